Background: an optimization exercise with open tools, aiming at small area, a short achievable clock period and few clock cycles per item. Do not read the settings as production practice. Where RTL was checked, it was by simulation tests only, not by an equivalence proof against the original. Runs are listed by start time; runs that overlapped did not see each other's results, and the first one shown may already differ from the original design. Some runs may be left out. An edit can pass the tests and still lose a function that they never use. The RTL of run 7 was laid out without a check of its function. Power figures rest on the tool's default switching activity, not on a simulated workload.

## flow/design.v

```verilog
module rev_counter (
    input  wire         clk,
    input  wire         rst,
    input  wire [16:0]  tap,           
    input  wire [271:0] landmarks,     
    input  wire         req_valid,
    output wire         req_ready,
    input  wire [16:0]  req_seed,
    output wire         resp_valid,
    input  wire         resp_ready,
    output reg          resp_timeout,
    output reg  [17:0]  resp_count
);
    localparam [16:0] REF      = 17'h00001;
    localparam [17:0] MAX_ITER = 18'd131072;
    localparam [1:0] S_IDLE = 2'd0, S_RUN = 2'd1, S_DONE = 2'd2;
    reg [1:0]  state;
    reg [16:0] lbuf;
    reg [17:0] iter;
    wire [16:0] shr   = {1'b0, lbuf[16:1]};
    wire        top   = lbuf[0] ^ (^(shr & tap));
    wire [16:0] back  = {top, shr[15:0]};
    reg       hit;
    reg [3:0] hit_k;
    integer k;
    always @(*) begin
        hit   = 1'b0;
        hit_k = 4'd0;
        for (k = 15; k >= 0; k = k - 1) begin
            if (lbuf == landmarks[17*k +: 17]) begin
                hit   = 1'b1;
                hit_k = k[3:0];
            end
        end
    end
    assign req_ready  = (state == S_IDLE);
    assign resp_valid = (state == S_DONE);
    always @(posedge clk) begin
        if (rst) begin
            state <= S_IDLE;
        end else begin
            case (state)
                S_IDLE: if (req_valid) begin
                    lbuf         <= req_seed;
                    resp_count   <= 18'd0;
                    resp_timeout <= 1'b0;
                    iter         <= 18'd0;
                    state        <= S_RUN;
                end
                S_RUN: begin
                    if (lbuf == REF) begin
                        state <= S_DONE;
                    end else if (iter == MAX_ITER) begin
                        resp_timeout <= 1'b1;
                        resp_count   <= 18'd0;
                        state        <= S_DONE;
                    end else begin
                        iter <= iter + 18'd1;
                        if (hit) begin
                            resp_count <= resp_count + {1'b0, hit_k, 13'd0};
                            lbuf       <= REF;
                        end else begin
                            resp_count <= resp_count + 18'd1;
                            lbuf       <= back;
                        end
                    end
                end
                S_DONE: if (resp_ready) state <= S_IDLE;
                default: state <= S_IDLE;
            endcase
        end
    end
endmodule
```

## flow/run.sh

```bash
#!/bin/bash
# synth_recipe.tcl (not shown) runs the flow's synth.tcl, then flattens the netlist and writes it again
# the make line also repeats each setting of config.mk as NAME=value (left out here)
make -C /OpenROAD-flow-scripts/flow DESIGN_CONFIG=/design/flow/config.mk WORK_HOME=/design/flow/orfs CLKGATE_MAP_FILE= SYNTH_SCRIPT=/design/flow/synth_recipe.tcl finish
```

## flow/constraint.sdc

```tcl
create_clock -name core_clock -period 10.0 [get_ports {clk}]
set_input_delay 2.0000 -clock core_clock [delete_from_list [all_inputs] [get_ports {clk}]]
set_output_delay 2.0000 -clock core_clock [all_outputs]
set_load 0.01 [all_outputs]
```

## flow/config.mk

```make
export PLATFORM = sky130hd
export DESIGN_NAME = rev_counter
export DESIGN_NICKNAME = rev_counter
export VERILOG_FILES = /design/flow/design.v
export SDC_FILE = /design/flow/constraint.sdc
export NUM_CORES = 4
export LEC_CHECK = 0
export CAP_MARGIN = 20
export CORE_MARGIN = 2
export CORE_UTILIZATION = 40
export SLEW_MARGIN = 20
```

==> impl_metrics.toml, run 1 <==
[critical_path]
critPathArrivalTime_ps = 5350
crit_type = "in2reg"
r2r_end = "resp_count[17]"
r2r_cells = 17
crit_required_ps = 10170
cp-start-kind = "primary input"
rrSetupSlack_ps = 5900
r2r_start = "lbuf[6]"
cp-end-kind = "flip-flop"
crit_fanout = 3

[drt]
viasPerCell = 5.115
post-route-drc-count = 0
wl_per_cell_um = 21.42
drt-initial-drc-count = 416
ant_nets = 0
num_vias = 6736
wirelength_um = 28210
dr.pass1.iters = 5

[synth]
synth-simple-area-share_pct = 23.95
synth_fa_ha_area_share_pct = 1.554
yosysWarnings = 1
synth.area.top_cells = "edfxtp_1, xor2_1, xnor2_1"
syn_inst = 784
yosysMostFrequentCell = "xor2_1"
ys_ff_latch = 56
synthArstFlopShare_pct = 0
synth_top_area_share_pct = 23.42
syn_avg_cell_area_um2 = 8.830
synth_xor_area_share_pct = 38.97
synth_common_cells = "xor2_1, xnor2_1, nand2_1, edfxtp_1, nand3_1"
synth_compound_area_share_pct = 4.103
synth_top_area_cell = "edfxtp_1"
synthMuxAreaShare_pct = 1.084
netlist_area_um2 = 6923
yosysSeqAreaShare_pct = 24.00
yosysUniqueCellTypes = 53
synth-edff-count = 54
synth_comb_area_leader = "XOR/XNOR gates"
synth-main-ff-cell = "edfxtp_1"

[placement]
gp_congestion = 0.8378
port_buffers = 329
hpwl_um = 21870

[clock_network]
cts_hold_buf = 0
cts_tree = "built"
cts_max_level = 2
path_clk_slew_ps = 80
ctsRootBufferMaster = "clkbuf_16"
post_cts_resized = 0
worstSkewPairLatency_ps = 310
cts.sinks = 56
clockBufferDepth = 2
cts_setup_buffers = 0
cts_buffers = 5

[timing]
relSlewSlack_pct = 32.20
hold_violations = 0
rsz0062_at_grt = "no"
worst_pin_slew_ps = 1017
fin_crit_ps = 5185
final.period_utilization_pct = 51.85
setup-tns-final_ps = 0
skew_ps = 8.805
setup_viol = 0
hold_slack_ps = 609.6
slew_viol_final = 0
timing.fmax_mhz = 192.9

[floorplan]
fp.coreArea_um2 = 17120
start_util_pct = 40.45
num_rows = 48
die_x_um = 135.6
io_pins = 331
dieArea_um2 = 18380
fp.dieH_um = 135.6

[hold_path]
min_path_type = "reg2reg"
min_delay_path_depth = 2
hold_end = "lbuf[15]"
hp-start = "lbuf[16]"

[grt]
grt.overflow.total = 0
grt_max_degree = 46
antenna_found_initial = 3
grt_pass1_vias = 6711
grt_pass1_wl_um = 40940
track_usage_pct = 29.82

[power_and_ir_drop]
peakVddDrop_mv = 0.1089
powerDensity_nw_per_um2 = 83.60
cellLeakagePower_nw = 3.785

[run_status]
status = "no timing/DRC/antenna violations"

[run]
drv_cap = 0

[finish]
area.growth.synth_to_final_pct = 50.71
final_nets = 1407
drive_gt1_share_pct = 4.220
-- worst max-delay path by stage --
| stage | from | end | slack, ps | depth (start not counted) |
|---|---|---|---|---|
| final | landmarks[56] | resp_count[17] | 4810 | 15 |
| after global routing | landmarks[130] | resp_count[17] | 4580 | 16 |
| after detailed placement | landmarks[56] | resp_count[17] | 4520 | 15 |
| after global placement | landmarks[66] | resp_count[17] | 4570 | 15 |
| after floorplan | req_valid | iter[0] | 5360 | 3 |
| after CTS | landmarks[56] | resp_count[17] | 4820 | 15 |
-- critical path: stages --
cell	delay [ps]
clkdlybuf4s50_1	420
xor2_1	150
nor4_1	390
nand3_1	250
nor4_2	430
a22o_1	220
a31o_1	120
ha_1	170
inv_1	60
fa_1	400
nor2b_1	120
o21ai_0	110
a21o_1	200
a211o_1	250
nand2_1	70
-- layout by cell type (no fill, tap or decap), types with 4 or more instances in the layout --
cell type | netlist | final
nand2_1 | 73 | 73
nor2_1 | 41 | 41
nor4_1 | 31 | 31
or3_1 | 8 | 8
nor4_2 | 6 | 6
xor2_1 | 162 | 162
and3_1 | 7 | 7
nor4_4 | 4 | 4
nand2b_1 | 5 | 5
edfxtp_1 | 54 | 54
clkbuf_16 | 0 | 5
ha_1 | 7 | 7
nor3_1 | 20 | 20
a21oi_1 | 11 | 10
and2_1 | 5 | 5
o21ai_0 | 6 | 6
xnor2_1 | 146 | 146
a21o_1 | 4 | 4
inv_1 | 12 | 12
mux2i_1 | 6 | 6
nand3_1 | 52 | 52
nand4_1 | 35 | 35
buf_4 | 20 | 18
clkdlybuf4s50_1 | 0 | 329
a31o_1 | 4 | 4
-- routing by layer --
metal	vias to the layer above	part of all wire, %	global-route usage, %
li1	3302	-	-
met1	3121	40	36.93
met2	258	48	50.59
met3	53	8.3	6.809
met4	2	3.6	11.05
met5	-	0.039	0
-- kinds of logic (layout without fill, tap and decap cells) --
logic type,count (synthesis),count (layout)
AOI/OAI and AO/OA,40,40
other,0,2
adders and majority gates,8,8
DFF,56,56
muxes,7,7
and+or+nand+nor,303,303
xor gates and xnor gates,308,308
buffers and inverters,62,368
-- through the flow --
step                utilization [%]  total power [W]  worst slack (ps)  instance area, um2  std cells
floorplan                         -        0.0005052              5361                6923        784
global placement              59.88        0.0006855              4568               10250       1306
detailed placement            59.88        0.0006896              4520               10250       1306
CTS                           60.77        0.0008761              4819               10400       1314
global route                  60.94        0.0009153              4583               10430       1316
finish                        60.96        0.0008722              4815               10430       1317
-- registers in the layout (all words and copies together), names as in the netlist --
name	flops
resp_count	18
resp_timeout	1
state	2
lbuf	17
iter	18
-- cell type report --
type / count / area (um2)
timing repair buffer: 348 / 3456
tap: 225 / 281.5
multi-input combinational: 666 / 4833
clock inverter: 3 / 26.28
fill: 1550 / 6683
antenna: 2 / 5.005
sequential: 56 / 1662
inverter: 12 / 45.04
clock buffer: 5 / 125.1
-- power by group --
| part | internal (W) | total, W | switching (W) |
|---|---|---|---|
| clock | 0.0000949 | 0.000185 | 0.0000906 |
| combinational | 0.000221 | 0.000385 | 0.000163 |
| sequential | 0.000277 | 0.000302 | 0.0000250 |
Testbench counts, summed over its fixed seeds: cycles 579,842, items 128.
==> inputs of run 2 (changes only) <==
==> flow/design.v (replaced) <==
module rev_counter (
    input  wire         clk,
    input  wire         rst,
    input  wire [16:0]  tap,           
    input  wire [271:0] landmarks,     
    input  wire         req_valid,
    output wire         req_ready,
    input  wire [16:0]  req_seed,
    output wire         resp_valid,
    input  wire         resp_ready,
    output reg          resp_timeout,
    output wire [17:0]  resp_count
);
    localparam K = 8;
    localparam [3:0] S_IDLE = 4'd0, S_F1 = 4'd1, S_F2 = 4'd2, S_RUN = 4'd3,
                     S_T0 = 4'd4, S_T1 = 4'd5, S_T2 = 4'd6, S_T3 = 4'd7,
                     S_T4 = 4'd8, S_DONE = 4'd9;
    reg [3:0]  state;
    reg [16:0] tap_r;
    reg [16:0] A;           
    reg [K-1:0] Lr;         
    reg [16:0] Ab;          
    reg [K-1:0] Lb;         
    reg [K-1:0] hR;         
    reg [K-1:0] hL;         
    reg [14:0] bc;          
    reg [2:0]  win;         
    reg [3:0]  idx;         
    assign req_ready  = (state == S_IDLE);
    assign resp_valid = (state == S_DONE);
    assign resp_count = {bc, win};
    always @(posedge clk) tap_r <= tap;
    function [16:0] back1(input [16:0] b, input [16:0] t);
        reg [16:0] s;
        begin
            s     = {1'b0, b[16:1]};
            back1 = {b[0] ^ (^(s & t)), s[15:0]};
        end
    endfunction
    reg [16:0] stepK;
    integer q;
    always @(*) begin
        stepK = A;
        for (q = 0; q < K; q = q + 1)
            stepK = back1(stepK, tap_r);
    end
    wire [K+16:0] Z = {A, Lr};
    wire        cur_bit = ~hL[win];
    reg  [15:0] E;
    integer m;
    always @(*) begin
        for (m = 0; m < 16; m = m + 1) begin
            case (state)
                S_T0: E[m] = (m[3] == 1'b0);
                S_T1: E[m] = (m[3] == cur_bit) && (m[2] == 1'b0);
                S_T2: E[m] = (m[3] == idx[3]) && (m[2] == cur_bit) && (m[1] == 1'b0);
                S_T3: E[m] = (m[3] == idx[3]) && (m[2] == idx[2]) && (m[1] == cur_bit) && (m[0] == 1'b0);
                default: E[m] = 1'b1;
            endcase
        end
    end
    reg [K-1:0] cR, cL;
    integer i, k;
    always @(*) begin
        for (i = 0; i < K; i = i + 1) begin
            cR[i] = (Z[i +: 17] == 17'h00001);
            cL[i] = 1'b0;
            for (k = 0; k < 16; k = k + 1)
                cL[i] = cL[i] | (E[k] & (Z[i +: 17] == landmarks[17*k +: 17]));
        end
    end
    always @(posedge clk) begin
        hR <= cR;
        hL <= cL;
    end
    wire [K-1:0] hAny = hR | hL;
    reg  [2:0] first;
    integer f;
    always @(*) begin
        first = 3'd0;
        for (f = K - 1; f >= 0; f = f - 1)
            if (hAny[f]) first = f[2:0];
    end
    wire first_ref = hR[first];
    always @(posedge clk) begin
        Ab <= A;
        Lb <= Lr;
        if (rst) begin
            state <= S_IDLE;
        end else begin
            case (state)
                S_IDLE: if (req_valid) begin
                    A            <= req_seed;
                    bc           <= 15'd0;
                    win          <= 3'd0;
                    resp_timeout <= 1'b0;
                    state        <= S_F1;
                end
                S_F1: begin
                    A     <= stepK;
                    Lr    <= A[K-1:0];
                    state <= S_F2;
                end
                S_F2: begin
                    A     <= stepK;
                    Lr    <= A[K-1:0];
                    state <= S_RUN;
                end
                S_RUN: begin
                    if (bc[14]) begin
                        if (!hR[0]) begin
                            resp_timeout <= 1'b1;
                            bc           <= 15'd0;
                        end
                        state <= S_DONE;
                    end else if (|hAny) begin
                        win <= first;
                        if (first_ref) begin
                            state <= S_DONE;
                        end else begin
                            A     <= Ab;
                            Lr    <= Lb;
                            state <= S_T0;
                        end
                    end else begin
                        A  <= stepK;
                        Lr <= A[K-1:0];
                        bc <= bc + 15'd1;
                    end
                end
                S_T0: state <= S_T1;
                S_T1: begin idx[3] <= cur_bit; state <= S_T2; end
                S_T2: begin idx[2] <= cur_bit; state <= S_T3; end
                S_T3: begin idx[1] <= cur_bit; state <= S_T4; end
                S_T4: begin
                    bc[14:10] <= bc[14:10] + {1'b0, idx[3:1], cur_bit};
                    state     <= S_DONE;
                end
                S_DONE: if (resp_ready) state <= S_IDLE;
                default: state <= S_IDLE;
            endcase
        end
    end
endmodule
==> impl_metrics.toml, run 2 <==
[drt]
post-route-drc-count = 0
drt-initial-drc-count = 3400
viasPerCell = 5.926
dr.pass1.iters = 5
ant_nets = 0
num_vias = 30960
wirelength_um = 133200
wl_per_cell_um = 25.50

[power_and_ir_drop]
p_comb_share_pct = 88.3
peakVddDrop_mv = 0.6046
powerDensity_nw_per_um2 = 238.7
design_power_total_w = 0.008651
internal_power_w = 0.004057
power.share.switching_pct = 53.10
clkPwrFrac_pct = 4.3
sequentialPowerShare_pct = 7.4
cellLeakagePower_nw = 11.36
p_sw_w = 0.004594

[synth]
synth-main-ff-cell = "dfxtp_1"
synth_top_area_share_pct = 35.93
synth-edff-count = 47
syn_avg_cell_area_um2 = 7.618
yosysUniqueCellTypes = 71
yosysSeqAreaShare_pct = 8.012
yosysMostFrequentCell = "xnor2_1"
yosysWarnings = 1
syn_inst = 4313
synth_top_area_cell = "xnor2_1"
ys_ff_latch = 108
synth_common_cells = "xnor2_1, xor2_1, buf_1, nand4_1, nor4_1"
synthArstFlopShare_pct = 0
netlist_area_um2 = 32860
synth.area.top_cells = "xnor2_1, xor2_1, nand4_1"

[run_status]
status = "no timing/DRC/antenna violations"

[hold_path]
hp-start = "Ab[9]"
min_delay_path_depth = 2
min_path_type = "reg2reg"

[clock_network]
worstSkewPairLatency_ps = 390
cts_setup_buffers = 0
cts_buffers = 9
ctsRootBufferMaster = "clkbuf_16"
cts_tree = "built"
cts_hold_buf = 0
post_cts_resized = 0
path_clk_slew_ps = 80
cts.sinks = 108
clockBufferDepth = 2
cts_max_level = 3

[critical_path]
cp-start-kind = "flip-flop"
rrSetupSlack_ps = 4370
cp-end-kind = "flip-flop"
crit_type = "reg2reg"
r2r_start = "A[13]"
crit_fanout = 37
cpMostUsedCell = "xnor2_1"
r2r_cells = 17
startpoint = "A[13]"
cp_slowest_cell = "xnor2_1"
critical_path.max_stage_delay_ps = 890
crit_chain = "buf_4, nand2_1, xnor2_1, xnor2_1, xnor3_2, xnor2_1, buf_4, a311o_2, nand4_4, xnor2_4, xnor2_1, xor3_1, a21oi_2, xnor2_1, o32ai_2, xnor2_1, o21ai_1"
critPathArrivalTime_ps = 5770
crit_required_ps = 10140

[finish]
final_util_pct = 44.35
layout_common_cells = "xnor2_1, xor2_1, clkdlybuf4s50_1, nand4_1, nor4_1"
drive_gt1_share_pct = 2.842
final_nets = 4463
layout_commonest_cell = "xnor2_1"
fillers = 8203
area.growth.synth_to_final_pct = 10.29
fin_area_um2 = 36240

[timing]
hold_violations = 0
setup_viol = 0
setup-tns-final_ps = 0
skew_ps = 12.54
timing.fmax_mhz = 177.5
rsz0062_at_grt = "no"
final.period_utilization_pct = 56.34
fin_crit_ps = 5634
worst_pin_slew_ps = 1099
slew_viol_final = 0
relSlewSlack_pct = 26.47

[placement]
gp_congestion = 0.8940
hpwl_um = 85350
placed_area_um2 = 35910
port_buffers = 329

[grt]
grt_max_degree = 101
grt_pass1_wl_um = 200700
grt.overflow.total = 0
track_usage_pct = 30.40
grt_pass1_vias = 30080
antenna_found_initial = 11

[floorplan]
fp.dieH_um = 290.6
fp.coreArea_um2 = 81720
start_util_pct = 40.21
dieArea_um2 = 84450
io_pins = 331
die_x_um = 290.6
num_rows = 105

[run]
drv_cap = 0
run 2: cell types whose count changed after synthesis, sizes merged, moves of 59 or more:
| cell | previous run | this run |
|---|---|---|
| dfxtp | 2 | 61 |
| nor3 | 20 | 191 |
| nand2 | 73 | 148 |
| nand3 | 52 | 182 |
| nor4 | 41 | 197 |
| xnor2 | 146 | 1352 |
| nand4 | 35 | 298 |
| xor2 | 162 | 956 |
| buf | 42 | 412 |
| clkbuf | 8 | 162 |
run 2: area by class of cell:
type	instances	area, um2	area share [%]
Timing Repair Buffer	397	3949	10.90
Clock inverter	7	80.08	0.2210
Antenna cell	3	7.507	0.02072
Clock buffer	9	225.2	0.6215
Inverter	25	93.84	0.2590
Multi-Input combinational cell	3606	27910	77.02
Sequential cell	108	2633	7.264
Tap cell	1070	1339	3.694
run 2: metal layers:
metal	wire (um)	share of wire, %	up-vias	GRT usage [%]
met4	5243	3.9	14	12.14
met2	58590	44	1626	47.09
met5	84	0.063	-	0
met1	57470	43	15160	41.75
met3	11860	8.9	332	5.070
li1	-	-	13840	-
run 2: metrics by stage:
step | setup slack [ps] | hold slack [ps] | cells
global placement | 4483 | 511.0 | 5205
global route | 4020 | 547.9 | 5223
detailed placement | 4419 | 517.4 | 5205
CTS | 4381 | 524.2 | 5221
finish | 4366 | 520.4 | 5225
floorplan | 5648 | 342.7 | 4313
run 2: logic make-up after synthesis:
group	after synthesis	synth area share, %
flops	108	8.012
simple gates	1112	18.31
mux	19	0.6893
fa+ha+maj	6	0.2513
compound gates	155	3.523
xor+xnor	2314	62.11
buf+inv	599	7.106
run 2: critical path, delay by kind of cell (launching register included):
kind / cells / cell delay, ps
AO/OA/AOI/OAI: 4 / 590
XOR/XNOR: 9 / 3170
buffers and inverters: 2 / 990
flip-flops: 1 / 360
AND/OR/NAND/NOR: 2 / 270
run 2: power by group through the flow:
| stage | clock network [W] | registers [W] | logic (W) |
|---|---|---|---|
| 6_report | 0.000374 | 0.000638 | 0.00764 |
| 5_1_grt | 0.000398 | 0.000648 | 0.00825 |
| 4_1_cts | 0.000386 | 0.000643 | 0.00760 |
| 3_5_place_dp | 0 | 0.000653 | 0.00756 |
| 3_3_place_gp | 0 | 0.000652 | 0.00744 |
| 2_1_floorplan | 0 | 0.000601 | 0.00621 |
run 2: final timing paths:
kind              endpoint
setup / recovery     A[16]
setup reg to reg     A[16]
hold reg to reg       A[9]
hold / removal        A[9]
Testbench counts for the RTL of run 2, summed over its fixed seeds: cycles 73,567, items 128.
==> inputs of run 3 (changes only) <==
--- a/flow/design.v
+++ b/flow/design.v
@@ -11,38 +11,49 @@
     output reg          resp_timeout,
     output wire [17:0]  resp_count
 );
-    localparam K = 8;
+    localparam K  = 16;         
+    localparam KB = 4;          
+    localparam R  = 8;          
+    localparam CB = 17 - KB;    
     localparam [3:0] S_IDLE = 4'd0, S_F1 = 4'd1, S_F2 = 4'd2, S_RUN = 4'd3,
                      S_T0 = 4'd4, S_T1 = 4'd5, S_T2 = 4'd6, S_T3 = 4'd7,
-                     S_T4 = 4'd8, S_DONE = 4'd9;
-    reg [3:0]  state;
-    reg [16:0] tap_r;
-    reg [16:0] A;           
-    reg [K-1:0] Lr;         
-    reg [16:0] Ab;          
-    reg [K-1:0] Lb;         
-    reg [K-1:0] hR;         
-    reg [K-1:0] hL;         
-    reg [14:0] bc;          
-    reg [2:0]  win;         
-    reg [3:0]  idx;         
+                     S_T4 = 4'd8, S_DONE = 4'd9, S_INIT = 4'd10;
+    reg [3:0]    state;
+    reg [3:0]    icnt;        
+    reg [16:0]   row [1:R];
+    reg [16:0]   A;           
+    reg [K-1:0]  Lr;          
+    reg [16:0]   Ab;          
+    reg [K-1:0]  Lb;          
+    reg [K-1:0]  hR;          
+    reg [K-1:0]  hL;          
+    reg [CB:0]   bc;          
+    reg [KB-1:0] win;         
+    reg [3:1]    idx;         
     assign req_ready  = (state == S_IDLE);
     assign resp_valid = (state == S_DONE);
     assign resp_count = {bc, win};
-    always @(posedge clk) tap_r <= tap;
-    function [16:0] back1(input [16:0] b, input [16:0] t);
-        reg [16:0] s;
-        begin
-            s     = {1'b0, b[16:1]};
-            back1 = {b[0] ^ (^(s & t)), s[15:0]};
+    integer r, j;
+    always @(posedge clk) begin
+        row[1] <= {tap[15:0], 1'b1};
+        for (r = 2; r <= R; r = r + 1) begin
+            row[r][0] <= row[r-1][16];
+            for (j = 0; j < 16; j = j + 1)
+                row[r][j+1] <= row[r-1][j] ^ (row[r-1][16] & row[1][j+1]);
         end
-    endfunction
+    end
     reg [16:0] stepK;
-    integer q;
+    reg [16:0] cur;
+    integer bnk, q;
     always @(*) begin
-        stepK = A;
-        for (q = 0; q < K; q = q + 1)
-            stepK = back1(stepK, tap_r);
+        cur = A;
+        for (bnk = 0; bnk < K / R; bnk = bnk + 1) begin
+            stepK = cur >> R;
+            for (q = 1; q <= R; q = q + 1)
+                stepK[17-R+q-1] = ^(row[q] & cur);
+            cur = stepK;
+        end
+        stepK = cur;
     end
     wire [K+16:0] Z = {A, Lr};
     wire        cur_bit = ~hL[win];
@@ -74,25 +85,30 @@
         hL <= cL;
     end
     wire [K-1:0] hAny = hR | hL;
-    reg  [2:0] first;
+    reg  [KB-1:0] first;
     integer f;
     always @(*) begin
-        first = 3'd0;
+        first = {KB{1'b0}};
         for (f = K - 1; f >= 0; f = f - 1)
-            if (hAny[f]) first = f[2:0];
+            if (hAny[f]) first = f[KB-1:0];
     end
     wire first_ref = hR[first];
     always @(posedge clk) begin
         Ab <= A;
         Lb <= Lr;
         if (rst) begin
-            state <= S_IDLE;
+            state <= S_INIT;
+            icnt  <= 4'd0;
         end else begin
             case (state)
+                S_INIT: begin
+                    icnt <= icnt + 4'd1;
+                    if (icnt == R) state <= S_IDLE;
+                end
                 S_IDLE: if (req_valid) begin
                     A            <= req_seed;
-                    bc           <= 15'd0;
-                    win          <= 3'd0;
+                    bc           <= {(CB+1){1'b0}};
+                    win          <= {KB{1'b0}};
                     resp_timeout <= 1'b0;
                     state        <= S_F1;
                 end
@@ -107,10 +123,10 @@
                     state <= S_RUN;
                 end
                 S_RUN: begin
-                    if (bc[14]) begin
+                    if (bc[CB]) begin
                         if (!hR[0]) begin
                             resp_timeout <= 1'b1;
-                            bc           <= 15'd0;
+                            bc           <= {(CB+1){1'b0}};
                         end
                         state <= S_DONE;
                     end else if (|hAny) begin
@@ -125,7 +141,7 @@
                     end else begin
                         A  <= stepK;
                         Lr <= A[K-1:0];
-                        bc <= bc + 15'd1;
+                        bc <= bc + 1'b1;
                     end
                 end
                 S_T0: state <= S_T1;
@@ -133,8 +149,8 @@
                 S_T2: begin idx[2] <= cur_bit; state <= S_T3; end
                 S_T3: begin idx[1] <= cur_bit; state <= S_T4; end
                 S_T4: begin
-                    bc[14:10] <= bc[14:10] + {1'b0, idx[3:1], cur_bit};
-                    state     <= S_DONE;
+                    bc[CB:CB-4] <= bc[CB:CB-4] + {1'b0, idx[3:1], cur_bit};
+                    state       <= S_DONE;
                 end
                 S_DONE: if (resp_ready) state <= S_IDLE;
                 default: state <= S_IDLE;
==> impl_metrics.toml, run 3 <==
[run_status]
status = "no timing/DRC/antenna violations"

[placement]
hpwl_um = 175200
dpl.cell_count = 10390
detailedPlace.worstSlack_ps = 4108
port_buffers = 329
gp_congestion = 0.9386

[synth]
syn_avg_cell_area_um2 = 7.668
synthMuxAreaShare_pct = 0.4197
synth.area.top_cells = "xnor2_1, xor2_1, dfxtp_1"
syn_inst = 8592
ys_ff_latch = 263
synth_comb_area_leader = "XOR/XNOR gates"
yosysSeqAreaShare_pct = 8.828
synth_top_area_share_pct = 37.53
netlist_area_um2 = 65880
yosysWarnings = 2
synth_common_cells = "xnor2_1, xor2_1, nand4_1, nand2_1, buf_1"
synth-simple-area-share_pct = 17.94
synth-main-ff-cell = "dfxtp_1"
synth_top_area_cell = "xnor2_1"
synth_xor_area_share_pct = 63.09
synth_fa_ha_area_share_pct = 0.1823
yosysUniqueCellTypes = 75
synth-edff-count = 55
synth_compound_area_share_pct = 2.374
synthArstFlopShare_pct = 0
yosysMostFrequentCell = "xnor2_1"

[hold_path]
hold_end = "row[6][7]"
min_path_type = "reg2reg"
min_delay_path_depth = 1
hp-start = "row[5][6]"

[critical_path]
cp_slowest_cell = "clkdlybuf4s50_1"
r2r_start = "win[0]"
critPathArrivalTime_ps = 5940
crit_chain = "clkdlybuf4s50_1, xor2_1, nor4_1, nand3_1, o41ai_1, a31oi_1, nand3_1, a2111oi_0, nand4_1"
crit_type = "in2reg"
r2r_cells = 9
cp-start-kind = "primary input"
crit_required_ps = 10390
crit_fanout = 16
cpMostUsedCell = "nand3_1"
r2r_end = "hL[1]"
cp-end-kind = "flip-flop"
critical_path.max_stage_delay_ps = 1220
rrSetupSlack_ps = 4760

[clock_network]
cts.sinks = 263
clockBufferDepth = 3
cts_buffers = 34
post_cts_resized = 0
worstSkewPairLatency_ps = 570
cts_hold_buf = 0
cts_setup_buffers = 0
cts_max_level = 2
ctsRootBufferMaster = "clkbuf_16"
cts_tree = "built"
path_clk_slew_ps = 60

[floorplan]
io_pins = 331
num_rows = 148
fp.coreArea_um2 = 163100
start_util_pct = 40.38
die_x_um = 409.8
fp.dieH_um = 409.8
dieArea_um2 = 168000

[timing]
timing.fmax_mhz = 180.0
slew_viol_final = 0
final.period_utilization_pct = 55.56
rsz0062_at_grt = "no"
worst_pin_slew_ps = 1236
hold_violations = 0
setup_viol = 0
setup_ws_ps = 4444
skew_ps = 39.90
relSlewSlack_pct = 16.87
setup-tns-final_ps = 0
fin_crit_ps = 5556

[finish]
area.growth.synth_to_final_pct = 9.283
fillers = 16120
largest_reg_flops = 135
layout_commonest_cell = "xnor2_1"
top_register = "row"
final_nets = 8568
drive_gt1_share_pct = 6.141
final_util_pct = 44.13
stdcell_count = 10480
layout_common_cells = "xnor2_1, xor2_1, nand4_1, nand2_1, nor4_1"

[grt]
grt_pass1_wl_um = 424300
track_usage_pct = 32.70
antenna_found_initial = 69
grt_pass1_vias = 62700
grt_max_degree = 92
grt.overflow.total = 0

[run]
drv_cap = 0

[power_and_ir_drop]
peakVddDrop_mv = 0.5929
powerDensity_nw_per_um2 = 223.4
cellLeakagePower_nw = 23.17

[drt]
dr.pass1.iters = 6
viasPerCell = 6.130
wirelength_um = 289100
drt-initial-drc-count = 7468
ant_nets = 0
post-route-drc-count = 0
num_vias = 64250
wl_per_cell_um = 27.58
==> run 3: critical path: cells and delay by family <==
kind                      cells  cell delay [ps]
AOI/OAI and AO/OA             3             1790
buffers and inverters         1             1220
and+or+nand+nor               4              720
xor gates and xnor gates      1              190
==> run 3: cell families after synthesis <==
| kind of cell | Yosys count |
|---|---|
| compound gates | 207 |
| xor+xnor | 4717 |
| fa+ha+maj | 9 |
| buf+inv | 1138 |
| flops | 263 |
| mux | 20 |
| simple gates | 2238 |
==> run 3: worst max-delay path by stage <==
stage,start,endpoint,slack (ps),cells after the start
final,landmarks[266],hL[11],4440,9
after global routing,landmarks[266],hL[11],4480,9
after CTS,landmarks[135],hL[11],4670,10
after detailed placement,landmarks[135],hL[11],4110,10
after global placement,landmarks[135],hL[11],4060,10
after floorplan,landmarks[132],hL[0],6050,10
==> run 3: cell type report <==
cell class | count | area (um2) | share of cell area, %
Multi-Input combinational cell | 7191 | 55420 | 76.98
Timing Repair Buffer | 744 | 6792 | 9.433
Sequential cell | 263 | 5816 | 8.078
Tap cell | 2175 | 2721 | 3.780
Clock buffer | 48 | 954.7 | 1.326
Clock inverter | 11 | 147.6 | 0.2051
Antenna cell | 34 | 85.08 | 0.1182
Inverter | 15 | 56.30 | 0.07821
==> run 3: per-stage QoR <==
stage	cell area [um2]	power [W]	hold WS (ps)
2_1_floorplan	65880	0.01136	329.0
4_1_cts	71880	0.01580	468.9
3_5_place_dp	70770	0.01449	467.1
6_report	72000	0.01608	475.2
3_3_place_gp	70770	0.01421	468.7
5_1_grt	71960	0.01679	485.9
==> run 3: power breakdown <==
| part | total [W] | internal [W] | switching (W) | leakage, nW |
|---|---|---|---|---|
| registers | 0.00171 | 0.00142 | 0.000297 | 2.25 |
| logic | 0.0131 | 0.00573 | 0.00739 | 20.4 |
| clock network | 0.00125 | 0.000727 | 0.000519 | 0.533 |
==> run 3: metal layers <==
metal	global-route usage, %	vias to the layer above	share of wire (%)
li1	-	27320	-
met1	41.04	31070	38
met2	48.97	4528	42
met3	9.032	1267	13
met4	20.92	70	6.9
met5	0	-	0.16
Testbench counts for the RTL of run 3, summed over its fixed seeds: cycles 37,431, items 128.
==> inputs of run 4 (changes only) <==
--- a/flow/config.mk
+++ b/flow/config.mk
@@ -5,7 +5,9 @@
 export SDC_FILE = /design/flow/constraint.sdc
 export NUM_CORES = 4
 export LEC_CHECK = 0
+export ABC_CLOCK_PERIOD_IN_PS = 2500
 export CAP_MARGIN = 20
 export CORE_MARGIN = 2
 export CORE_UTILIZATION = 40
+export SETUP_SLACK_MARGIN = 5
 export SLEW_MARGIN = 20
==> impl_metrics.toml, run 4 <==
[synth]
synth_top_area_share_pct = 37.53
syn_avg_cell_area_um2 = 7.668
ys_ff_latch = 263
yosysMostFrequentCell = "xnor2_1"
synth-edff-count = 55
synth_top_area_cell = "xnor2_1"
yosysWarnings = 2
syn_inst = 8592
synth-main-ff-cell = "dfxtp_1"
synthArstFlopShare_pct = 0
netlist_area_um2 = 65880
yosysUniqueCellTypes = 75
synth.area.top_cells = "xnor2_1, xor2_1, dfxtp_1"
yosysSeqAreaShare_pct = 8.828
synth_common_cells = "xnor2_1, xor2_1, nand4_1, nand2_1, buf_1"

[placement]
detailedPlace.worstSlack_ps = 4108
gp_congestion = 0.9386
port_buffers = 329
hpwl_um = 175200

[power_and_ir_drop]
powerDensity_nw_per_um2 = 223.2
peakVddDrop_mv = 0.5897
design_power_total_w = 0.01608
cellLeakagePower_nw = 23.20

[drt]
wirelength_um = 289000
post-route-drc-count = 0
ant_nets = 0
drt-initial-drc-count = 7646
num_vias = 64410
wl_per_cell_um = 27.57
viasPerCell = 6.144
dr.pass1.iters = 6

[finish]
fillers = 16120
multiInputGateArea_um2 = 55440
top_register = "row"
drive_gt1_share_pct = 6.190
regArea_um2 = 5816
area.growth.synth_to_final_pct = 9.316
final_nets = 8568
layout_commonest_cell = "xnor2_1"
final_util_pct = 44.14
layout_common_cells = "xnor2_1, xor2_1, nand4_1, nand2_1, nor4_1"
largest_reg_flops = 135

[timing]
relSlewSlack_pct = 15.02
hold_violations = 0
skew_ps = 40.28
setup-tns-final_ps = 0
final.period_utilization_pct = 49.56
rsz0062_at_grt = "no"
timing.fmax_mhz = 201.8
worst_pin_slew_ps = 1263
slew_viol_final = 0
setup_ws_ps = 5044
setup_viol = 0
hold_slack_ps = 473.1
fin_crit_ps = 4956

[grt]
grt_max_degree = 92
track_usage_pct = 32.70
grt_pass1_wl_um = 424300
grt.overflow.total = 0
antenna_found_initial = 70
grt_pass1_vias = 62730

[clock_network]
cts_buffers = 34
cts_setup_buffers = 0
worstSkewPairLatency_ps = 570
cts_tree = "built"
cts_max_level = 2
cts.sinks = 263
ctsRootBufferMaster = "clkbuf_16"
clockBufferDepth = 3
cts_hold_buf = 0
path_clk_slew_ps = 70

[floorplan]
fp.dieH_um = 409.8
fp.coreArea_um2 = 163100
die_x_um = 409.8
io_pins = 331
dieArea_um2 = 168000
num_rows = 148
start_util_pct = 40.38

[critical_path]
cp-start-kind = "flip-flop"
crit_chain = "mux4_2, mux4_2, inv_2, nand2_1, a211o_2, a32oi_2, o311ai_0, nor4_2, o311ai_1"
worst-path-stages = 9
cp_slowest_cell = "nor4_2"
r2r_start = "win[0]"
cpMostUsedCell = "mux4_2"
startpoint = "win[0]"
rrSetupSlack_ps = 5040
crit_required_ps = 10390
crit_type = "reg2reg"
critical_path.max_stage_delay_ps = 840
crit_fanout = 16
cp-end-kind = "flip-flop"
crit_family = "compound AO/OA/AOI/OAI gates"
r2r_end = "hL[1]"
critPathArrivalTime_ps = 5340
crit_end = "hL[1]"
worst-path-buf-inv = 1
r2r_cells = 9

[run]
drv_cap = 0

[run_status]
status = "no timing/DRC/antenna violations"

[hold_path]
min_path_type = "reg2reg"
## run 4: what timing repair did
item | in CTS | in global routing
setup endpoints to repair | 8 | 7
gates resized for setup | 6 | 13
pin swaps | 0 | 1
## run 4: cells by family after synthesis
group,after synthesis,synth area share (%)
adder cells (fa/ha/maj),9,0.1823
buffers and inverters,1138,7.164
AND/OR/NAND/NOR,2238,17.94
XOR/XNOR,4717,63.09
multiplexers,20,0.4197
AO/OA/AOI/OAI,207,2.374
flip-flops,263,8.828
## run 4: cell type report
class / count / area share (%)
well taps: 2175 / 3.779
flip-flops and latches: 263 / 8.075
inverters: 15 / 0.07818
repair buffers: 744 / 9.430
clock inverters: 11 / 0.2050
diodes: 36 / 0.1251
clock buffers: 48 / 1.326
multi-input cells: 7191 / 76.98
## run 4: worst reg2reg max path: cells and delay by family (launching register included)
family,cells,cell delay [ps]
flip-flops,1,610
buffers and inverters,1,280
AND/OR/NAND/NOR,2,940
AO/OA/AOI/OAI,4,1680
multiplexers,2,1290
## run 4: worst min-delay path by stage
stage	startpoint	to	slack, ps	cells after the start
after CTS	row[5][6]	row[6][7]	470	1
final	row[5][6]	row[6][7]	470	1
after global placement	Lb[11]	Lr[11]	470	2
after global routing	row[5][6]	row[6][7]	490	1
after detailed placement	row[5][0]	row[6][1]	470	1
after floorplan	row[2][16]	row[3][0]	330	0
## run 4: through the flow
stage	std cells	cell area, um2
2_1_floorplan	8592	65880
6_report	10480	72020
3_3_place_gp	10390	70770
5_1_grt	10470	71980
4_1_cts	10450	71880
3_5_place_dp	10390	70770
## run 4: where the power goes
group / switching, W / internal, W
combinational: 0.00738 / 0.00573
clock: 0.000521 / 0.000727
sequential: 0.000298 / 0.00142
total: 0.00820 / 0.00788
## run 4: metal layers
layer | GRT usage, % | vias to the layer above | routed length [um]
li1 | - | 27310 | -
met1 | 41.01 | 31210 | 109500
met2 | 48.99 | 4594 | 122700
met3 | 9.028 | 1229 | 36790
met4 | 20.96 | 64 | 19570
met5 | 0 | - | 409
==> inputs of run 5 (changes only) <==
==> flow/design.v (replaced) <==
module rev_counter (
    input  wire         clk,
    input  wire         rst,
    input  wire [16:0]  tap,           
    input  wire [271:0] landmarks,     
    input  wire         req_valid,
    output wire         req_ready,
    input  wire [16:0]  req_seed,
    output wire         resp_valid,
    input  wire         resp_ready,
    output reg          resp_timeout,
    output wire [17:0]  resp_count
);
    localparam K  = 16;         
    localparam KB = 4;          
    localparam R  = 8;          
    localparam CB = 17 - KB;    
    localparam H  = 10;         
    localparam [1:0] T_LM = 2'd0, T_REF = 2'd1, T_TO = 2'd2;
    localparam [1:0] S_INIT = 2'd0, S_IDLE = 2'd1, S_RUN = 2'd2, S_DONE = 2'd3;
    reg [1:0]    state;
    reg [3:0]    icnt;        
    reg [16:0]   row [1:R];
    assign req_ready  = (state == S_IDLE);
    assign resp_valid = (state == S_DONE);
    integer r, j;
    always @(posedge clk) begin
        row[1] <= {tap[15:0], 1'b1};
        for (r = 2; r <= R; r = r + 1) begin
            row[r][0] <= row[r-1][16];
            for (j = 0; j < 16; j = j + 1)
                row[r][j+1] <= row[r-1][j] ^ (row[r-1][16] & row[1][j+1]);
        end
    end
    reg [16:0]  A;
    reg [K-1:0] Lr;
    reg [1:0]   wv;           
    reg [16:0] stepK;
    reg [16:0] cur;
    integer bnk, q;
    always @(*) begin
        cur = A;
        for (bnk = 0; bnk < K / R; bnk = bnk + 1) begin
            stepK = cur >> R;
            for (q = 1; q <= R; q = q + 1)
                stepK[17-R+q-1] = ^(row[q] & cur);
            cur = stepK;
        end
        stepK = cur;
    end
    wire [K+16:0] Z = {A, Lr};
    reg [K-1:0] cR, cP;
    integer i, k;
    always @(*) begin
        for (i = 0; i < K; i = i + 1) begin
            cR[i] = (Z[i +: 17] == 17'h00001);
            cP[i] = 1'b0;
            for (k = 0; k < 16; k = k + 1)
                cP[i] = cP[i] | (Z[i +: H] == landmarks[17*k +: H]);
        end
    end
    reg [K-1:0]  P, Q;        
    reg [K+16:0] Zc;          
    reg          cv;          
    reg [CB:0]   b1;          
    reg [K-1:0] dmask;        
    wire [K-1:0] pend = (P | Q) & ~dmask;
    reg [KB-1:0] first;
    integer f;
    always @(*) begin
        first = {KB{1'b0}};
        for (f = K - 1; f >= 0; f = f - 1)
            if (pend[f]) first = f[KB-1:0];
    end
    wire [K-1:0] first_oh = {{(K-1){1'b0}}, 1'b1} << first;
    wire         last_blk = b1[CB];                  
    wire         stall    = cv && !last_blk && |(pend & ~first_oh);
    reg          tv;
    reg [1:0]    tk;
    reg [17:0]   tc;          
    reg [16:0]   Vw;
    reg          ev;
    reg [1:0]    ek;
    reg [17:0]   ec;          
    reg [15:0]   eq;
    reg [15:0] cEq;
    integer e;
    always @(*)
        for (e = 0; e < 16; e = e + 1)
            cEq[e] = (Vw == landmarks[17*e +: 17]);
    reg [3:0] hidx;
    integer h;
    always @(*) begin
        hidx = 4'd0;
        for (h = 15; h >= 0; h = h - 1)
            if (eq[h]) hidx = h[3:0];
    end
    wire lm_hit = (ek == T_LM) && |eq;
    wire finish = ev && ((ek != T_LM) || lm_hit);
    assign resp_count = ec;
    always @(posedge clk) begin
        if (rst) begin
            state <= S_INIT;
            icnt  <= 4'd0;
            wv    <= 2'b00;
            cv    <= 1'b0;
            tv    <= 1'b0;
            ev    <= 1'b0;
        end else begin
            case (state)
                S_INIT: begin
                    icnt <= icnt + 4'd1;
                    if (icnt == R) state <= S_IDLE;
                end
                S_IDLE: if (req_valid) begin
                    A     <= req_seed;
                    wv    <= 2'b01;
                    cv    <= 1'b0;
                    tv    <= 1'b0;
                    ev    <= 1'b0;
                    b1    <= {(CB+1){1'b0}};
                    dmask <= {K{1'b0}};
                    state <= S_RUN;
                end
                S_RUN: begin
                    if (!stall) begin
                        A  <= stepK;
                        Lr <= A[K-1:0];
                        wv <= {wv[0], 1'b1};
                        P  <= cP;
                        Q  <= cR;
                        Zc <= Z;
                        cv <= wv[1];
                        if (cv) b1 <= b1 + 1'b1;
                        dmask <= {K{1'b0}};
                    end else begin
                        dmask <= dmask | first_oh;
                    end
                    tv <= cv && (last_blk || |pend);
                    tk <= last_blk ? (Q[0] ? T_REF : T_TO) : (Q[first] ? T_REF : T_LM);
                    tc <= {b1[CB-1:0], last_blk ? {KB{1'b0}} : first};
                    Vw <= Zc[first +: 17];
                    ev <= tv;
                    ek <= tk;
                    ec <= tc;
                    eq <= cEq;
                    if (finish) begin
                        resp_timeout <= (ek == T_TO);
                        if (ek == T_TO)
                            ec <= 18'd0;
                        else if (ek == T_LM)
                            ec <= {ec[17:13] + {1'b0, hidx}, ec[12:0]};   
                        else
                            ec <= ec;
                        state <= S_DONE;
                    end
                end
                S_DONE: if (resp_ready) state <= S_IDLE;
                default: state <= S_IDLE;
            endcase
        end
    end
endmodule
==> flow/flow/run.sh (new file) <==
#!/bin/bash
# Standard synthesis and layout (standard.sh), with two changes to how the
# layout is made: ports are buffered with buf_1 instead of the default
# delay buffer, and setup repair aims below the 10 ns clock (margin).
set -euo pipefail
export BUFFER_PORTS_ARGS="-buffer_cell sky130_fd_sc_hd__buf_1"
export SETUP_SLACK_MARGIN=7
bash standard.sh finish > flow.log 2>&1
==> flow/standard.sh (new file) <==
#!/bin/bash
# synth_recipe.tcl (not shown) runs the flow's synth.tcl, then flattens the netlist and writes it again
# the make line also repeats each setting of config.mk as NAME=value (left out here)
make -C /OpenROAD-flow-scripts/flow DESIGN_CONFIG=/design/flow/config.mk WORK_HOME=/design/flow/orfs CLKGATE_MAP_FILE= SYNTH_SCRIPT=/design/flow/synth_recipe.tcl "${@:-finish}"
--- a/flow/config.mk
+++ b/flow/config.mk
@@ -5,9 +5,7 @@
 export SDC_FILE = /design/flow/constraint.sdc
 export NUM_CORES = 4
 export LEC_CHECK = 0
-export ABC_CLOCK_PERIOD_IN_PS = 2500
 export CAP_MARGIN = 20
 export CORE_MARGIN = 2
 export CORE_UTILIZATION = 40
-export SETUP_SLACK_MARGIN = 5
 export SLEW_MARGIN = 20
removed: flow/run.sh
==> impl_metrics.toml, run 5 <==
[timing]
rsz0062_at_grt = "yes"
worst_pin_slew_ps = 1064
hold_slack_ps = 437.5
relSlewSlack_pct = 29.06
timing.fmax_mhz = 264.3
setup_viol = 0
slew_viol_final = 0
hold_violations = 0
fin_crit_ps = 3783
skew_ps = 45.70
setup-tns-final_ps = 0
final.period_utilization_pct = 37.83

[run_status]
status = "no timing/DRC/antenna violations"

[critical_path]
crit_required_ps = 10440
cp-start-kind = "primary input"
crit_type = "in2reg"
cp_slowest_cell = "nand4_1"
crit_fanout = 5
crit_chain = "buf_6, buf_12, buf_8, buf_8, xor2_2, nor4_2, nand4_1, nand4_1, nor2_2, nand3_4"
critPathArrivalTime_ps = 4220
cp-end-kind = "flip-flop"
critical_path.max_stage_delay_ps = 660

[grt]
grt_pass1_wl_um = 328500
grt.overflow.total = 0
grt_pass1_vias = 47160
grt_max_degree = 106
track_usage_pct = 34.11
antenna_found_initial = 12

[drt]
wl_per_cell_um = 28.20
wirelength_um = 239500
num_vias = 51550
ant_nets = 0
post-route-drc-count = 0
dr.pass1.iters = 8
drt-initial-drc-count = 7389
viasPerCell = 6.071

[synth]
synth-edff-count = 184
syn_inst = 6068
syn_avg_cell_area_um2 = 8.293
yosysWarnings = 2
synth_compound_area_share_pct = 1.835
synth-simple-area-share_pct = 16.62
ys_ff_latch = 330
netlist_area_um2 = 50320
synth_fa_ha_area_share_pct = 0.3630
synthMuxAreaShare_pct = 2.424
synth_top_area_cell = "xnor2_1"
yosysSeqAreaShare_pct = 16.79
synth_xor_area_share_pct = 56.23
synth.area.top_cells = "xnor2_1, xor2_1, edfxtp_1"
synth_top_area_share_pct = 28.52
yosysMostFrequentCell = "xnor2_1"
synth_comb_area_leader = "XOR/XNOR gates"
yosysUniqueCellTypes = 68
synthArstFlopShare_pct = 0
synth-main-ff-cell = "edfxtp_1"
synth_common_cells = "xnor2_1, xor2_1, clkbuf_1, nor4_1, nand4_1"

[clock_network]
clockBufferDepth = 3
cts_tree = "built"
cts.sinks = 330
path_clk_slew_ps = 70
cts_max_level = 2
cts_buffers = 35
worstSkewPairLatency_ps = 600
ctsRootBufferMaster = "clkbuf_16"

[power_and_ir_drop]
cellLeakagePower_nw = 25.19
peakVddDrop_mv = 0.4160
powerDensity_nw_per_um2 = 148.3

[floorplan]
die_x_um = 358.7
dieArea_um2 = 128700
io_pins = 331
start_util_pct = 40.18
fp.coreArea_um2 = 125200
fp.dieH_um = 358.7
num_rows = 130

[run]
drv_cap = 0

[finish]
largest_reg_flops = 135
top_register = "row"
drive_gt1_share_pct = 23.92
layout_common_cells = "xnor2_1, xor2_1, buf_4, nand4_1, nand2_1"
final_nets = 7133
area.growth.synth_to_final_pct = 34.05
layout_commonest_cell = "xnor2_1"

[hold_path]
min_path_type = "reg2reg"

[placement]
hpwl_um = 138100
port_buffers = 329
gp_congestion = 0.9365
[run 5: layout make-up]
class | instances | area [um2]
timing repair buffer | 1422 | 13790
clock inverter | 9 | 145.1
clock buffer | 55 | 1025
inverter | 18 | 86.33
multi-input combinational | 5002 | 41870
fill | 10870 | 57790
antenna | 6 | 15.01
tap | 1650 | 2064
sequential | 330 | 8469
[run 5: per-layer routing]
layer,up-vias,part of all wire [%],global-route usage (%)
met4,10,8.2,21.74
li1,21530,-,-
met5,-,0.028,0
met1,24650,38,45.84
met3,1127,15,9.589
met2,4240,40,47.49
[run 5: path summary, 6_finish.rpt]
path	startpoint	cells after the start	slack, ps	end
setup / recovery	landmarks[55]	10	6220	P[15]
hold / removal	tk[0]	0	440	ek[0]
setup reg to reg	Zc[31]	8	6360	P[15]
hold reg to reg	tk[0]	0	440	ek[0]
[run 5: report_power, final]
group	total (W)	leakage, nW	switching [W]	internal, W
Combinational	0.00680	21.7	0.00320	0.00359
Sequential	0.00186	2.95	0.000228	0.00163
Clock	0.00135	0.567	0.000603	0.000747
[run 5: metrics by stage]
step / power [W] / utilization [%] / setup slack, ps / cells / instance area, um2
global placement: 0.006519 / 42.32 / 4598 / 7579 / 53000
CTS: 0.009170 / 49.75 / 6457 / 8126 / 62310
global route: 0.01041 / 53.86 / 6280 / 8490 / 67450
floorplan: 0.005559 / - / 6257 / 6068 / 55350
finish: 0.01001 / 53.86 / 6217 / 8492 / 67460
detailed placement: 0.006596 / 42.32 / 4465 / 7579 / 53000
[run 5: worst max-delay path: cells and delay by family]
kind,cells,cell delay [ps]
AND/OR/NAND/NOR,5,1600
buffers and inverters,4,460
XOR/XNOR,1,140
[run 5: cells by family (layout without fill, tap and decap cells)]
kind of cell	Yosys count	in the layout
buffers and inverters	748	1504
AO/OA/AOI/OAI	123	123
XOR/XNOR	3198	3198
adder cells (fa/ha/maj)	14	14
other	0	6
AND/OR/NAND/NOR	1536	1548
flip-flops	330	330
multiplexers	119	119
[run 5: repair_timing]
action,in CTS,in global routing
pin swaps,123,194
hold endpoints to repair,0,0
setup buffers,451,347
setup endpoints to repair,209,242
hold buffers,0,0
gates cloned,32,13
gates resized for setup,773,452
Testbench counts for the RTL of run 5, summed over its fixed seeds: cycles 38,967, items 128.
==> inputs of run 6 (changes only) <==
==> flow/design.v (replaced) <==
module rev_counter (
    input  wire         clk,
    input  wire         rst,
    input  wire [16:0]  tap,           
    input  wire [271:0] landmarks,     
    input  wire         req_valid,
    output wire         req_ready,
    input  wire [16:0]  req_seed,
    output wire         resp_valid,
    input  wire         resp_ready,
    output reg          resp_timeout,
    output wire [17:0]  resp_count
);
    localparam K  = 16;         
    localparam KB = 4;          
    localparam R  = 8;          
    localparam CB = 17 - KB;    
    localparam H  = 10;         
    localparam [1:0] T_LM = 2'd0, T_REF = 2'd1, T_TO = 2'd2;
    reg          s_init, s_idle, s_run, s_done;
    reg [3:0]    icnt;        
    reg [16:0]   row [1:R];
    assign req_ready  = s_idle;
    assign resp_valid = s_done;
    integer r, j;
    always @(posedge clk) begin
        row[1] <= {tap[15:0], 1'b1};
        for (r = 2; r <= R; r = r + 1) begin
            row[r][0] <= row[r-1][16];
            for (j = 0; j < 16; j = j + 1)
                row[r][j+1] <= row[r-1][j] ^ (row[r-1][16] & row[1][j+1]);
        end
    end
    reg [16:0]  A;
    reg [K-1:0] Lr;
    reg [1:0]   wv;           
    reg [16:0] stepK;
    reg [16:0] cur;
    integer bnk, q;
    always @(*) begin
        cur = A;
        for (bnk = 0; bnk < K / R; bnk = bnk + 1) begin
            stepK = cur >> R;
            for (q = 1; q <= R; q = q + 1)
                stepK[17-R+q-1] = ^(row[q] & cur);
            cur = stepK;
        end
        stepK = cur;
    end
    wire [K+16:0] Z = {A, Lr};
    reg [K-1:0] cR, cP;
    integer i, k;
    always @(*) begin
        for (i = 0; i < K; i = i + 1) begin
            cR[i] = (Z[i +: 17] == 17'h00001);
            cP[i] = 1'b0;
            for (k = 0; k < 16; k = k + 1)
                cP[i] = cP[i] | (Z[i +: H] == landmarks[17*k +: H]);
        end
    end
    reg [K-1:0]  P, Q;        
    reg [K+16:0] Zc;          
    reg          cv;          
    reg [CB:0]   b1;          
    reg [K-1:0] dmask;        
    wire [K-1:0] pend = (P | Q) & ~dmask;
    reg [KB-1:0] first;
    integer f;
    always @(*) begin
        first = {KB{1'b0}};
        for (f = K - 1; f >= 0; f = f - 1)
            if (pend[f]) first = f[KB-1:0];
    end
    wire [K-1:0] first_oh = {{(K-1){1'b0}}, 1'b1} << first;
    wire         last_blk = b1[CB];                  
    reg [K-1:0] pre_or;
    integer g;
    always @(*) begin
        pre_or[0] = 1'b0;
        for (g = 1; g < K; g = g + 1)
            pre_or[g] = pre_or[g-1] | pend[g-1];
    end
    wire         stall    = cv && !last_blk && |(pend & pre_or);
    reg          tv;
    reg [1:0]    tk;
    reg [17:0]   tc;          
    reg [16:0]   Vw;
    reg          ev;
    reg [1:0]    ek;
    reg [17:0]   ec;          
    reg [15:0]   eq;
    reg [15:0] cEq;
    integer e;
    always @(*)
        for (e = 0; e < 16; e = e + 1)
            cEq[e] = (Vw == landmarks[17*e +: 17]);
    reg [3:0] hidx;
    integer h;
    always @(*) begin
        hidx = 4'd0;
        for (h = 15; h >= 0; h = h - 1)
            if (eq[h]) hidx = h[3:0];
    end
    wire lm_hit = (ek == T_LM) && |eq;
    wire finish = ev && ((ek != T_LM) || lm_hit);
    assign resp_count = ec;
    always @(posedge clk) begin
        tk <= last_blk ? (Q[0] ? T_REF : T_TO) : (Q[first] ? T_REF : T_LM);
        tc <= {b1[CB-1:0], last_blk ? {KB{1'b0}} : first};
        Vw <= Zc[first +: 17];
        ek <= tk;
        eq <= cEq;
    end
    always @(posedge clk) begin
        if (rst) begin
            s_init <= 1'b1;
            s_idle <= 1'b0;
            s_run  <= 1'b0;
            s_done <= 1'b0;
            icnt   <= 4'd0;
            wv     <= 2'b00;
            cv     <= 1'b0;
            tv     <= 1'b0;
            ev     <= 1'b0;
        end else begin
            if (s_init) begin
                icnt <= icnt + 4'd1;
                if (icnt == R) begin
                    s_init <= 1'b0;
                    s_idle <= 1'b1;
                end
            end
            if (s_idle && req_valid) begin
                A      <= req_seed;
                wv     <= 2'b01;
                cv     <= 1'b0;
                tv     <= 1'b0;
                ev     <= 1'b0;
                b1     <= {(CB+1){1'b0}};
                dmask  <= {K{1'b0}};
                s_idle <= 1'b0;
                s_run  <= 1'b1;
            end
            if (s_run) begin
                if (!stall) begin
                    A  <= stepK;
                    Lr <= A[K-1:0];
                    wv <= {wv[0], 1'b1};
                    P  <= cP;
                    Q  <= cR;
                    Zc <= Z;
                    cv <= wv[1];
                    if (cv) b1 <= b1 + 1'b1;
                    dmask <= {K{1'b0}};
                end else begin
                    dmask <= dmask | first_oh;
                end
                tv <= cv && (last_blk || |pend);
                ev <= tv;
                ec <= tc;
                if (finish) begin
                    resp_timeout <= (ek == T_TO);
                    if (ek == T_TO)
                        ec <= 18'd0;
                    else if (ek == T_LM)
                        ec <= {ec[17:13] + {1'b0, hidx}, ec[12:0]};   
                    else
                        ec <= ec;
                    s_run  <= 1'b0;
                    s_done <= 1'b1;
                end
            end
            if (s_done && resp_ready) begin
                s_done <= 1'b0;
                s_idle <= 1'b1;
            end
        end
    end
endmodule
--- a/flow/flow/run.sh
+++ b/flow/flow/run.sh
@@ -4,5 +4,5 @@
 # delay buffer, and setup repair aims below the 10 ns clock (margin).
 set -euo pipefail
 export BUFFER_PORTS_ARGS="-buffer_cell sky130_fd_sc_hd__buf_1"
-export SETUP_SLACK_MARGIN=7
+export SETUP_SLACK_MARGIN=6.5
 bash standard.sh finish > flow.log 2>&1
--- a/flow/config.mk
+++ b/flow/config.mk
@@ -7,5 +7,5 @@
 export LEC_CHECK = 0
 export CAP_MARGIN = 20
 export CORE_MARGIN = 2
-export CORE_UTILIZATION = 40
+export CORE_UTILIZATION = 55
 export SLEW_MARGIN = 20
==> impl_metrics.toml, run 6 <==
[run_status]
status = "no timing/DRC/antenna violations"

[critical_path]
cp-start-kind = "primary input"
cp-end-kind = "flip-flop"
crit_fanout = 17
crit_required_ps = 10390
crit_type = "in2reg"
critPathArrivalTime_ps = 4120

[synth]
yosysMostFrequentCell = "xnor2_1"
synth_fa_ha_area_share_pct = 0.2800
synth-edff-count = 130
syn_avg_cell_area_um2 = 8.119
synthArstFlopShare_pct = 0
ys_ff_latch = 332
yosysSeqAreaShare_pct = 15.88
synth-main-ff-cell = "dfxtp_1"
synth_common_cells = "xnor2_1, xor2_1, clkbuf_1, nor4_1, nand4_1"
synth_xor_area_share_pct = 56.47
synth-simple-area-share_pct = 17.16
synthMuxAreaShare_pct = 1.890
synth_comb_area_leader = "XOR/XNOR gates"
netlist_area_um2 = 50050
synth_top_area_cell = "xnor2_1"
yosysWarnings = 2
synth_top_area_share_pct = 28.44
synth_compound_area_share_pct = 2.365
syn_inst = 6165
synth.area.top_cells = "xnor2_1, xor2_1, dfxtp_1"
yosysUniqueCellTypes = 65

[drt]
ant_nets = 0
viasPerCell = 6.333
wirelength_um = 200300
wl_per_cell_um = 27.31
dr.pass1.iters = 6
drt-initial-drc-count = 6768
num_vias = 46460
post-route-drc-count = 0

[floorplan]
num_rows = 110
fp.dieH_um = 305.7
start_util_pct = 55.52
fp.coreArea_um2 = 90150
die_x_um = 305.7
dieArea_um2 = 93430
io_pins = 331

[clock_network]
path_clk_slew_ps = 70
clockBufferDepth = 3
cts_tree = "built"
cts_hold_buf = 0
cts.sinks = 332
worstSkewPairLatency_ps = 560
ctsRootBufferMaster = "clkbuf_16"
cts_max_level = 2
cts_buffers = 34

[power_and_ir_drop]
cellLeakagePower_nw = 19.41
design_power_total_w = 0.009150
powerDensity_nw_per_um2 = 167.1
peakVddDrop_mv = 0.5448

[finish]
final_nets = 6453
largest_reg_flops = 135
regArea_um2 = 7949
top_register = "row"
layout_commonest_cell = "xnor2_1"
area.growth.synth_to_final_pct = 9.414
layout_common_cells = "xnor2_1, xor2_1, nand4_1, nor4_1, nand2_1"
fillers = 8158
fin_area_um2 = 54760
drive_gt1_share_pct = 8.458
multiInputGateArea_um2 = 39590
final_util_pct = 60.75
diodes = 0

[timing]
rsz0062_at_grt = "yes"
hold_slack_ps = 334.0
setup-tns-final_ps = 0
final.period_utilization_pct = 37.28
worst_pin_slew_ps = 1157
setup_viol = 0
hold_violations = 0
skew_ps = 33.19
relSlewSlack_pct = 22.13
slew_viol_final = 0
fin_crit_ps = 3728
timing.fmax_mhz = 268.3

[grt]
grt_pass1_wl_um = 294200
antenna_found_initial = 1
grt_max_degree = 105
grt.overflow.total = 0
grt_pass1_vias = 43850
track_usage_pct = 41.16

[placement]
gp_congestion = 0.9502
hpwl_um = 127900
placed_area_um2 = 52070
port_buffers = 329

[hold_path]
min_path_type = "reg2reg"

[run]
drv_cap = 0
run 6: changes by cell type after synthesis, moves of 21 or more:
cell,delta
dfxtp_1,+56
nor2_1,+26
nand2_1,+22
clkbuf_1,+21
a21oi_1,+54
a211oi_1,+28
edfxtp_1,-54
mux2i_1,-24
run 6: logic make-up after synthesis:
group | Yosys count
AOI/OAI and AO/OA | 187
xor gates and xnor gates | 3188
adders and majority gates | 11
buffers and inverters | 766
DFF | 332
muxes | 90
and+or+nand+nor | 1591
run 6: final cells by class:
class | instances | area share (%)
tap | 1176 | 2.687
clock buffer | 45 | 1.819
clock inverter | 17 | 0.3518
inverter | 15 | 0.1097
multi-input combinational | 5068 | 72.29
sequential | 332 | 14.51
timing repair buffer | 682 | 8.223
timing repair inverter | 1 | 0.009139
run 6: final timing paths:
path	from	to	slack (ps)	cells after the start
worst max register to register	Lr[3]	P[1]	6420	6
worst min-delay path	tk[1]	ek[1]	330	0
worst min register to register	tk[1]	ek[1]	330	0
worst max-delay path	landmarks[196]	P[7]	6270	8
run 6: metrics by stage:
step / setup slack [ps] / instances
after floorplan: 6500 / 6165
final: 6272 / 7336
after global placement: 5554 / 7188
after detailed placement: 5513 / 7188
after CTS: 6313 / 7281
after global routing: 6360 / 7336
run 6: worst max-delay path: stages:
cell and delay, ps:
buf_1 80, buf_4 340, xor2_1 120, nor4_1 290
nand4_1 530, nand4_1 500, nor2_4 130, nand3_4 110
run 6: repair_timing:
| item | 4_1_cts | 5_1_grt |
|---|---|---|
| setup buffers | 28 | 53 |
| pin swaps | 5 | 14 |
| gates resized for setup | 60 | 86 |
| setup endpoints to repair | 114 | 123 |
| cloned | 3 | 2 |
run 6: power breakdown:
part	leakage [nW]	switching, W	internal, W
registers	2.91	0.000202	0.00161
logic	15.9	0.00311	0.00287
clock network	0.576	0.000568	0.000788
total	19.4	0.00388	0.00527
run 6: per-layer routing:
| layer | vias up | wire [um] | track usage, % |
|---|---|---|---|
| met5 | - | 80 | 0.5685 |
| met2 | 3326 | 81160 | 58.32 |
| met3 | 669 | 27010 | 11.33 |
| li1 | 20240 | - | - |
| met4 | 4 | 11930 | 21.02 |
| met1 | 22220 | 80150 | 56.66 |
Testbench counts for the RTL of run 6, summed over its fixed seeds: cycles 38,967, items 128.
==> inputs of run 7 (changes only) <==
--- a/flow/design.v
+++ b/flow/design.v
@@ -31,9 +31,9 @@
                 row[r][j+1] <= row[r-1][j] ^ (row[r-1][16] & row[1][j+1]);
         end
     end
-    reg [16:0]  A;
-    reg [K-1:0] Lr;
-    reg [1:0]   wv;           
+    reg [16:0]   A;           
+    reg [K+16:0] Zs;          
+    reg [1:0]    wv;          
     reg [16:0] stepK;
     reg [16:0] cur;
     integer bnk, q;
@@ -47,31 +47,25 @@
         end
         stepK = cur;
     end
-    wire [K+16:0] Z = {A, Lr};
-    reg [K-1:0] cR, cP;
+    wire [K+16:0] Z = Zs;
+    reg [K-1:0] cR;
+    reg [K-1:0] cP [0:3];
     integer i, k;
     always @(*) begin
         for (i = 0; i < K; i = i + 1) begin
             cR[i] = (Z[i +: 17] == 17'h00001);
-            cP[i] = 1'b0;
+            for (k = 0; k < 4; k = k + 1)
+                cP[k][i] = 1'b0;
             for (k = 0; k < 16; k = k + 1)
-                cP[i] = cP[i] | (Z[i +: H] == landmarks[17*k +: H]);
+                cP[k/4][i] = cP[k/4][i] | (Z[i +: H] == landmarks[17*k +: H]);
         end
     end
-    reg [K-1:0]  P, Q;        
+    reg [K-1:0]  P0, P1, P2, P3, Q;    
     reg [K+16:0] Zc;          
     reg          cv;          
     reg [CB:0]   b1;          
     reg [K-1:0] dmask;        
-    wire [K-1:0] pend = (P | Q) & ~dmask;
-    reg [KB-1:0] first;
-    integer f;
-    always @(*) begin
-        first = {KB{1'b0}};
-        for (f = K - 1; f >= 0; f = f - 1)
-            if (pend[f]) first = f[KB-1:0];
-    end
-    wire [K-1:0] first_oh = {{(K-1){1'b0}}, 1'b1} << first;
+    wire [K-1:0] pend = (P0 | P1 | P2 | P3 | Q) & ~dmask;
     wire         last_blk = b1[CB];                  
     reg [K-1:0] pre_or;
     integer g;
@@ -80,7 +74,19 @@
         for (g = 1; g < K; g = g + 1)
             pre_or[g] = pre_or[g-1] | pend[g-1];
     end
+    wire [K-1:0] first_oh = pend & ~pre_or;
     wire         stall    = cv && !last_blk && |(pend & pre_or);
+    reg [KB-1:0] first;
+    reg [16:0]   first_w;
+    integer f;
+    always @(*) begin
+        first   = {KB{1'b0}};
+        first_w = 17'd0;
+        for (f = 0; f < K; f = f + 1) begin
+            first   = first | ({KB{first_oh[f]}} & f[KB-1:0]);
+            first_w = first_w | ({17{first_oh[f]}} & Zc[f +: 17]);
+        end
+    end
     reg          tv;
     reg [1:0]    tk;
     reg [17:0]   tc;          
@@ -88,12 +94,15 @@
     reg          ev;
     reg [1:0]    ek;
     reg [17:0]   ec;          
-    reg [15:0]   eq;
-    reg [15:0] cEq;
+    reg [15:0]   eqL, eqH;    
+    wire [15:0]  eq = eqL & eqH;
+    reg [15:0] cEqL, cEqH;
     integer e;
     always @(*)
-        for (e = 0; e < 16; e = e + 1)
-            cEq[e] = (Vw == landmarks[17*e +: 17]);
+        for (e = 0; e < 16; e = e + 1) begin
+            cEqL[e] = (Vw[H-1:0] == landmarks[17*e +: H]);
+            cEqH[e] = (Vw[16:H]  == landmarks[17*e+H +: 17-H]);
+        end
     reg [3:0] hidx;
     integer h;
     always @(*) begin
@@ -105,11 +114,12 @@
     wire finish = ev && ((ek != T_LM) || lm_hit);
     assign resp_count = ec;
     always @(posedge clk) begin
-        tk <= last_blk ? (Q[0] ? T_REF : T_TO) : (Q[first] ? T_REF : T_LM);
+        tk <= last_blk ? (Q[0] ? T_REF : T_TO) : (|(Q & first_oh) ? T_REF : T_LM);
         tc <= {b1[CB-1:0], last_blk ? {KB{1'b0}} : first};
-        Vw <= Zc[first +: 17];
-        ek <= tk;
-        eq <= cEq;
+        Vw  <= first_w;
+        ek  <= tk;
+        eqL <= cEqL;
+        eqH <= cEqH;
     end
     always @(posedge clk) begin
         if (rst) begin
@@ -144,9 +154,12 @@
             if (s_run) begin
                 if (!stall) begin
                     A  <= stepK;
-                    Lr <= A[K-1:0];
+                    Zs <= {stepK, A[K-1:0]};
                     wv <= {wv[0], 1'b1};
-                    P  <= cP;
+                    P0 <= cP[0];
+                    P1 <= cP[1];
+                    P2 <= cP[2];
+                    P3 <= cP[3];
                     Q  <= cR;
                     Zc <= Z;
                     cv <= wv[1];
==> impl_metrics.toml, run 7 <==
[synth]
yosysWarnings = 3
syn_avg_cell_area_um2 = 8.390
synth_common_cells = "xor2_1, xnor2_1, clkbuf_1, nor4_1, nand2_1"
netlist_area_um2 = 52820
synthMuxAreaShare_pct = 0.2487
ys_ff_latch = 428
synth_top_area_cell = "xor2_1"
synth_compound_area_share_pct = 3.935
yosysSeqAreaShare_pct = 20.20
synthArstFlopShare_pct = 0
synth_xor_area_share_pct = 53.33
yosysUniqueCellTypes = 63
synth-main-ff-cell = "dfxtp_1"
synth.area.top_cells = "xor2_1, xnor2_1, edfxtp_1"
syn_inst = 6295
synth_comb_area_leader = "XOR/XNOR gates"
synth-simple-area-share_pct = 16.41
synth_top_area_share_pct = 36.08
synth-edff-count = 210
yosysMostFrequentCell = "xor2_1"
synth_fa_ha_area_share_pct = 0.2274

[finish]
fillers = 8463
final_nets = 6563
largest_reg_flops = 135
layout_common_cells = "xor2_1, xnor2_1, nor4_1, nand2_1, nand4_1"
top_register = "row"
drive_gt1_share_pct = 7.401
final_util_pct = 60.72
layout_commonest_cell = "xor2_1"
area.growth.synth_to_final_pct = 9.388

[critical_path]
crit_required_ps = 10300
crit_fanout = 6
crit_chain = "or4_4, o21ba_4, nor4_4, buf_4, a21boi_1, a21oi_1, a2111o_1, o31ai_4, buf_12, and2_4, buf_12, buf_16"
cp-end-kind = "flip-flop"
crit_family = "compound AO/OA/AOI/OAI gates"
critical_path.max_stage_delay_ps = 590
cp_slowest_cell = "or4_4"
crit_type = "reg2reg"
worst-path-buf-inv = 4
cp-start-kind = "flip-flop"
critPathArrivalTime_ps = 3890
cpMostUsedCell = "buf_12"

[clock_network]
path_clk_slew_ps = 60
ctsRootBufferMaster = "clkbuf_16"
cts_tree = "built"
cts_hold_buf = 0
worstSkewPairLatency_ps = 620
cts.sinks = 428
cts_buffers = 48
cts_max_level = 2
clockBufferDepth = 3

[drt]
drt-initial-drc-count = 5133
viasPerCell = 6.179
dr.pass1.iters = 6
ant_nets = 0
post-route-drc-count = 0
wirelength_um = 190100
num_vias = 46660
wl_per_cell_um = 25.17

[floorplan]
num_rows = 113
start_util_pct = 55.51
fp.dieH_um = 313.9
fp.coreArea_um2 = 95150
dieArea_um2 = 98520
io_pins = 331
die_x_um = 313.9

[grt]
use_met2_pct = 57.90
met3_usage_pct = 7.719
grt_pass1_wl_um = 285500
antenna_found_initial = 11
grt_max_degree = 111
track_usage_pct = 37.19
grt_pass1_vias = 45000
grt.overflow.total = 0
use_met1_pct = 48.37
gr-max-usage-layer = "met2"

[timing]
hold_violations = 0
skew_ps = 50.65
hold_slack_ps = 326.6
fin_crit_ps = 3596
worst_pin_slew_ps = 1080
relSlewSlack_pct = 27.36
timing.fmax_mhz = 278.1
slew_viol_final = 0
setup_viol = 0
final.period_utilization_pct = 35.96
rsz0062_at_grt = "yes"
setup-tns-final_ps = 0

[run_status]
status = "no timing/DRC/antenna violations"

[placement]
hpwl_um = 114900
gp_congestion = 0.8815
port_buffers = 329

[run]
drv_cap = 0

[power_and_ir_drop]
peakVddDrop_mv = 0.6898
cellLeakagePower_nw = 21.51
powerDensity_nw_per_um2 = 176.5

[hold_path]
min_path_type = "reg2reg"
## run 7: report_power, final
group          internal, W  total, W  leakage [nW]  switching [W]
logic              0.00257   0.00582          16.8        0.00324
clock network      0.00115   0.00191         0.831       0.000754
registers          0.00223   0.00247          3.85       0.000235
total              0.00596    0.0102          21.5        0.00423
## run 7: path summary, 6_finish.rpt
| kind | start | endpoint | slack (ps) | cells past startpoint |
|---|---|---|---|---|
| worst max register to register | P1[2] | P3[8] | 6400 | 12 |
| worst max-delay path | P1[2] | P3[8] | 6400 | 12 |
| worst min-delay path | tk[1] | ek[1] | 330 | 0 |
| worst min register to register | tk[1] | ek[1] | 330 | 0 |
## run 7: area by class of cell
type,instances,area (um2),share of cell area (%)
diodes,4,10.01,0.01733
clock buffers,66,1383,2.393
multi-input cells,5082,39350,68.11
clock inverters,23,336.6,0.5826
flip-flops and latches,428,10670,18.48
inverters,17,67.56,0.1169
repair buffers,666,4367,7.558
well taps,1265,1583,2.740
repair inverters,1,5.005,0.008663
## run 7: stage by stage
step / power, W / setup WS, ps / instances / area [um2]
CTS: 0.01008 / 6251 / 7526 / 57340
global placement: 0.008102 / 4722 / 7404 / 55100
detailed placement: 0.008157 / 4693 / 7404 / 55100
finish: 0.01019 / 6404 / 7552 / 57770
global route: 0.01065 / 6364 / 7551 / 57770
floorplan: 0.006348 / 5826 / 6295 / 52870
## run 7: routing by layer
layer | vias to the layer above | wire (um)
met4 | 8 | 10650
met2 | 2442 | 84450
met5 | - | 54
met3 | 547 | 18490
li1 | 20890 | -
met1 | 22780 | 76450
## run 7: logic make-up (layout without fill, tap and decap cells)
| group | after synthesis | count (layout) |
|---|---|---|
| simple gates | 1585 | 1587 |
| compound gates | 282 | 282 |
| flops | 428 | 428 |
| xor+xnor | 3191 | 3191 |
| buf+inv | 787 | 773 |
| mux | 13 | 13 |
| other cells | 0 | 4 |
| fa+ha+maj | 9 | 9 |
## run 7: repair_timing
item                                   CTS  global route
pin swaps                                9            10
resized for setup                       37            33
endpoints found under the hold margin    0             0
setup buffers                           24            10
gates cloned                             9            12
setup endpoints to repair              191           205
==> inputs of run 8 (changes only) <==
--- a/flow/design.v
+++ b/flow/design.v
@@ -16,7 +16,6 @@
     localparam R  = 8;          
     localparam CB = 17 - KB;    
     localparam H  = 10;         
-    localparam [1:0] T_LM = 2'd0, T_REF = 2'd1, T_TO = 2'd2;
     reg          s_init, s_idle, s_run, s_done;
     reg [3:0]    icnt;        
     reg [16:0]   row [1:R];
@@ -64,9 +63,12 @@
     reg [K+16:0] Zc;          
     reg          cv;          
     reg [CB:0]   b1;          
-    reg [K-1:0] dmask;        
-    wire [K-1:0] pend = (P0 | P1 | P2 | P3 | Q) & ~dmask;
-    wire         last_blk = b1[CB];                  
+    reg          sk_act;
+    reg [K-1:0]  sk_mask;
+    reg [K-1:0]  sk_lo;
+    wire [K-1:0]  pend = sk_act ? sk_mask : (P0 | P1 | P2 | P3 | Q);
+    wire [K+16:0] vs   = sk_act ? {Zc[16:0], sk_lo} : Zc;
+    wire          last_blk = b1[CB] && !sk_act;      
     reg [K-1:0] pre_or;
     integer g;
     always @(*) begin
@@ -75,7 +77,8 @@
             pre_or[g] = pre_or[g-1] | pend[g-1];
     end
     wire [K-1:0] first_oh = pend & ~pre_or;
-    wire         stall    = cv && !last_blk && |(pend & pre_or);
+    wire [K-1:0] rest     = pend & pre_or;
+    wire         more     = (cv || sk_act) && !last_blk && |rest;
     reg [KB-1:0] first;
     reg [16:0]   first_w;
     integer f;
@@ -84,15 +87,17 @@
         first_w = 17'd0;
         for (f = 0; f < K; f = f + 1) begin
             first   = first | ({KB{first_oh[f]}} & f[KB-1:0]);
-            first_w = first_w | ({17{first_oh[f]}} & Zc[f +: 17]);
+            first_w = first_w | ({17{first_oh[f]}} & vs[f +: 17]);
         end
     end
+    wire [CB-1:0] tblk = sk_act ? b1[CB-1:0] - 1'b1 : b1[CB-1:0];
     reg          tv;
-    reg [1:0]    tk;
+    reg          tk;          
     reg [17:0]   tc;          
     reg [16:0]   Vw;
     reg          ev;
-    reg [1:0]    ek;
+    reg          ek;          
+    reg          er;          
     reg [17:0]   ec;          
     reg [15:0]   eqL, eqH;    
     wire [15:0]  eq = eqL & eqH;
@@ -110,14 +115,14 @@
         for (h = 15; h >= 0; h = h - 1)
             if (eq[h]) hidx = h[3:0];
     end
-    wire lm_hit = (ek == T_LM) && |eq;
-    wire finish = ev && ((ek != T_LM) || lm_hit);
+    wire finish = ev && (ek || er || |eq);
     assign resp_count = ec;
     always @(posedge clk) begin
-        tk <= last_blk ? (Q[0] ? T_REF : T_TO) : (|(Q & first_oh) ? T_REF : T_LM);
-        tc <= {b1[CB-1:0], last_blk ? {KB{1'b0}} : first};
+        tk <= last_blk && !Q[0];
+        tc <= {tblk, last_blk ? {KB{1'b0}} : first};
         Vw  <= first_w;
         ek  <= tk;
+        er  <= (Vw == 17'h00001);
         eqL <= cEqL;
         eqH <= cEqH;
     end
@@ -147,12 +152,12 @@
                 tv     <= 1'b0;
                 ev     <= 1'b0;
                 b1     <= {(CB+1){1'b0}};
-                dmask  <= {K{1'b0}};
+                sk_act <= 1'b0;
                 s_idle <= 1'b0;
                 s_run  <= 1'b1;
             end
             if (s_run) begin
-                if (!stall) begin
+                if (!sk_act) begin
                     A  <= stepK;
                     Zs <= {stepK, A[K-1:0]};
                     wv <= {wv[0], 1'b1};
@@ -164,18 +169,18 @@
                     Zc <= Z;
                     cv <= wv[1];
                     if (cv) b1 <= b1 + 1'b1;
-                    dmask <= {K{1'b0}};
-                end else begin
-                    dmask <= dmask | first_oh;
+                    sk_lo <= Zc[K-1:0];
                 end
-                tv <= cv && (last_blk || |pend);
+                sk_act  <= more;
+                sk_mask <= rest;
+                tv <= (cv || sk_act) && (last_blk || |pend);
                 ev <= tv;
                 ec <= tc;
                 if (finish) begin
-                    resp_timeout <= (ek == T_TO);
-                    if (ek == T_TO)
+                    resp_timeout <= ek;
+                    if (ek)
                         ec <= 18'd0;
-                    else if (ek == T_LM)
+                    else if (!er)
                         ec <= {ec[17:13] + {1'b0, hidx}, ec[12:0]};   
                     else
                         ec <= ec;
==> impl_metrics.toml, run 8 <==
[run_status]
status = "no timing/DRC/antenna violations"

[floorplan]
io_pins = 331
num_rows = 114
start_util_pct = 55.65
fp.coreArea_um2 = 96850
fp.dieH_um = 317.0
dieArea_um2 = 100500
die_x_um = 317.0

[timing]
fin_crit_ps = 3363
setup_ws_ps = 6637
worst_pin_slew_ps = 1135
setup_viol = 0
skew_ps = 25.38
hold_violations = 0
timing.fmax_mhz = 297.4
final.period_utilization_pct = 33.63
setup-tns-final_ps = 0
relSlewSlack_pct = 24.31
rsz0062_at_grt = "no"
slew_viol_final = 0

[critical_path]
rrSetupSlack_ps = 6640
crit_fanout = 18
critPathArrivalTime_ps = 3900
crit_type = "reg2reg"
r2r_start = "P0[4]"
r2r_cells = 10
cp-end-kind = "flip-flop"
cp-start-kind = "flip-flop"
crit_required_ps = 10530
r2r_end = "Vw[0]"

[grt]
grt_max_degree = 160
grt_pass1_wl_um = 287200
use_met1_pct = 49.72
met3_usage_pct = 6.893
track_usage_pct = 36.88
use_met2_pct = 56.86
gr-max-usage-layer = "met2"
grt_pass1_vias = 45440
antenna_found_initial = 15
grt.overflow.total = 0

[clock_network]
clockBufferDepth = 3
worstSkewPairLatency_ps = 620
ctsRootBufferMaster = "clkbuf_16"
cts_hold_buf = 0
cts_buffers = 49
path_clk_slew_ps = 60
cts_max_level = 2
cts.sinks = 442
cts_tree = "built"

[synth]
synth_top_area_share_pct = 35.48
yosysWarnings = 3
synth_common_cells = "xor2_1, xnor2_1, nor4_1, clkbuf_1, nand2_1"
netlist_area_um2 = 53900
synth.area.top_cells = "xor2_1, xnor2_1, edfxtp_1"
synth-edff-count = 225
ys_ff_latch = 442
synthArstFlopShare_pct = 0
syn_avg_cell_area_um2 = 8.411
yosysUniqueCellTypes = 70
syn_inst = 6408
yosysMostFrequentCell = "xor2_1"
yosysSeqAreaShare_pct = 20.60
synth_top_area_cell = "xor2_1"
synth-main-ff-cell = "edfxtp_1"

[power_and_ir_drop]
design_power_total_w = 0.01004
powerDensity_nw_per_um2 = 172.3
peakVddDrop_mv = 0.5821
cellLeakagePower_nw = 21.46

[placement]
hpwl_um = 116100
detailedPlace.worstSlack_ps = 5604
gp_congestion = 0.9425
port_buffers = 329

[drt]
drt-initial-drc-count = 5340
post-route-drc-count = 0
num_vias = 47520
wirelength_um = 191700
ant_nets = 0
viasPerCell = 6.200
dr.pass1.iters = 9
wl_per_cell_um = 25.01

[finish]
largest_reg_flops = 135
drive_gt1_share_pct = 7.034
top_register = "row"
layout_common_cells = "xor2_1, xnor2_1, nor4_1, nand2_1, nand4_1"
area.growth.synth_to_final_pct = 8.091
layout_commonest_cell = "xor2_1"
final_nets = 6662

[hold_path]
min_path_type = "reg2reg"
min_delay_path_depth = 0
hold_end = "ek"
hp-start = "tk"

[run]
drv_cap = 0
run 8: stage by stage:
stage	instances	area [um2]	hold slack, ps	util (%)
5_1_grt	7662	58250	349.6	60.15
3_5_place_dp	7537	56160	332.4	57.98
4_1_cts	7649	58090	346.9	59.98
3_3_place_gp	7537	56160	313.6	57.98
2_1_floorplan	6408	53950	309.6	-
6_report	7664	58260	338.7	60.15
run 8: cells by family (layout without fill, tap and decap cells):
family                   count (synthesis)  in the layout  synth area share [%]
flip-flops                             442            442                 20.60
AND/OR/NAND/NOR                       1656           1656                 16.68
AO/OA/AOI/OAI                          261            261                 3.427
other                                    0              5                     0
XOR/XNOR                              3200           3200                 52.41
buffers and inverters                  780            755                 5.483
multiplexers                            59             59                 1.161
adder cells (fa/ha/maj)                 10             10                0.2461
run 8: worst max path at each step:
| stage | slack, ps | from | to |
|---|---|---|---|
| 2_1_floorplan | 3800 | rst | P0[0] |
| 3_3_place_gp | 5600 | rst | sk_mask[2] |
| 3_5_place_dp | 5600 | rst | sk_mask[2] |
| 4_1_cts | 6460 | P0[3] | Vw[0] |
| 5_1_grt | 6510 | row[7][16] | A[13] |
| 6_report | 6640 | P0[4] | Vw[0] |
run 8: cell type report:
cell class              instances  area (um2)
fillers                      8653       38590
multi-input cells            5186       39960
well taps                    1276        1597
diodes                          5       12.51
repair inverters                1       5.005
inverters                      26       102.6
clock buffers                  63        1383
repair buffers                636        3754
flip-flops and latches        442       11100
clock inverters                29       344.1
run 8: repair_timing:
| action | in CTS | in global routing |
|---|---|---|
| setup buffers | 19 | 9 |
| setup endpoints to repair | 92 | 53 |
| gates cloned | 1 | 0 |
| resized for setup | 12 | 13 |
| hold endpoints to repair | 0 | 0 |
| pin swaps | 3 | 2 |
run 8: power by group:
part | internal [W] | switching (W)
sequential | 0.00229 | 0.000217
combinational | 0.00254 | 0.00305
clock | 0.00114 | 0.000800
run 8: worst max-delay path, cell delays in order, from the launching register on:
cell and delay [ps]:
edfxtp_1 390, nor4_2 510, nand2_1 220, o22ai_1 430
and3_4 290, nand2_4 120, nor3_4 710, a222oi_1 230
o211ai_1 180, a221oi_1 90, o21ai_1 130
run 8: metal layers:
metal	wire [um]	up-vias
li1	-	21270
met1	78130	22990
met2	84890	2697
met3	19380	554
met4	9234	8
met5	55	-
Testbench counts for the RTL of run 8, summed over its fixed seeds: cycles 38,967, items 128.
==> inputs of run 9 (changes only) <==
==> flow/flow/run.sh (replaced) <==
#!/bin/bash
# Standard synthesis and layout (standard.sh), with three changes to how the
# layout is made: the buffers ABC inserted are removed at floorplan (the
# placer's repair buffers nets itself), ports are buffered with buf_1 instead
# of the default delay buffer, and setup repair aims below the 10 ns clock
# (margin).
set -euo pipefail
export REMOVE_ABC_BUFFERS=1
export BUFFER_PORTS_ARGS="-buffer_cell sky130_fd_sc_hd__buf_1"
export SETUP_SLACK_MARGIN=6.5
bash standard.sh finish > flow.log 2>&1
==> impl_metrics.toml, run 9 <==
[power_and_ir_drop]
power.share.switching_pct = 40.51
powerDensity_nw_per_um2 = 174.0
p_sw_w = 0.004095
p_comb_share_pct = 57.8
internal_power_w = 0.006013
sequentialPowerShare_pct = 24.9
peakVddDrop_mv = 0.4013
cellLeakagePower_nw = 21.40
clkPwrFrac_pct = 17.4

[synth]
synth.area.top_cells = "xor2_1, xnor2_1, edfxtp_1"
yosysWarnings = 3
yosysUniqueCellTypes = 70
synth-edff-count = 225
synth_top_area_share_pct = 35.48
synthArstFlopShare_pct = 0
syn_inst = 6408
ys_ff_latch = 442
yosysSeqAreaShare_pct = 20.60
syn_avg_cell_area_um2 = 8.411
synth_top_area_cell = "xor2_1"
yosysMostFrequentCell = "xor2_1"
synth-main-ff-cell = "edfxtp_1"
synth_common_cells = "xor2_1, xnor2_1, nor4_1, clkbuf_1, nand2_1"
netlist_area_um2 = 53900

[timing]
setup-tns-final_ps = 0
final.period_utilization_pct = 34.36
timing.fmax_mhz = 291.1
fin_crit_ps = 3436
relSlewSlack_pct = 11.23
skew_ps = 40.21
setup_viol = 0
slew_viol_final = 0
worst_pin_slew_ps = 1319
rsz0062_at_grt = "no"
hold_violations = 0

[critical_path]
crit_fanout = 18
crit_required_ps = 10500
crit_type = "reg2reg"
critPathArrivalTime_ps = 3930
cp-start-kind = "flip-flop"
cp-end-kind = "flip-flop"

[drt]
wl_per_cell_um = 24.91
dr.pass1.iters = 9
num_vias = 47360
viasPerCell = 6.189
ant_nets = 0
post-route-drc-count = 0
drt-initial-drc-count = 5774
wirelength_um = 190600

[clock_network]
ctsRootBufferMaster = "clkbuf_16"
cts_buffers = 47
path_clk_slew_ps = 70
cts.sinks = 442
cts_hold_buf = 0
cts_tree = "built"
worstSkewPairLatency_ps = 630
cts_max_level = 2
clockBufferDepth = 3

[finish]
fin_area_um2 = 58100
area.growth.synth_to_final_pct = 7.807
layout_common_cells = "xor2_1, xnor2_1, nor4_1, nand2_1, nand4_1"
drive_gt1_share_pct = 6.839
layout_commonest_cell = "xor2_1"
final_nets = 6656
fillers = 8560
top_register = "row"
largest_reg_flops = 135

[placement]
placed_area_um2 = 56050
port_buffers = 329
gp_congestion = 0.9383
hpwl_um = 113900

[grt]
grt_pass1_vias = 44710
track_usage_pct = 36.44
antenna_found_initial = 5
grt.overflow.total = 0
grt_max_degree = 118
grt_pass1_wl_um = 284700

[floorplan]
num_rows = 114
fp.coreArea_um2 = 96850
start_util_pct = 55.65
io_pins = 331
die_x_um = 317.0
dieArea_um2 = 100500
fp.dieH_um = 317.0

[run]
drv_cap = 0

[hold_path]
min_path_type = "reg2reg"

[run_status]
status = "no timing/DRC/antenna violations"
run 9: changes by cell type in the layout (fill, tap and decap cells not counted), sizes merged:
cell	delta
clkinv	+7
clkinvlp	-6
clkbuf	-5
diode	-4
buf	-3
bufinv	-3
inv	+2
run 9: repair_timing:
item	in CTS	in global routing
endpoints found under the setup margin	141	118
pin swaps	3	3
gates resized for setup	17	12
setup buffers	25	16
run 9: layer usage:
| metal | GRT usage, % | share of wire (%) | vias up |
|---|---|---|---|
| li1 | - | - | 21250 |
| met1 | 50.85 | 42 | 23120 |
| met2 | 56.20 | 44 | 2494 |
| met3 | 5.367 | 9.2 | 492 |
| met4 | 15.07 | 4.4 | 2 |
| met5 | 0 | 0.0063 | - |
run 9: power groups by stage:
stage / clock network [W] / registers (W) / logic [W]
global placement: 0 / 0.00255 / 0.00526
floorplan: 0 / 0.00250 / 0.00359
CTS: 0.00178 / 0.00251 / 0.00545
global route: 0.00185 / 0.00254 / 0.00619
detailed placement: 0 / 0.00255 / 0.00530
finish: 0.00175 / 0.00251 / 0.00584
run 9: through the flow:
| stage | std cells | util (%) | power [W] | hold slack [ps] | setup WS (ps) |
|---|---|---|---|---|---|
| detailed placement | 7522 | 57.88 | 0.007850 | 313.6 | 5292 |
| floorplan | 5654 | - | 0.006090 | 309.6 | -3584 |
| CTS | 7635 | 59.76 | 0.009729 | 328.9 | 6455 |
| global placement | 7522 | 57.88 | 0.007815 | 311.5 | 5325 |
| finish | 7652 | 59.99 | 0.01011 | 328.7 | 6564 |
| global route | 7651 | 59.99 | 0.01057 | 333.0 | 6495 |
run 9: layout make-up:
class / count / area (um2) / area share (%)
Multi-Input combinational cell: 5186 / 39980 / 68.80
Sequential cell: 442 / 11110 / 19.11
Timing Repair Buffer: 633 / 3815 / 6.566
Tap cell: 1276 / 1597 / 2.748
Clock buffer: 58 / 1227 / 2.112
Clock inverter: 30 / 281.5 / 0.4845
Inverter: 26 / 98.84 / 0.1701
Antenna cell: 1 / 2.502 / 0.004307
run 9: path summary, 6_finish.rpt:
kind | endpoint | start | slack, ps | depth (start not counted)
max | Vw[0] | P0[3] | 6560 | 10
min | ek | tk | 330 | 0
max reg2reg | Vw[0] | P0[3] | 6560 | 10
min reg2reg | ek | tk | 330 | 0
run 9: cell families (layout without fill, tap and decap cells):
logic type	after synthesis	in the layout	share of synthesized area, %
AO/OA/AOI/OAI	261	261	3.427
XOR/XNOR	3200	3200	52.41
adder cells (fa/ha/maj)	10	10	0.2461
buffers and inverters	780	747	5.483
flip-flops	442	442	20.60
multiplexers	59	59	1.161
other	0	1	0
AND/OR/NAND/NOR	1656	1656	16.68
run 9: worst max-delay path, cell delays in order, from the launching register on:
cell and delay, ps:
edfxtp_1 380, or4_4 580, o31a_4 370, a211oi_4 240, and3_4 270, nand2_4 120
nor3_4 720, a222oi_1 230, o211ai_1 170, a221oi_1 80, o21ai_1 180
==> inputs of run 10 (changes only) <==
--- a/flow/design.v
+++ b/flow/design.v
@@ -47,28 +47,28 @@
         stepK = cur;
     end
     wire [K+16:0] Z = Zs;
-    reg [K-1:0] cR;
     reg [K-1:0] cP [0:3];
     integer i, k;
     always @(*) begin
         for (i = 0; i < K; i = i + 1) begin
-            cR[i] = (Z[i +: 17] == 17'h00001);
-            for (k = 0; k < 4; k = k + 1)
+            cP[0][i] = (Z[i +: H] == 1);
+            for (k = 1; k < 4; k = k + 1)
                 cP[k][i] = 1'b0;
             for (k = 0; k < 16; k = k + 1)
                 cP[k/4][i] = cP[k/4][i] | (Z[i +: H] == landmarks[17*k +: H]);
         end
     end
-    reg [K-1:0]  P0, P1, P2, P3, Q;    
+    reg [K-1:0]  P0, P1, P2, P3;       
     reg [K+16:0] Zc;          
     reg          cv;          
     reg [CB:0]   b1;          
     reg          sk_act;
     reg [K-1:0]  sk_mask;
     reg [K-1:0]  sk_lo;
-    wire [K-1:0]  pend = sk_act ? sk_mask : (P0 | P1 | P2 | P3 | Q);
+    wire          last_blk = b1[CB] && !sk_act;
+    wire [K-1:0]  pend = sk_act   ? sk_mask :
+                         last_blk ? {{(K-1){1'b0}}, 1'b1} : (P0 | P1 | P2 | P3);
     wire [K+16:0] vs   = sk_act ? {Zc[16:0], sk_lo} : Zc;
-    wire          last_blk = b1[CB] && !sk_act;      
     reg [K-1:0] pre_or;
     integer g;
     always @(*) begin
@@ -90,7 +90,6 @@
             first_w = first_w | ({17{first_oh[f]}} & vs[f +: 17]);
         end
     end
-    wire [CB-1:0] tblk = sk_act ? b1[CB-1:0] - 1'b1 : b1[CB-1:0];
     reg          tv;
     reg          tk;          
     reg [17:0]   tc;          
@@ -118,8 +117,8 @@
     wire finish = ev && (ek || er || |eq);
     assign resp_count = ec;
     always @(posedge clk) begin
-        tk <= last_blk && !Q[0];
-        tc <= {tblk, last_blk ? {KB{1'b0}} : first};
+        tk <= last_blk;
+        tc <= {b1, first};
         Vw  <= first_w;
         ek  <= tk;
         er  <= (Vw == 17'h00001);
@@ -165,20 +164,19 @@
                     P1 <= cP[1];
                     P2 <= cP[2];
                     P3 <= cP[3];
-                    Q  <= cR;
                     Zc <= Z;
                     cv <= wv[1];
-                    if (cv) b1 <= b1 + 1'b1;
                     sk_lo <= Zc[K-1:0];
                 end
+                if ((cv || sk_act) && !more) b1 <= b1 + 1'b1;
                 sk_act  <= more;
                 sk_mask <= rest;
                 tv <= (cv || sk_act) && (last_blk || |pend);
                 ev <= tv;
                 ec <= tc;
                 if (finish) begin
-                    resp_timeout <= ek;
-                    if (ek)
+                    resp_timeout <= ek && !er;
+                    if (ek && !er)
                         ec <= 18'd0;
                     else if (!er)
                         ec <= {ec[17:13] + {1'b0, hidx}, ec[12:0]};   
==> flow/flow/run.sh (replaced) <==
#!/bin/bash
# Standard synthesis and layout (standard.sh), with two changes to how the
# layout is made: ports are buffered with buf_1 instead of the default
# delay buffer, and setup repair aims below the 10 ns clock (margin).
set -euo pipefail
export BUFFER_PORTS_ARGS="-buffer_cell sky130_fd_sc_hd__buf_1"
export SETUP_SLACK_MARGIN=6.7
bash standard.sh finish > flow.log 2>&1
--- a/flow/config.mk
+++ b/flow/config.mk
@@ -7,5 +7,5 @@
 export LEC_CHECK = 0
 export CAP_MARGIN = 20
 export CORE_MARGIN = 2
-export CORE_UTILIZATION = 55
+export CORE_UTILIZATION = 65
 export SLEW_MARGIN = 20
==> impl_metrics.toml, run 10 <==
[finish]
largest_reg_flops = 135
regArea_um2 = 10660
top_register = "row"
fin_area_um2 = 57650
drive_gt1_share_pct = 7.940
multiInputGateArea_um2 = 39990
layout_commonest_cell = "xor2_1"
fillers = 6438
layout_common_cells = "xor2_1, xnor2_1, nor4_1, nand2_1, nand4_1"
stdcell_count = 7372
final_util_pct = 71.46
area.growth.synth_to_final_pct = 8.585
final_nets = 6593

[grt]
grt_max_degree = 115
grt_pass1_vias = 44330
grt_pass1_wl_um = 280200
antenna_found_initial = 12
grt.overflow.total = 0
track_usage_pct = 42.09

[synth]
synth_top_area_cell = "xor2_1"
netlist_area_um2 = 53090
yosysWarnings = 3
yosysMostFrequentCell = "xor2_1"
synthArstFlopShare_pct = 0
ys_ff_latch = 427
syn_avg_cell_area_um2 = 8.400
yosysSeqAreaShare_pct = 20.04
yosysUniqueCellTypes = 70
synth_top_area_share_pct = 31.99
synth_common_cells = "xor2_1, xnor2_1, clkbuf_1, nor4_1, nand2_1"
syn_inst = 6321
synth-edff-count = 209
synth.area.top_cells = "xor2_1, xnor2_1, edfxtp_1"
synth-main-ff-cell = "dfxtp_1"

[critical_path]
crit_family = "simple AND/OR/NAND/NOR gates"
crit_chain = "or4_4, o21ba_4, nor4_4, nand3_2, o31a_1, a2111o_1, or3_4, and2_4, o21bai_1, a21o_1"
cp-start-kind = "flip-flop"
cp-end-kind = "flip-flop"
cp_slowest_cell = "or4_4"
critPathArrivalTime_ps = 4080
rrSetupSlack_ps = 6270
crit_fanout = 7
worst-path-buf-inv = 0
crit_required_ps = 10350
critical_path.max_stage_delay_ps = 520
crit_type = "reg2reg"

[drt]
viasPerCell = 6.482
dr.pass1.iters = 12
drt-initial-drc-count = 6536
wl_per_cell_um = 25.21
num_vias = 47780
post-route-drc-count = 0
wirelength_um = 185800
ant_nets = 0

[power_and_ir_drop]
power.share.switching_pct = 41.02
p_comb_share_pct = 58.4
powerDensity_nw_per_um2 = 173.2
clkPwrFrac_pct = 16.9
internal_power_w = 0.005891
p_sw_w = 0.004097
cellLeakagePower_nw = 20.94
sequentialPowerShare_pct = 24.6
peakVddDrop_mv = 0.6773

[floorplan]
num_rows = 104
io_pins = 331
start_util_pct = 65.81
die_x_um = 289.8
fp.coreArea_um2 = 80680
dieArea_um2 = 83990
fp.dieH_um = 289.8

[timing]
fin_crit_ps = 3732
final.period_utilization_pct = 37.32
skew_ps = 48.17
timing.fmax_mhz = 267.9
worst_pin_slew_ps = 1181
setup_viol = 0
setup-tns-final_ps = 0
relSlewSlack_pct = 21.25
hold_slack_ps = 326.6
hold_violations = 0
slew_viol_final = 0
rsz0062_at_grt = "yes"

[clock_network]
cts_buffers = 45
ctsRootBufferMaster = "clkbuf_16"
clockBufferDepth = 3
path_clk_slew_ps = 60
worstSkewPairLatency_ps = 610
cts_tree = "built"
cts.sinks = 427
cts_max_level = 2

[placement]
placed_area_um2 = 55020
hpwl_um = 113800
gp_congestion = 0.9294
dpl.cell_count = 7232
port_buffers = 329

[run]
drv_cap = 0

[run_status]
status = "no timing/DRC/antenna violations"

[hold_path]
min_path_type = "reg2reg"
## run 10: cell types whose count changed in the layout (fill, tap and decap cells not counted), sizes merged, moves of 10 or more
cell,delta
edfxtp,-16
xor2,-244
nand3,-10
o221ai,+52
buf,+13
nor4,-38
a21oi,+13
xnor2,+232
or3,+11
a22oi,-26
a221oi,-13
nand2,-38
nand4,+23
## run 10: per-layer routing
metal	GRT usage [%]	vias up	routed length, um
met5	0	-	91
met4	17.34	14	8548
met1	58.70	22960	74640
met3	8.755	552	22550
li1	-	21080	-
met2	63.20	3183	79990
## run 10: cells by family after synthesis
family / share of synthesized area (%)
and+or+nand+nor: 16.12
adders and majority gates: 0.2262
buffers and inverters: 5.531
DFF: 20.04
AOI/OAI and AO/OA: 3.976
xor gates and xnor gates: 53.00
muxes: 1.101
## run 10: path summary, 6_finish.rpt
check	to	start	cells past startpoint
worst max-delay path	b1[2]	P1[0]	10
worst min-delay path	ek	tk	0
worst min register to register	ek	tk	0
worst max register to register	b1[2]	P1[0]	10
## run 10: power groups by stage
| stage | combinational (W) | sequential, W | clock (W) |
|---|---|---|---|
| floorplan | 0.00403 | 0.00239 | 0 |
| global route | 0.00616 | 0.00248 | 0.00178 |
| detailed placement | 0.00553 | 0.00249 | 0 |
| finish | 0.00583 | 0.00246 | 0.00169 |
| CTS | 0.00558 | 0.00245 | 0.00171 |
| global placement | 0.00546 | 0.00249 | 0 |
## run 10: cell type report
type                    instances  area share, %
multi-input cells            5125          69.37
inverters                      24         0.1628
clock inverters                17         0.2322
repair inverters                1        0.01302
well taps                    1060          2.300
diodes                          2       0.008681
clock buffers                  66          2.361
repair buffers                650          7.075
flip-flops and latches        427          18.48
## run 10: metrics by stage
| step | worst slack, ps | power, W |
|---|---|---|
| after floorplan | 4185 | 0.006417 |
| after global placement | 5053 | 0.007948 |
| after detailed placement | 5110 | 0.008020 |
| after CTS | 6402 | 0.009734 |
| after global routing | 6189 | 0.01041 |
| final | 6268 | 0.009988 |
## run 10: repair_timing
| action | 4_1_cts | 5_1_grt |
|---|---|---|
| setup buffers | 19 | 25 |
| resized for setup | 62 | 89 |
| endpoints found under the setup margin | 227 | 139 |
| pin swaps | 15 | 25 |
| cloned | 7 | 4 |
| hold buffers | 0 | 0 |
## run 10: worst reg2reg max path, stage by stage (launching register included)
cell	delay [ps]
edfxtp_1	460
or4_4	520
o21ba_4	230
nor4_4	370
nand3_2	140
o31a_1	280
a2111o_1	450
or3_4	500
and2_4	230
o21bai_1	160
a21o_1	160
Testbench counts for the RTL of run 10, summed over its fixed seeds: cycles 38,967, items 128.
==> inputs of run 11 (changes only) <==
==> flow/design.v: back to that of run 8 <==
==> impl_metrics.toml, run 11 <==
[run_status]
status = "no timing/DRC/antenna violations"

[finish]
layout_commonest_cell = "xor2_1"
area.growth.synth_to_final_pct = 8.567
top_register = "row"
largest_reg_flops = 135
final_nets = 6697
drive_gt1_share_pct = 7.915
layout_common_cells = "xor2_1, xnor2_1, nor4_1, nand2_1, nand4_1"

[clock_network]
cts_max_level = 2
cts_buffers = 50
cts.sinks = 442
cts_tree = "built"
path_clk_slew_ps = 60
cts_hold_buf = 0
clockBufferDepth = 3
ctsRootBufferMaster = "clkbuf_16"
worstSkewPairLatency_ps = 630

[power_and_ir_drop]
internal_power_w = 0.006054
p_sw_w = 0.004137
power.share.switching_pct = 40.59
peakVddDrop_mv = 0.8240
design_power_total_w = 0.01019
powerDensity_nw_per_um2 = 174.2
cellLeakagePower_nw = 21.67
clkPwrFrac_pct = 18.3
sequentialPowerShare_pct = 24.6
p_comb_share_pct = 57.1

[floorplan]
io_pins = 331
die_x_um = 292.0
fp.dieH_um = 292.0
start_util_pct = 65.64
fp.coreArea_um2 = 82110
dieArea_um2 = 85230
num_rows = 105

[run]
drv_cap = 0

[hold_path]
min_path_type = "reg2reg"

[synth]
yosysMostFrequentCell = "xor2_1"
synth.area.top_cells = "xor2_1, xnor2_1, edfxtp_1"
syn_inst = 6408
synth_top_area_share_pct = 35.48
yosysSeqAreaShare_pct = 20.60
synth_comb_area_leader = "XOR/XNOR gates"
synth_compound_area_share_pct = 3.427
synth_xor_area_share_pct = 52.41
synth_common_cells = "xor2_1, xnor2_1, nor4_1, clkbuf_1, nand2_1"
synth-edff-count = 225
ys_ff_latch = 442
yosysWarnings = 3
synthMuxAreaShare_pct = 1.161
syn_avg_cell_area_um2 = 8.411
synth-simple-area-share_pct = 16.68
synth_top_area_cell = "xor2_1"
synthArstFlopShare_pct = 0
synth_fa_ha_area_share_pct = 0.2461
netlist_area_um2 = 53900
yosysUniqueCellTypes = 70
synth-main-ff-cell = "edfxtp_1"

[timing]
timing.fmax_mhz = 309.1
setup_ws_ps = 6765
setup-tns-final_ps = 0
slew_viol_final = 0
skew_ps = 43.24
fin_crit_ps = 3235
relSlewSlack_pct = 26.95
worst_pin_slew_ps = 1087
setup_viol = 0
rsz0062_at_grt = "yes"
final.period_utilization_pct = 32.35
hold_violations = 0

[drt]
viasPerCell = 6.440
post-route-drc-count = 0
drt-initial-drc-count = 6237
wirelength_um = 187400
dr.pass1.iters = 9
num_vias = 48270
wl_per_cell_um = 25.00
ant_nets = 0

[placement]
port_buffers = 329
detailedPlace.worstSlack_ps = 5172
gp_congestion = 0.9450
hpwl_um = 114500

[critical_path]
critPathArrivalTime_ps = 3590
cp_slowest_cell = "nor4_1"
crit_type = "reg2reg"
cp-end-kind = "flip-flop"
cp-start-kind = "flip-flop"
crit_fanout = 7
cpMostUsedCell = "nor2_1"
crit_required_ps = 10350
critical_path.max_stage_delay_ps = 450
crit_chain = "nor4_1, nand2_1, o22ai_2, and3_4, nand2_8, nor2_1, nor2_1, or3_1, nor4b_2, a221oi_1"

[grt]
grt_max_degree = 118
track_usage_pct = 42.32
antenna_found_initial = 13
grt.overflow.total = 0
grt_pass1_vias = 46370
grt_pass1_wl_um = 284300
[run 11: per-stage QoR]
| stage | util (%) | instances | area (um2) | hold WS (ps) |
|---|---|---|---|---|
| after global placement | 68.02 | 7325 | 55850 | 312.3 |
| after detailed placement | 68.03 | 7325 | 55860 | 320.0 |
| final | 71.26 | 7495 | 58510 | 336.3 |
| after global routing | 71.24 | 7489 | 58500 | 344.3 |
| after floorplan | - | 6408 | 54410 | 309.6 |
| after CTS | 70.68 | 7463 | 58030 | 335.9 |
[run 11: cell families after synthesis]
group	after synthesis
compound gates	261
xor+xnor	3200
mux	59
buf+inv	780
fa+ha+maj	10
flops	442
simple gates	1656
[run 11: area by class of cell]
type | count | area (um2)
Tap cell | 1070 | 1339
Antenna cell | 7 | 17.52
Timing Repair Buffer | 668 | 4125
Fill cell | 6646 | 23600
Timing Repair inverter | 1 | 7.507
Clock buffer | 72 | 1394
Clock inverter | 21 | 241.5
Inverter | 26 | 107.6
Multi-Input combinational cell | 5188 | 40170
Sequential cell | 442 | 11110
[run 11: repair_timing]
item / 4_1_cts / 5_1_grt
setup endpoints to repair: 272 / 228
endpoints found under the hold margin: 0 / 0
cloned: 2 / 2
pin swaps: 7 / 20
resized for setup: 38 / 54
setup buffers: 43 / 23
[run 11: path summary, 6_finish.rpt]
check	to	cells after the start	from	slack (ps)
hold / removal	ek	0	tk	340
setup / recovery	sk_act	10	P2[4]	6760
setup reg to reg	sk_act	10	P2[4]	6760
hold reg to reg	ek	0	tk	340
[run 11: layer usage]
layer | global-route usage [%] | up-vias | routed length (um)
li1 | - | 21350 | -
met1 | 55.93 | 23210 | 72760
met2 | 65.31 | 3095 | 82510
met3 | 9.537 | 607 | 22630
met4 | 20.42 | 10 | 9403
met5 | 0 | - | 56
[run 11: power groups by stage]
| stage | clock (W) | combinational [W] | sequential (W) |
|---|---|---|---|
| 4_1_cts | 0.00188 | 0.00540 | 0.00250 |
| 6_report | 0.00187 | 0.00582 | 0.00251 |
| 3_5_place_dp | 0 | 0.00530 | 0.00254 |
| 5_1_grt | 0.00195 | 0.00609 | 0.00253 |
| 2_1_floorplan | 0 | 0.00389 | 0.00245 |
| 3_3_place_gp | 0 | 0.00523 | 0.00254 |
[run 11: critical path, delay by kind of cell, from the launching register on]
| family | cells | cell delay, ps |
|---|---|---|
| flip-flops | 1 | 430 |
| AO/OA/AOI/OAI | 2 | 470 |
| AND/OR/NAND/NOR | 8 | 2070 |
Testbench counts for the RTL of run 11, summed over its fixed seeds: cycles 38,967, items 128.
==> inputs of run 12 (changes only) <==
--- a/flow/design.v
+++ b/flow/design.v
@@ -47,28 +47,29 @@
         stepK = cur;
     end
     wire [K+16:0] Z = Zs;
-    reg [K-1:0] cR;
     reg [K-1:0] cP [0:3];
     integer i, k;
     always @(*) begin
         for (i = 0; i < K; i = i + 1) begin
-            cR[i] = (Z[i +: 17] == 17'h00001);
-            for (k = 0; k < 4; k = k + 1)
+            cP[0][i] = (Z[i +: H] == 1);
+            for (k = 1; k < 4; k = k + 1)
                 cP[k][i] = 1'b0;
             for (k = 0; k < 16; k = k + 1)
                 cP[k/4][i] = cP[k/4][i] | (Z[i +: H] == landmarks[17*k +: H]);
         end
     end
-    reg [K-1:0]  P0, P1, P2, P3, Q;    
+    reg [K-1:0]  P0, P1, P2, P3;       
     reg [K+16:0] Zc;          
     reg          cv;          
     reg [CB:0]   b1;          
     reg          sk_act;
     reg [K-1:0]  sk_mask;
     reg [K-1:0]  sk_lo;
-    wire [K-1:0]  pend = sk_act ? sk_mask : (P0 | P1 | P2 | P3 | Q);
+    wire          last_blk = b1[CB] && !sk_act;
+    wire [K-1:0]  pend = sk_act   ? sk_mask :
+                         last_blk ? {{(K-1){1'b0}}, 1'b1} : (P0 | P1 | P2 | P3);
     wire [K+16:0] vs   = sk_act ? {Zc[16:0], sk_lo} : Zc;
-    wire          last_blk = b1[CB] && !sk_act;      
+    wire [CB:0]   tblk = sk_act ? b1 - 1'b1 : b1;
     reg [K-1:0] pre_or;
     integer g;
     always @(*) begin
@@ -90,7 +91,6 @@
             first_w = first_w | ({17{first_oh[f]}} & vs[f +: 17]);
         end
     end
-    wire [CB-1:0] tblk = sk_act ? b1[CB-1:0] - 1'b1 : b1[CB-1:0];
     reg          tv;
     reg          tk;          
     reg [17:0]   tc;          
@@ -118,8 +118,8 @@
     wire finish = ev && (ek || er || |eq);
     assign resp_count = ec;
     always @(posedge clk) begin
-        tk <= last_blk && !Q[0];
-        tc <= {tblk, last_blk ? {KB{1'b0}} : first};
+        tk <= last_blk;
+        tc <= {tblk, first};
         Vw  <= first_w;
         ek  <= tk;
         er  <= (Vw == 17'h00001);
@@ -165,7 +165,6 @@
                     P1 <= cP[1];
                     P2 <= cP[2];
                     P3 <= cP[3];
-                    Q  <= cR;
                     Zc <= Z;
                     cv <= wv[1];
                     if (cv) b1 <= b1 + 1'b1;
@@ -177,8 +176,8 @@
                 ev <= tv;
                 ec <= tc;
                 if (finish) begin
-                    resp_timeout <= ek;
-                    if (ek)
+                    resp_timeout <= ek && !er;
+                    if (ek && !er)
                         ec <= 18'd0;
                     else if (!er)
                         ec <= {ec[17:13] + {1'b0, hidx}, ec[12:0]};   
==> impl_metrics.toml, run 12 <==
[synth]
synth-main-ff-cell = "dfxtp_1"
netlist_area_um2 = 53630
yosysSeqAreaShare_pct = 19.84
syn_avg_cell_area_um2 = 8.348
yosysMostFrequentCell = "xor2_1"
yosysUniqueCellTypes = 62
ys_ff_latch = 427
synth_top_area_share_pct = 31.73
synth.area.top_cells = "xor2_1, xnor2_1, edfxtp_1"
synth-edff-count = 209
syn_inst = 6424
yosysWarnings = 3
synth_top_area_cell = "xor2_1"
synth_common_cells = "xor2_1, xnor2_1, nor4_1, clkbuf_1, nand2_1"
synthArstFlopShare_pct = 0

[grt]
use_met2_pct = 63.83
gr-max-usage-layer = "met2"
antenna_found_initial = 9
met3_usage_pct = 9.338
track_usage_pct = 42.31
grt_pass1_vias = 45260
grt_pass1_wl_um = 282600
use_met1_pct = 57.48
grt_max_degree = 144
grt.overflow.total = 0

[critical_path]
critPathArrivalTime_ps = 3620
cp_slowest_cell = "nor4_4"
crit_fanout = 17
crit_required_ps = 10290
critical_path.max_stage_delay_ps = 470
cp-end-kind = "flip-flop"
crit_type = "in2reg"
cp-start-kind = "primary input"
crit_chain = "buf_1, buf_4, xnor2_1, nand4_1, nor4_4, nor4_1, o21ai_0"

[drt]
drt-initial-drc-count = 6302
ant_nets = 0
wl_per_cell_um = 25.06
post-route-drc-count = 0
viasPerCell = 6.432
num_vias = 48050
dr.pass1.iters = 8
wirelength_um = 187200

[hold_path]
min_path_type = "reg2reg"

[floorplan]
num_rows = 105
io_pins = 331
dieArea_um2 = 84810
fp.coreArea_um2 = 81850
start_util_pct = 65.52
fp.dieH_um = 291.2
die_x_um = 291.2

[power_and_ir_drop]
cellLeakagePower_nw = 21.17
peakVddDrop_mv = 0.7083
powerDensity_nw_per_um2 = 185.8

[timing]
setup_viol = 0
slew_viol_final = 0
final.period_utilization_pct = 33.29
fin_crit_ps = 3329
worst_pin_slew_ps = 1226
timing.fmax_mhz = 300.4
skew_ps = 50.95
rsz0062_at_grt = "yes"
relSlewSlack_pct = 17.54
setup-tns-final_ps = 0
hold_violations = 0

[clock_network]
cts_tree = "built"
path_clk_slew_ps = 60
cts.sinks = 427
clockBufferDepth = 3
ctsRootBufferMaster = "clkbuf_16"
cts_buffers = 45
worstSkewPairLatency_ps = 600
cts_max_level = 2
cts_hold_buf = 0

[finish]
layout_common_cells = "xor2_1, xnor2_1, nor4_1, nand2_1, nand4_1"
stdcell_count = 7470
area.growth.synth_to_final_pct = 8.122
largest_reg_flops = 135
top_register = "row"
final_nets = 6678
drive_gt1_share_pct = 7.851
layout_commonest_cell = "xor2_1"

[placement]
gp_congestion = 0.9328
dpl.cell_count = 7308
port_buffers = 329
hpwl_um = 113300

[run_status]
status = "no timing/DRC/antenna violations"

[run]
drv_cap = 0
-- run 12: kinds of logic (layout without fill, tap and decap cells) --
kind of cell    count (synthesis)  in the layout  share of synthesized area (%)
fa+ha+maj                      10             10                         0.2473
other cells                     0              6                              0
buf+inv                       809            779                          5.868
flops                         427            427                          19.84
simple gates                 1639           1639                          16.46
xor+xnor                     3201           3201                          52.99
mux                            51             51                         0.9940
compound gates                287            287                          3.607
-- run 12: layout make-up --
class                           instances  area (um2)
Multi-Input combinational cell       5188       40170
Fill cell                            6732       23870
Sequential cell                       427       10650
Timing Repair Buffer                  659        4115
Tap cell                             1070        1339
Clock buffer                           65        1320
Clock inverter                         18       222.7
Inverter                               37       146.4
Antenna cell                            6       15.01
-- run 12: repair_timing --
item	4_1_cts	5_1_grt
gates resized for setup	31	44
pin swaps	6	5
endpoints found under the setup margin	103	81
setup buffers	58	15
-- run 12: final timing paths --
| check | startpoint | endpoint | slack (ps) | cells after the start |
|---|---|---|---|---|
| setup / recovery | landmarks[5] | P0[9] | 6670 | 7 |
| hold / removal | tk | ek | 330 | 0 |
| setup reg to reg | Z[16] | P0[9] | 6700 | 7 |
| hold reg to reg | tk | ek | 330 | 0 |
-- run 12: worst max-delay path, delay by kind of cell --
kind	cells	cell delay [ps]
buffers and inverters	2	390
AO/OA/AOI/OAI	1	250
AND/OR/NAND/NOR	3	790
XOR/XNOR	1	160
-- run 12: metrics by stage --
step / setup slack, ps / total power [W] / instance area (um2) / util (%) / hold slack [ps]
after floorplan: 4185 / 0.006588 / 54200 / - / 309.6
after global placement: 5782 / 0.007850 / 55320 / 67.58 / 312.9
after detailed placement: 5733 / 0.007942 / 55320 / 67.58 / 317.8
after CTS: 6664 / 0.01016 / 57610 / 70.39 / 332.8
after global routing: 6554 / 0.01119 / 57970 / 70.83 / 335.6
final: 6671 / 0.01078 / 57980 / 70.84 / 329.6
-- run 12: routing by layer --
| metal | routed length, um | vias to the layer above |
|---|---|---|
| li1 | - | 21240 |
| met1 | 73730 | 23120 |
| met2 | 80870 | 3092 |
| met3 | 23160 | 580 |
| met4 | 9376 | 12 |
| met5 | 70 | - |
-- run 12: report_power, final --
part | total [W] | switching, W | internal (W) | leakage, nW
clock | 0.00177 | 0.000744 | 0.00103 | 0.748
sequential | 0.00245 | 0.000223 | 0.00222 | 3.74
combinational | 0.00656 | 0.00330 | 0.00326 | 16.7
total | 0.0108 | 0.00427 | 0.00651 | 21.2
Testbench counts for the RTL of run 12, summed over its fixed seeds: cycles 38,967, items 128.
==> inputs of run 13 (changes only) <==
--- a/flow/config.mk
+++ b/flow/config.mk
@@ -5,7 +5,7 @@
 export SDC_FILE = /design/flow/constraint.sdc
 export NUM_CORES = 4
 export LEC_CHECK = 0
-export CAP_MARGIN = 20
+export CAP_MARGIN = 10
 export CORE_MARGIN = 2
 export CORE_UTILIZATION = 65
-export SLEW_MARGIN = 20
+export SLEW_MARGIN = 10
==> impl_metrics.toml, run 13 <==
[finish]
drive_gt1_share_pct = 7.790
fillers = 6732
stdcell_count = 7469
area.growth.synth_to_final_pct = 8.071
final_nets = 6677
final_util_pct = 70.81
layout_commonest_cell = "xor2_1"
layout_common_cells = "xor2_1, xnor2_1, nor4_1, nand2_1, nand4_1"
largest_reg_flops = 135
top_register = "row"

[timing]
setup-tns-final_ps = 0
worst_pin_slew_ps = 1240
skew_ps = 44.05
rsz0062_at_grt = "yes"
timing.fmax_mhz = 300.0
relSlewSlack_pct = 16.59
hold_violations = 0
final.period_utilization_pct = 33.33
slew_viol_final = 0
fin_crit_ps = 3333
setup_viol = 0

[power_and_ir_drop]
powerDensity_nw_per_um2 = 186.0
design_power_total_w = 0.01078
cellLeakagePower_nw = 21.14
peakVddDrop_mv = 0.7078

[placement]
dpl.cell_count = 7308
gp_congestion = 0.9328
port_buffers = 329
hpwl_um = 113300

[clock_network]
worstSkewPairLatency_ps = 600
ctsRootBufferMaster = "clkbuf_16"
cts_buffers = 45
cts_max_level = 2
cts_hold_buf = 0
path_clk_slew_ps = 60
clockBufferDepth = 3
cts_tree = "built"
cts.sinks = 427

[synth]
syn_avg_cell_area_um2 = 8.348
synth_top_area_share_pct = 31.73
synth_top_area_cell = "xor2_1"
yosysWarnings = 3
netlist_area_um2 = 53630
yosysUniqueCellTypes = 62
synth.area.top_cells = "xor2_1, xnor2_1, edfxtp_1"
synth-main-ff-cell = "dfxtp_1"
ys_ff_latch = 427
yosysMostFrequentCell = "xor2_1"
synth_common_cells = "xor2_1, xnor2_1, nor4_1, clkbuf_1, nand2_1"
synthArstFlopShare_pct = 0
syn_inst = 6424
synth-edff-count = 209
yosysSeqAreaShare_pct = 19.84

[grt]
met3_usage_pct = 9.338
track_usage_pct = 42.31
gr-max-usage-layer = "met2"
antenna_found_initial = 9
grt_pass1_wl_um = 282600
use_met2_pct = 63.83
grt_max_degree = 144
grt_pass1_vias = 45260
grt.overflow.total = 0
use_met1_pct = 57.48

[drt]
ant_nets = 0
wirelength_um = 187100
drt-initial-drc-count = 6175
num_vias = 48090
viasPerCell = 6.438
post-route-drc-count = 0
dr.pass1.iters = 10
wl_per_cell_um = 25.04

[critical_path]
critPathArrivalTime_ps = 3720
crit_family = "simple AND/OR/NAND/NOR gates"
crit_required_ps = 10380
crit_fanout = 17
critical_path.max_stage_delay_ps = 1000
cp_slowest_cell = "nor4_1"
crit_chain = "buf_1, buf_4, xnor2_1, nand4_1, nor4_1"
cp-end-kind = "flip-flop"
worst-path-buf-inv = 2
cp-start-kind = "primary input"
crit_type = "in2reg"

[floorplan]
dieArea_um2 = 84810
fp.coreArea_um2 = 81850
start_util_pct = 65.52
io_pins = 331
die_x_um = 291.2
num_rows = 105
fp.dieH_um = 291.2

[run]
drv_cap = 0

[hold_path]
min_path_type = "reg2reg"

[run_status]
status = "no timing/DRC/antenna violations"
run 13: cell counts after synthesis:
Identical to the previous run, type by type.
run 13: stage by stage:
| step | hold slack [ps] | instance area (um2) | setup slack [ps] |
|---|---|---|---|
| final | 329.7 | 57950 | 6667 |
| after global routing | 335.6 | 57940 | 6625 |
| after CTS | 332.8 | 57610 | 6664 |
| after detailed placement | 317.8 | 55320 | 5733 |
| after global placement | 312.9 | 55320 | 5782 |
| after floorplan | 309.6 | 54200 | 4185 |
run 13: cell type report:
class / count / area, um2 / area share (%)
Clock inverter: 18 / 222.7 / 0.3843
Clock buffer: 65 / 1320 / 2.278
Antenna cell: 6 / 15.01 / 0.02591
Timing Repair Buffer: 658 / 4108 / 7.088
Multi-Input combinational cell: 5188 / 40150 / 69.28
Sequential cell: 427 / 10650 / 18.38
Inverter: 37 / 146.4 / 0.2526
Tap cell: 1070 / 1339 / 2.310
run 13: cells by family (layout without fill, tap and decap cells):
family	after synthesis	count (layout)	share of synthesized area, %
flops	427	427	19.84
simple gates	1639	1639	16.46
mux	51	51	0.9940
xor+xnor	3201	3201	52.99
fa+ha+maj	10	10	0.2473
buf+inv	809	778	5.868
other cells	0	6	0
compound gates	287	287	3.607
run 13: path summary, 6_finish.rpt:
| path | depth (start not counted) | endpoint | start | slack, ps |
|---|---|---|---|---|
| min reg2reg | 0 | ek | tk | 330 |
| min | 0 | ek | tk | 330 |
| max | 5 | eqL[11] | landmarks[187] | 6670 |
| max reg2reg | 13 | A[12] | A[2] | 6710 |
run 13: layer usage:
metal,routed length (um),vias up
li1,-,21250
met1,73890,23100
met4,9193,10
met2,80600,3166
met5,61,-
met3,23320,561
run 13: power breakdown:
group | leakage [nW] | total (W) | internal, W | switching [W]
clock network | 0.748 | 0.00177 | 0.00103 | 0.000741
logic | 16.7 | 0.00657 | 0.00326 | 0.00331
registers | 3.74 | 0.00245 | 0.00222 | 0.000224
total | 21.1 | 0.0108 | 0.00651 | 0.00427
run 13: what timing repair did:
action / CTS / global route
cloned: 0 / 0
endpoints found under the setup margin: 103 / 81
setup buffers: 58 / 14
gates resized for setup: 31 / 45
pin swaps: 6 / 5
==> inputs of run 14 (changes only) <==
==> flow/design.v: back to that of run 8 <==
==> impl_metrics.toml, run 14 <==
[synth]
synthArstFlopShare_pct = 0
synth_top_area_cell = "xor2_1"
synth_top_area_share_pct = 35.48
yosysSeqAreaShare_pct = 20.60
yosysUniqueCellTypes = 70
synth-main-ff-cell = "edfxtp_1"
synth.area.top_cells = "xor2_1, xnor2_1, edfxtp_1"
netlist_area_um2 = 53900
ys_ff_latch = 442
yosysMostFrequentCell = "xor2_1"
syn_avg_cell_area_um2 = 8.411
synth_common_cells = "xor2_1, xnor2_1, nor4_1, clkbuf_1, nand2_1"
syn_inst = 6408
yosysWarnings = 3
synth-edff-count = 225

[drt]
num_vias = 48260
wl_per_cell_um = 25.01
ant_nets = 0
drt-initial-drc-count = 6163
wirelength_um = 187100
post-route-drc-count = 0
dr.pass1.iters = 7
viasPerCell = 6.449

[timing]
final.period_utilization_pct = 33.11
setup-tns-final_ps = 0
rsz0062_at_grt = "yes"
hold_violations = 0
skew_ps = 51.91
setup_viol = 0
slew_viol_final = 0
worst_pin_slew_ps = 1141
fin_crit_ps = 3311
timing.fmax_mhz = 302.1
relSlewSlack_pct = 23.24

[power_and_ir_drop]
powerDensity_nw_per_um2 = 177.5
cellLeakagePower_nw = 21.65
peakVddDrop_mv = 0.8120

[clock_network]
cts.sinks = 442
cts_hold_buf = 0
cts_tree = "built"
cts_max_level = 2
path_clk_slew_ps = 60
worstSkewPairLatency_ps = 640
clockBufferDepth = 3
cts_buffers = 49
ctsRootBufferMaster = "clkbuf_16"

[critical_path]
cp-end-kind = "flip-flop"
critPathArrivalTime_ps = 3790
r2r_start = "P2[6]"
rrSetupSlack_ps = 6690
startpoint = "P2[6]"
crit_fanout = 9
cp-start-kind = "flip-flop"
crit_required_ps = 10480
r2r_cells = 10
r2r_end = "Vw[11]"
crit_type = "reg2reg"
crit_end = "Vw[11]"

[placement]
port_buffers = 329
hpwl_um = 114500
gp_congestion = 0.9450
dpl.cell_count = 7325

[grt]
grt_max_degree = 118
antenna_found_initial = 12
grt_pass1_vias = 46000
track_usage_pct = 42.20
grt.overflow.total = 0
grt_pass1_wl_um = 283000

[finish]
regArea_um2 = 11110
area.growth.synth_to_final_pct = 8.495
top_register = "row"
final_nets = 6690
drive_gt1_share_pct = 7.973
layout_common_cells = "xor2_1, xnor2_1, nor4_1, nand2_1, nand4_1"
stdcell_count = 7483
layout_commonest_cell = "xor2_1"
largest_reg_flops = 135
fillers = 6697
multiInputGateArea_um2 = 40190

[run_status]
status = "no timing/DRC/antenna violations"

[floorplan]
dieArea_um2 = 85230
die_x_um = 292.0
io_pins = 331
start_util_pct = 65.64
num_rows = 105
fp.dieH_um = 292.0
fp.coreArea_um2 = 82110

[hold_path]
min_path_type = "reg2reg"

[run]
drv_cap = 0
run 14: changes by cell type after synthesis, moves of 13 or more:
cell      before   now
xor2_1      1943  2183
xnor2_1     1221  1001
o22ai_1       53     4
buf_2         34     1
nor4_1       531   563
a22oi_1       14    37
nand4_1      401   378
xnor2_2       21     0
clkbuf_1     525   544
a222oi_1       8    24
edfxtp_1     209   225
a221oi_1       8    21
nor2_1        93    80
run 14: where the power goes:
part / switching, W / internal, W / leakage (nW)
sequential: 0.000217 / 0.00229 / 3.87
clock: 0.000808 / 0.00102 / 0.789
combinational: 0.00314 / 0.00290 / 17.0
total: 0.00416 / 0.00622 / 21.6
run 14: worst max-delay path: stages, from the launching register on:
cell and delay, ps:
edfxtp_1 450, nor4_1 400, nand2_1 380, o21ai_1 330
nor2_1 90, nand2_1 310, o22ai_1 150, a211oi_1 420
o211ai_1 210, a221oi_1 300, nand3_1 140
run 14: worst min-delay path by stage:
stage,from,to,slack (ps),cells past startpoint
6_report,tk,ek,340,0
5_1_grt,tk,ek,350,0
3_3_place_gp,tk,ek,310,0
4_1_cts,tk,ek,340,0
2_1_floorplan,tk,ek,310,0
3_5_place_dp,tk,ek,320,0
run 14: repair_timing:
action / in CTS / in global routing
resized for setup: 40 / 60
pin swaps: 8 / 20
cloned: 1 / 3
setup buffers: 36 / 24
setup endpoints to repair: 272 / 167
run 14: stage by stage:
step	hold WS, ps	worst slack (ps)	power (W)	cell area (um2)	utilization [%]
3_3_place_gp	312.3	5223	0.007770	55850	68.02
5_1_grt	346.6	6646	0.01084	58470	71.21
6_report	337.8	6689	0.01038	58470	71.21
3_5_place_dp	320.0	5185	0.007848	55850	68.02
4_1_cts	337.0	6702	0.009790	57940	70.56
2_1_floorplan	309.6	3805	0.006337	54410	-
run 14: area by class of cell:
class,instances,share of cell area [%]
Antenna cell,4,0.01712
Clock buffer,64,2.388
Sequential cell,442,19.00
Inverter,26,0.1840
Tap cell,1070,2.290
Clock inverter,26,0.3809
Multi-Input combinational cell,5187,68.73
Timing Repair Buffer,663,6.997
Timing Repair inverter,1,0.01284
run 14: metal layers:
metal	GRT usage (%)	wire length (um)	vias to the layer above
met5	0	108	-
met1	55.88	73590	23390
met4	20.44	9605	16
met3	9.568	21540	582
met2	64.92	82270	2938
li1	-	-	21340
run 14: kinds of logic after synthesis:
kind of cell | share of synthesized area (%)
flip-flops | 20.60
multiplexers | 1.161
XOR/XNOR | 52.41
AO/OA/AOI/OAI | 3.427
adder cells (fa/ha/maj) | 0.2461
AND/OR/NAND/NOR | 16.68
buffers and inverters | 5.483
Testbench counts for the RTL of run 14, summed over its fixed seeds: cycles 38,967, items 128.
==> inputs of run 15 (changes only) <==
--- a/flow/flow/run.sh
+++ b/flow/flow/run.sh
@@ -4,5 +4,5 @@
 # delay buffer, and setup repair aims below the 10 ns clock (margin).
 set -euo pipefail
 export BUFFER_PORTS_ARGS="-buffer_cell sky130_fd_sc_hd__buf_1"
-export SETUP_SLACK_MARGIN=6.7
+export SETUP_SLACK_MARGIN=6.8
 bash standard.sh finish > flow.log 2>&1
--- a/flow/config.mk
+++ b/flow/config.mk
@@ -5,7 +5,7 @@
 export SDC_FILE = /design/flow/constraint.sdc
 export NUM_CORES = 4
 export LEC_CHECK = 0
-export CAP_MARGIN = 10
+export CAP_MARGIN = 20
 export CORE_MARGIN = 2
 export CORE_UTILIZATION = 65
-export SLEW_MARGIN = 10
+export SLEW_MARGIN = 20
==> impl_metrics.toml, run 15 <==
[finish]
regArea_um2 = 11120
area.growth.synth_to_final_pct = 9.743
top_register = "row"
layout_commonest_cell = "xor2_1"
stdcell_count = 7495
drive_gt1_share_pct = 8.707
final_nets = 6702
layout_common_cells = "xor2_1, xnor2_1, nor4_1, nand2_1, nand4_1"
final_util_pct = 72.03
fillers = 6451
largest_reg_flops = 135
multiInputGateArea_um2 = 40400

[timing]
rsz0062_at_grt = "yes"
timing.fmax_mhz = 306.0
final.period_utilization_pct = 32.68
worst_pin_slew_ps = 1548
relSlewSlack_pct = -3.193
fin_crit_ps = 3268
slew_viol_final = 42
setup-tns-final_ps = 0
setup_viol = 0
skew_ps = 31.13
hold_violations = 0

[synth]
yosysWarnings = 3
ys_ff_latch = 442
synth-edff-count = 225
synth_top_area_share_pct = 35.48
synth_common_cells = "xor2_1, xnor2_1, nor4_1, clkbuf_1, nand2_1"
synthArstFlopShare_pct = 0
synth_top_area_cell = "xor2_1"
syn_inst = 6408
yosysSeqAreaShare_pct = 20.60
yosysMostFrequentCell = "xor2_1"
synth.area.top_cells = "xor2_1, xnor2_1, edfxtp_1"
yosysUniqueCellTypes = 70
syn_avg_cell_area_um2 = 8.411
netlist_area_um2 = 53900
synth-main-ff-cell = "edfxtp_1"

[floorplan]
fp.dieH_um = 292.0
die_x_um = 292.0
dieArea_um2 = 85230
start_util_pct = 65.64
io_pins = 331
fp.coreArea_um2 = 82110
num_rows = 105

[clock_network]
worstSkewPairLatency_ps = 610
ctsRootBufferMaster = "clkbuf_16"
cts_hold_buf = 0
cts.sinks = 442
path_clk_slew_ps = 60
cts_tree = "built"
cts_max_level = 2
clockBufferDepth = 3
cts_buffers = 47

[run_status]
status = "failed layout checks"
violations = "slew limit"

[grt]
grt_pass1_vias = 45840
antenna_found_initial = 15
grt_pass1_wl_um = 283600
grt_max_degree = 160
track_usage_pct = 42.22
grt.overflow.total = 0

[power_and_ir_drop]
design_power_total_w = 0.01075
cellLeakagePower_nw = 21.96
powerDensity_nw_per_um2 = 181.8
peakVddDrop_mv = 0.5854

[critical_path]
critPathArrivalTime_ps = 3790
cp-end-kind = "flip-flop"
startpoint = "P2[3]"
crit_required_ps = 10520
crit_fanout = 7
r2r_start = "P2[3]"
cp-start-kind = "flip-flop"
cp_slowest_cell = "or4_4"
crit_chain = "or4_4, o31a_4, a211oi_4, and3_4, nand2_8, nor3_4, buf_6, nand2_4, nor3b_4, buf_12, buf_12, nor3_1, a31oi_1"
cpMostUsedCell = "buf_12"
critical_path.max_stage_delay_ps = 590
crit_type = "reg2reg"

[placement]
gp_congestion = 0.9697
port_buffers = 329
hpwl_um = 113000
dpl.cell_count = 7317

[hold_path]
hp-start = "tk"
min_path_type = "reg2reg"

[run]
drv_cap = 0

[drt]
post-route-drc-count = 0
num_vias = 48630
dr_wl_met2_um = 82910
wl_met1_um = 74910
wirelength_um = 189700
drt-initial-drc-count = 6215
highest_layer = "met5"
met3_length_um = 22790
dr.pass1.iters = 9
viasPerCell = 6.488
wl_per_cell_um = 25.31
ant_nets = 0
run 15: logic make-up (layout without fill, tap and decap cells):
| family | Yosys count | after routing | share of synthesized area (%) |
|---|---|---|---|
| compound gates | 261 | 261 | 3.427 |
| xor+xnor | 3200 | 3200 | 52.41 |
| fa+ha+maj | 10 | 10 | 0.2461 |
| buf+inv | 780 | 789 | 5.483 |
| flops | 442 | 442 | 20.60 |
| mux | 59 | 59 | 1.161 |
| other cells | 0 | 5 | 0 |
| simple gates | 1656 | 1659 | 16.68 |
run 15: final timing paths:
path	slack (ps)	depth (start not counted)	endpoint
max	6730	13	tc[1]
min	340	0	ek
max reg2reg	6730	13	tc[1]
min reg2reg	340	0	ek
run 15: routing by layer:
metal  vias to the layer above  global-route usage [%]
met3                       555                   7.962
met5                         -                       0
met1                     23490                   57.73
met2                      3261                   64.09
met4                         8                   20.15
li1                      21320                       -
run 15: layout make-up:
cell class	instances	area share (%)
well taps	1070	2.263
clock buffers	67	2.380
inverters	26	0.1819
clock inverters	20	0.5246
multi-input cells	5189	68.30
diodes	5	0.02115
repair buffers	675	7.518
repair inverters	1	0.01269
flip-flops and latches	442	18.80
run 15: worst max-delay path: cells and delay by family, from the launching register on:
family | cells | cell delay, ps
compound gates | 3 | 760
buf+inv | 3 | 470
flops | 1 | 360
simple gates | 7 | 1620
run 15: repair_timing:
| action | CTS | global route |
|---|---|---|
| resized for setup | 51 | 116 |
| setup buffers | 45 | 31 |
| pin swaps | 11 | 45 |
| gates cloned | 3 | 7 |
| endpoints found under the setup margin | 146 | 244 |
run 15: power breakdown:
group          total [W]  switching, W  internal [W]
combinational    0.00632       0.00327       0.00305
clock            0.00192      0.000778       0.00114
sequential       0.00251      0.000223       0.00229
total             0.0108       0.00427       0.00648
run 15: stage by stage:
step	setup slack, ps	hold slack [ps]	instance area (um2)
CTS	6707	333.9	58250
detailed placement	5434	320.4	55830
global placement	5447	314.5	55830
finish	6732	341.5	59150
floorplan	3805	309.6	54700
global route	6626	361.8	59140
==> inputs of run 16 (changes only) <==
==> flow/design.v: back to that of run 12 <==
==> impl_metrics.toml, run 16 <==
[run_status]
status = "no timing/DRC/antenna violations"

[synth]
synth_top_area_cell = "xor2_1"
yosysMostFrequentCell = "xor2_1"
yosysSeqAreaShare_pct = 19.84
netlist_area_um2 = 53630
synth_top_area_share_pct = 31.73
synth-edff-count = 209
synth_common_cells = "xor2_1, xnor2_1, nor4_1, clkbuf_1, nand2_1"
synth.area.top_cells = "xor2_1, xnor2_1, edfxtp_1"
yosysUniqueCellTypes = 62
ys_ff_latch = 427
synthArstFlopShare_pct = 0
yosysWarnings = 3
syn_inst = 6424
syn_avg_cell_area_um2 = 8.348
synth-main-ff-cell = "dfxtp_1"

[drt]
num_vias = 48110
dr.pass1.iters = 7
wl_per_cell_um = 24.88
wirelength_um = 185900
viasPerCell = 6.439
drt-initial-drc-count = 5819
post-route-drc-count = 0
ant_nets = 0

[grt]
grt.overflow.total = 0
track_usage_pct = 42.02
grt_pass1_wl_um = 281900
grt_pass1_vias = 45270
grt_max_degree = 118
antenna_found_initial = 10

[timing]
slew_viol_final = 0
relSlewSlack_pct = 17.34
fin_crit_ps = 3198
rsz0062_at_grt = "yes"
worst_pin_slew_ps = 1229
hold_violations = 0
skew_ps = 39.51
timing.fmax_mhz = 312.7
setup_viol = 0
final.period_utilization_pct = 31.98
setup-tns-final_ps = 0

[floorplan]
start_util_pct = 65.52
io_pins = 331
num_rows = 105
die_x_um = 291.2
fp.coreArea_um2 = 81850
fp.dieH_um = 291.2
dieArea_um2 = 84810

[finish]
fin_area_um2 = 58170
final_nets = 6682
area.growth.synth_to_final_pct = 8.479
largest_reg_flops = 135
drive_gt1_share_pct = 8.384
layout_common_cells = "xor2_1, xnor2_1, nor4_1, nand2_1, nand4_1"
final_util_pct = 71.07
top_register = "row"
layout_commonest_cell = "xor2_1"

[critical_path]
crit_fanout = 17
startpoint = "landmarks[35]"
cp_slowest_cell = "nor4_1"
cpMostUsedCell = "nand4_1"
r2r_start = "A[3]"
cp-end-kind = "flip-flop"
cp-start-kind = "primary input"
crit_type = "in2reg"
crit_required_ps = 10380
critPathArrivalTime_ps = 3580
crit_chain = "buf_1, buf_4, xnor2_1, nand4_1, nor4_1, a31oi_1, nand4_1"
critical_path.max_stage_delay_ps = 560
rrSetupSlack_ps = 6830

[clock_network]
cts_hold_buf = 0
cts.sinks = 427
path_clk_slew_ps = 70
clockBufferDepth = 3
ctsRootBufferMaster = "clkbuf_16"
cts_max_level = 2
cts_tree = "built"
worstSkewPairLatency_ps = 600
cts_buffers = 43

[power_and_ir_drop]
powerDensity_nw_per_um2 = 186.1
peakVddDrop_mv = 0.5022
cellLeakagePower_nw = 21.23

[placement]
gp_congestion = 0.9311
hpwl_um = 113600
placed_area_um2 = 55330
port_buffers = 329

[hold_path]
min_path_type = "reg2reg"
hp-start = "tk"

[run]
drv_cap = 0
run 16: worst max-delay path, delay by kind of cell:
kind	cells	cell delay (ps)
xor+xnor	1	160
compound gates	1	100
simple gates	3	930
buf+inv	2	380
run 16: through the flow:
| stage | hold WS [ps] | worst slack, ps | instances | total power (W) |
|---|---|---|---|---|
| 6_report | 331.6 | 6802 | 7472 | 0.01082 |
| 2_1_floorplan | 309.6 | 4185 | 6424 | 0.006612 |
| 3_5_place_dp | 316.5 | 5549 | 7313 | 0.007928 |
| 5_1_grt | 345.9 | 6729 | 7466 | 0.01125 |
| 3_3_place_gp | 310.6 | 5568 | 7313 | 0.007856 |
| 4_1_cts | 334.7 | 6727 | 7442 | 0.01045 |
run 16: kinds of logic after synthesis:
family          Yosys count  synth area share (%)
fa+ha+maj                10                0.2473
compound gates          287                 3.607
xor+xnor               3201                 52.99
simple gates           1639                 16.46
mux                      51                0.9940
buf+inv                 809                 5.868
flops                   427                 19.84
run 16: power breakdown:
part | switching, W | internal [W]
registers | 0.000209 | 0.00222
clock network | 0.000729 | 0.000947
logic | 0.00339 | 0.00333
run 16: path summary, 6_finish.rpt:
kind	end	cells after the start
hold / removal	ek	0
setup / recovery	P0[4]	7
setup reg to reg	A[10]	12
hold reg to reg	ek	0
run 16: final cells by class:
cell class | instances | area [um2]
Antenna cell | 9 | 22.52
Clock buffer | 55 | 1186
Clock inverter | 21 | 240.2
Fill cell | 6602 | 23680
Inverter | 37 | 142.6
Multi-Input combinational cell | 5188 | 40360
Sequential cell | 427 | 10660
Tap cell | 1070 | 1339
Timing Repair Buffer | 664 | 4212
Timing Repair inverter | 1 | 5.005
run 16: routing by layer:
| layer | vias to the layer above | routed length (um) | part of all wire [%] | global-route usage [%] |
|---|---|---|---|---|
| met2 | 3022 | 81380 | 44 | 64.04 |
| met1 | 23230 | 74200 | 40 | 57.16 |
| met5 | - | 50 | 0.027 | 0 |
| li1 | 21250 | - | - | - |
| met3 | 604 | 20720 | 11 | 8.093 |
| met4 | 6 | 9559 | 5.1 | 19.87 |
run 16: repair_timing:
action / in CTS / in global routing
setup buffers: 52 / 20
pin swaps: 11 / 14
resized for setup: 71 / 78
cloned: 1 / 1
setup endpoints to repair: 197 / 161
Testbench counts for the RTL of run 16, summed over its fixed seeds: cycles 38,967, items 128.

what the ideal ports hide:
How much do the figures lean on ideal ports? The routed layouts below were timed once more, with nothing changed but the port constraints. Step 1, drivers: a clkbuf_16 drives clk and a buf_2 each remaining input, both assumed. Step 2 adds t to the input delays and takes it off the output delays; t is the mean of the earliest and latest rising clock arrival at the registers after step 1. Input paths then give back, and output paths get back, about the clock's delay inside the block. Slacks: ideal / step 1 / step 2; pairs: ideal / step 1.
run	t, ns	slack for setup (ns)	latest minus earliest clock arrival (ns)	worst slew at a driven data input, ns
run 1	0.334	4.815 / 4.811 / 4.477	0.009 / 0.009	0.10
run 2	0.427	4.366 / 4.366 / 4.366	0.014 / 0.013	0.19
run 3	0.623	4.444 / 4.483 / 3.860	0.040 / 0.040	0.27
run 4	0.623	5.044 / 5.002 / 4.379	0.041 / 0.041	0.27
run 5	0.636	6.217 / 6.245 / 5.609	0.048 / 0.048	0.25
run 6	0.605	6.272 / 6.311 / 5.707	0.033 / 0.033	0.05
run 7	0.665	6.404 / 6.404 / 6.114	0.052 / 0.051	0.15
run 8	0.678	6.637 / 6.637 / 6.031	0.030 / 0.030	0.07
run 9	0.675	6.564 / 6.564 / 5.998	0.046 / 0.047	0.10
run 10	0.647	6.268 / 6.268 / 6.084	0.053 / 0.053	0.15
run 11	0.683	6.765 / 6.737 / 6.186	0.059 / 0.060	0.17
run 12	0.641	6.671 / 6.655 / 6.023	0.051 / 0.051	0.14
run 13	0.645	6.667 / 6.646 / 6.005	0.044 / 0.045	0.15
run 14	0.678	6.689 / 6.689 / 6.193	0.052 / 0.052	0.16
run 15	0.657	6.732 / 6.732 / 6.147	0.031 / 0.031	0.13
run 16	0.640	6.802 / 6.769 / 6.189	0.040 / 0.040	0.14
For run 4, which loses most, drivers alone change the setup slack by -0.042 ns; drivers and shift together by -0.665 ns.
